Source: an optimization exercise on an open RTL-to-GDS flow (aim: small area). Production flows keep margins and buffers that such runs may drop. The RTL was checked by simulation tests, not by an equivalence proof against the original design. Runs are listed by start time; runs that overlapped did not see each other's results, and the first one shown may already differ from the original design. Not every run is shown, and edits may drop behaviour that the tests do not exercise. No activity file was given, so power comes from the tool's default toggle rates.

File: flow/config.mk
export PLATFORM = sky130hd
export DESIGN_NAME = smc
export DESIGN_NICKNAME = smc
export VERILOG_FILES = /design/flow/design.v
export SDC_FILE = /design/flow/constraint.sdc
export NUM_CORES = 4
export LEC_CHECK = 0
export CAP_MARGIN = 20
export CORE_MARGIN = 2
export CORE_UTILIZATION = 40
export PLACE_DENSITY = 0.6
export SLEW_MARGIN = 20
File: flow/constraint.sdc
create_clock -name core_clock -period 14.0 [get_ports {clk}]
set_input_delay 2.8000 -clock core_clock [delete_from_list [all_inputs] [get_ports {clk}]]
set_output_delay 2.8000 -clock core_clock [all_outputs]
set_load 0.01 [all_outputs]
File: flow/design.v
module smc (
    input             clk,
    input             rst,
    input      [7:2]  bus_addr,
    input             bus_we,
    input             bus_re,
    input      [31:0] bus_wdata,
    output reg [31:0] bus_rdata,
    output            busy,
    output     [4:0]  step,
    output     [4:0]  dir,
    output     [4:0]  en,
    output            tp_start,
    output     [31:0] tp_period,
    output            tp_stop,
    input             tp_tick,
    input             es_pos,
    input             es_neg
);
    localparam [1:0] PH_IDLE = 2'd0, PH_STEP = 2'd1, PH_WAIT = 2'd2;
    localparam [2:0] ACT_NONE = 3'd0, ACT_MV3 = 3'd1, ACT_MVR = 3'd2, ACT_MVE = 3'd3;
    localparam [2:0] RES_NONE = 3'd0, RES_DONE = 3'd1, RES_ABORTED = 3'd2,
                     RES_REJECTED = 3'd3, RES_ILLEGAL = 3'd4;
    localparam [5:0] A_CMD = 6'h00, A_STATUS = 6'h01, A_PERIOD = 6'h02,
                     A_FMASK = 6'h03, A_OUT = 6'h04;
    localparam [5:0] A_REQ0 = 6'h08, A_CUR0 = 6'h10;
    localparam RZ = 3, E = 4;
    reg [159:0] req;         
    reg [159:0] cur;         
    reg [31:0]  period;
    reg [1:0]   fmask;       
    reg [4:0]   out_step;
    reg [4:0]   out_dir;
    reg [4:0]   out_en;
    reg [1:0]   ph;
    reg [2:0]   act;
    reg [2:0]   result;
    reg         err, cal, esp, esn;
    reg         tick, tprun;
    reg [31:0]  tpper;
    reg         tp_start_q, tp_stop_q;
    reg [159:0] run;         
    reg [159:0] tgt;         
    reg [95:0]  dabs;        
    reg [101:0] acc;         
    reg [1:0]   dom;         
    assign busy      = (ph != PH_IDLE);
    assign step      = out_step;
    assign dir       = out_dir;
    assign en        = out_en;
    assign tp_start  = tp_start_q;
    assign tp_stop   = tp_stop_q;
    assign tp_period = tpper;
    wire [31:0] status = {17'd0, act, ph, tick, tprun, esn, esp, cal, err, result, busy};
    always @* begin
        bus_rdata = 32'd0;
        if (bus_re) begin
            case (bus_addr)
                A_STATUS: bus_rdata = status;
                A_PERIOD: bus_rdata = period;
                A_FMASK:  bus_rdata = {30'd0, fmask};
                A_OUT:    bus_rdata = {11'd0, out_en, 3'd0, out_dir, 3'd0, out_step};
                A_REQ0 + 6'd0: bus_rdata = req[0   +: 32];
                A_REQ0 + 6'd1: bus_rdata = req[32  +: 32];
                A_REQ0 + 6'd2: bus_rdata = req[64  +: 32];
                A_REQ0 + 6'd3: bus_rdata = req[96  +: 32];
                A_REQ0 + 6'd4: bus_rdata = req[128 +: 32];
                A_CUR0 + 6'd0: bus_rdata = cur[0   +: 32];
                A_CUR0 + 6'd1: bus_rdata = cur[32  +: 32];
                A_CUR0 + 6'd2: bus_rdata = cur[64  +: 32];
                A_CUR0 + 6'd3: bus_rdata = cur[96  +: 32];
                A_CUR0 + 6'd4: bus_rdata = cur[128 +: 32];
                default:  bus_rdata = 32'd0;
            endcase
        end
    end
    wire [98:0] d3;          
    wire [95:0] mag3;        
    wire [2:0]  pos3;
    genvar g;
    generate
        for (g = 0; g < 3; g = g + 1) begin : g_delta
            assign d3[33*g +: 33]   = {req[32*g+31], req[32*g +: 32]} - {cur[32*g+31], cur[32*g +: 32]};
            assign mag3[32*g +: 32] = d3[33*g+32] ? (~d3[33*g +: 32] + 32'd1) : d3[33*g +: 32];
            assign pos3[g]          = ~d3[33*g+32] & (|d3[33*g +: 33]);
        end
    endgenerate
    wire [32:0] d_e   = {req[32*E+31], req[32*E +: 32]} - {cur[32*E+31], cur[32*E +: 32]};
    wire        pos_e = ~d_e[32] & (|d_e);
    wire        pos_rz = ~req[32*RZ+31] & (|req[32*RZ +: 32]);
    wire [31:0] mag_x = mag3[0 +: 32];
    wire [31:0] mag_y = mag3[32 +: 32];
    wire [31:0] mag_z = mag3[64 +: 32];
    wire [1:0]  dom_new = (mag_x >= mag_y && mag_x >= mag_z) ? 2'd0 :
                          (mag_y >= mag_z)                   ? 2'd1 : 2'd2;
    wire [31:0] dmax = (dom_new == 2'd0) ? mag_x : (dom_new == 2'd1) ? mag_y : mag_z;
    wire [3:0] op  = bus_wdata[3:0];
    wire [4:0] axm = bus_wdata[8:4];
    wire cmd_illegal = (|bus_wdata[31:9]) ||
                       (op != 4'h4 && axm != 5'd0) ||
                       (op == 4'h0) || (op >= 4'h8);
    reg [159:0] req_n, cur_n, run_n, tgt_n;
    reg [31:0]  period_n, tpper_n;
    reg [1:0]   fmask_n;
    reg [4:0]   out_step_n, out_dir_n, out_en_n;
    reg [1:0]   ph_n, dom_n;
    reg [2:0]   act_n, result_n;
    reg         err_n, cal_n, esp_n, esn_n, tick_n, tprun_n;
    reg         tp_start_n, tp_stop_n;
    reg [95:0]  dabs_n;
    reg [101:0] acc_n;
    reg [33:0] a_i;
    reg [33:0] two_dmax;
    integer    i;
    always @* begin
        req_n      = req;
        cur_n      = cur;
        run_n      = run;
        tgt_n      = tgt;
        period_n   = period;
        tpper_n    = tpper;
        fmask_n    = fmask;
        out_step_n = out_step;
        out_dir_n  = out_dir;
        out_en_n   = out_en;
        ph_n       = ph;
        dom_n      = dom;
        act_n      = act;
        result_n   = result;
        err_n      = err;
        cal_n      = cal;
        esp_n      = esp;
        esn_n      = esn;
        tick_n     = tick;
        tprun_n    = tprun;
        tp_start_n = 1'b0;
        tp_stop_n  = 1'b0;
        dabs_n     = dabs;
        acc_n      = acc;
        a_i        = 34'd0;
        two_dmax   = 34'd0;
        if (ph == PH_IDLE) begin
            if (bus_we) begin
                case (bus_addr)
                    A_PERIOD: period_n = bus_wdata;
                    A_FMASK:  fmask_n  = bus_wdata[1:0];
                    A_OUT: begin
                        out_step_n = bus_wdata[4:0];
                        out_dir_n  = bus_wdata[12:8];
                        out_en_n   = bus_wdata[20:16];
                    end
                    A_REQ0 + 6'd0: req_n[0   +: 32] = bus_wdata;
                    A_REQ0 + 6'd1: req_n[32  +: 32] = bus_wdata;
                    A_REQ0 + 6'd2: req_n[64  +: 32] = bus_wdata;
                    A_REQ0 + 6'd3: req_n[96  +: 32] = bus_wdata;
                    A_REQ0 + 6'd4: req_n[128 +: 32] = bus_wdata;
                    A_CMD: begin
                        if (cmd_illegal) begin
                            result_n = RES_ILLEGAL;
                        end else begin
                            case (op)
                                4'h1, 4'h2, 4'h3: begin        
                                    if (err) begin
                                        result_n = RES_REJECTED;
                                    end else begin
                                        if (op == 4'h1) begin
                                            for (i = 0; i < 3; i = i + 1) begin
                                                out_dir_n[i]        = pos3[i];
                                                dabs_n[32*i +: 32]  = mag3[32*i +: 32];
                                                run_n[32*i +: 32]   = cur[32*i +: 32];
                                                tgt_n[32*i +: 32]   = req[32*i +: 32];
                                                if (dom_new == i[1:0])
                                                    acc_n[34*i +: 34] = 34'd0;
                                                else
                                                    acc_n[34*i +: 34] = {1'b0, mag3[32*i +: 32], 1'b0} - {2'b00, dmax};
                                            end
                                            dom_n = dom_new;
                                            act_n = ACT_MV3;
                                        end else if (op == 4'h2) begin
                                            out_dir_n[RZ]        = pos_rz;
                                            run_n[32*RZ +: 32]   = 32'd0;
                                            tgt_n[32*RZ +: 32]   = req[32*RZ +: 32];
                                            act_n = ACT_MVR;
                                        end else begin
                                            out_dir_n[E]         = pos_e;
                                            run_n[32*E +: 32]    = cur[32*E +: 32];
                                            tgt_n[32*E +: 32]    = req[32*E +: 32];
                                            act_n = ACT_MVE;
                                        end
                                        tprun_n    = 1'b1;
                                        tpper_n    = period;
                                        tick_n     = 1'b0;
                                        tp_start_n = 1'b1;
                                        ph_n       = PH_STEP;
                                        result_n   = RES_NONE;
                                    end
                                end
                                4'h4: begin                    
                                    for (i = 0; i < 5; i = i + 1)
                                        if (axm[i])
                                            cur_n[32*i +: 32] = req[32*i +: 32];
                                    err_n    = 1'b0;
                                    result_n = RES_DONE;
                                end
                                4'h5: begin                    
                                    esp_n    = 1'b0;
                                    esn_n    = 1'b0;
                                    err_n    = 1'b0;
                                    result_n = RES_DONE;
                                end
                                4'h6: begin                    
                                    cur_n[0 +: 96] = 96'd0;
                                    req_n[0 +: 96] = 96'd0;
                                    err_n    = 1'b0;
                                    cal_n    = 1'b1;
                                    result_n = RES_DONE;
                                end
                                default: begin                 
                                    err_n    = 1'b1;
                                    cal_n    = 1'b0;
                                    result_n = RES_DONE;
                                end
                            endcase
                        end
                    end
                    default: ;
                endcase
            end
        end else begin
            if (err) begin
                tprun_n   = 1'b0;
                tick_n    = 1'b0;
                tp_stop_n = 1'b1;
                run_n     = 160'd0;
                tgt_n     = 160'd0;
                dabs_n    = 96'd0;
                acc_n     = 102'd0;
                dom_n     = 2'd0;
                act_n     = ACT_NONE;
                ph_n      = PH_IDLE;
                result_n  = RES_ABORTED;
            end else if (ph == PH_WAIT) begin
                if (tick) begin
                    tick_n = 1'b0;
                    ph_n   = PH_STEP;
                end
            end else begin
                if ((act == ACT_MV3 && run[32*dom +: 32] == tgt[32*dom +: 32]) ||
                    (act == ACT_MVR && run[32*RZ +: 32] == tgt[32*RZ +: 32]) ||
                    (act == ACT_MVE && run[32*E  +: 32] == tgt[32*E  +: 32])) begin
                    tprun_n   = 1'b0;
                    tick_n    = 1'b0;
                    tp_stop_n = 1'b1;
                    if (act == ACT_MV3)
                        cur_n[0 +: 96] = req[0 +: 96];
                    else if (act == ACT_MVR)
                        cur_n[32*RZ +: 32] = req[32*RZ +: 32];
                    else
                        cur_n[32*E +: 32] = req[32*E +: 32];
                    run_n    = 160'd0;
                    tgt_n    = 160'd0;
                    dabs_n   = 96'd0;
                    acc_n    = 102'd0;
                    dom_n    = 2'd0;
                    act_n    = ACT_NONE;
                    ph_n     = PH_IDLE;
                    result_n = RES_DONE;
                end else begin
                    if (act == ACT_MV3) begin
                        two_dmax = {1'b0, dabs[32*dom +: 32], 1'b0};
                        for (i = 0; i < 3; i = i + 1) begin
                            if (dom == i[1:0]) begin
                                out_step_n[i]     = ~out_step[i];
                                run_n[32*i +: 32] = out_dir[i] ? run[32*i +: 32] + 32'd1
                                                               : run[32*i +: 32] - 32'd1;
                            end else begin
                                a_i = acc[34*i +: 34];
                                if (!a_i[33]) begin
                                    out_step_n[i]     = ~out_step[i];
                                    run_n[32*i +: 32] = out_dir[i] ? run[32*i +: 32] + 32'd1
                                                                   : run[32*i +: 32] - 32'd1;
                                    a_i = a_i - two_dmax;
                                end
                                acc_n[34*i +: 34] = a_i + {1'b0, dabs[32*i +: 32], 1'b0};
                            end
                        end
                    end else if (act == ACT_MVR) begin
                        out_step_n[RZ]     = ~out_step[RZ];
                        run_n[32*RZ +: 32] = out_dir[RZ] ? run[32*RZ +: 32] + 32'd1
                                                         : run[32*RZ +: 32] - 32'd1;
                    end else begin
                        out_step_n[E]      = ~out_step[E];
                        run_n[32*E +: 32]  = out_dir[E] ? run[32*E +: 32] + 32'd1
                                                        : run[32*E +: 32] - 32'd1;
                    end
                    ph_n = PH_WAIT;
                end
            end
        end
        if (tp_tick && tprun_n)
            tick_n = 1'b1;
        if (es_pos && !fmask_n[0]) begin
            esp_n = 1'b1;
            err_n = 1'b1;
            cal_n = 1'b0;
        end
        if (es_neg && !fmask_n[1]) begin
            esn_n = 1'b1;
            err_n = 1'b1;
            cal_n = 1'b0;
        end
    end
    always @(posedge clk) begin
        if (rst) begin
            req        <= 160'd0;
            cur        <= 160'd0;
            run        <= 160'd0;
            tgt        <= 160'd0;
            period     <= 32'd0;
            tpper      <= 32'd0;
            fmask      <= 2'd0;
            out_step   <= 5'd0;
            out_dir    <= 5'd0;
            out_en     <= 5'd0;
            ph         <= PH_IDLE;
            dom        <= 2'd0;
            act        <= ACT_NONE;
            result     <= RES_NONE;
            err        <= 1'b0;
            cal        <= 1'b0;
            esp        <= 1'b0;
            esn        <= 1'b0;
            tick       <= 1'b0;
            tprun      <= 1'b0;
            tp_start_q <= 1'b0;
            tp_stop_q  <= 1'b0;
            dabs       <= 96'd0;
            acc        <= 102'd0;
        end else begin
            req        <= req_n;
            cur        <= cur_n;
            run        <= run_n;
            tgt        <= tgt_n;
            period     <= period_n;
            tpper      <= tpper_n;
            fmask      <= fmask_n;
            out_step   <= out_step_n;
            out_dir    <= out_dir_n;
            out_en     <= out_en_n;
            ph         <= ph_n;
            dom        <= dom_n;
            act        <= act_n;
            result     <= result_n;
            err        <= err_n;
            cal        <= cal_n;
            esp        <= esp_n;
            esn        <= esn_n;
            tick       <= tick_n;
            tprun      <= tprun_n;
            tp_start_q <= tp_start_n;
            tp_stop_q  <= tp_stop_n;
            dabs       <= dabs_n;
            acc        <= acc_n;
        end
    end
endmodule
File: flow/run.sh
#!/bin/bash
# synth_recipe.tcl (not shown) runs the flow's synth.tcl, then flattens the netlist and writes it again
# the make line also repeats each setting of config.mk as NAME=value (left out here)
make -C /OpenROAD-flow-scripts/flow DESIGN_CONFIG=/design/flow/config.mk WORK_HOME=/design/flow/orfs CLKGATE_MAP_FILE= SYNTH_SCRIPT=/design/flow/synth_recipe.tcl finish
==> out/results.ini, run 1 <==
[place]
gp_congestion = 1.05
placed_cells = 11900
port_buffers = 126
dp_hpwl_um = 266000

[synth]
ys_types = 103
syn_nets = 10500
synth_edf_count = 0
yosys_warnings = 1
synth_top_area_cell = dfxtp_1
ys.flop_type = dfxtp_1
ys_ff_latch = 933
syn_inst = 9758
synth_top_cell_area_share_pct = 25.4
synth_seq_area_share_pct = 25.4
syn-cell-area_sq_mm = 0.0734
yosys-top-cells-area = dfxtp_1 25%, ha_1 11%, a21oi_1 7.8%
avgSynthCellArea_sq_um = 7.53
postSynth.asyncResetShare_pct = 0

[worst_setup_path]
path_class = reg -> reg
worstSetupStartpointType = flip-flop
reg2regPathDepth = 52
critPathLaunch = req[32]
crit_path_max_incr_delay_ns = 0.93
cpMaxStageDelayCell = o21ai_0
critical_path.most_common_cell = o21ai_0
end_kind = flip-flop
rrSetupSlack_ns = 0.82
cp.arrival_ns = 13.80
reg2reg_to = acc[66]
cp_max_fo = 62
worst_ep_required_time_ns = 14.62
worstReg2RegStart = req[32]

[drt]
drt_iter0_drc = 9982
final_antenna_net_count = 0
via_per_inst = 6.43
route.detailed.drc = 0
post_drt_wl_per_cell_um = 29.2
dr.pass1.iters = 9
routed_wl_um = 354000
via_count = 77900

[sta]
fmax_mhz = 75.9
period_share_pct = 94.2
relSlewSlack_pct = 18.4
skew_ns = 0.0964
hold_viol = 0
rsz0062_at_grt = false
finalMaxSlewViolations = 0
finalSetupViolations = 0
min_period_ns = 13.18
hold_ws_ns = 0.449
fin_tns_setup_ns = 0
tightest_slew_ns = 1.22

[run]
cap_viol_max_count = 0

[finish]
layout_commonest_cell = a21oi_1
drive_gt1_share_pct = 6.42
multi_input_area_sq_mm = 0.0515
final_cell_count_no_fill = 12100
layout_common_cells = 1,140 x a21oi_1, 1,110 x nand2_1, 928 x dfxtp_1
final.fill_count = 18400
area_delta_synth_final_pct = 10.8
final_nets = 10300
regArea_sq_mm = 0.0187

[min_path]
worstHoldPathType = reg -> reg
min_path_cells = 2
min_from = tgt[64]
hold_end = tgt[64]

[global_routing]
grt_util_met3_pct = 7.76
grt_max_degree = 222
use_met1_pct = 46.4
grt_first_pass_wirelength_um = 505000
busiest_layer = met2
grt_pass1_vias = 71800
grt_antenna_before_repair = 25
overflow = 0
grt_util_all_layers_pct = 36.5
use_met2_pct = 55.3

[power]
power_frac_clock_pct = 26.5
p_leak_nw = 31.7
comb_power_share_pct = 51.1
intPower_mw = 6.47
p_sw_share_pct = 45.8
power_density_mw_per_mm2 = 147
max-vdd-ir-drop_uv = 135
power.switching_mw = 5.46
power_frac_seq_pct = 22.4

[die]
core_region_area_sq_mm = 0.183
initial_utilization_pct = 40.2
rows = 157
die_x_um = 432
dieArea_sq_mm = 0.187
boundaryPins = 127
dieHeight_um = 432

[clocking]
post_cts_buffers = 0
htree_levels = 3
cts_sinks = 933
cts_buffer_depth = 3
cts_tree = built
clock_latency_ns = 0.83
cts_hold_buffers = 0
numCtsBuffers = 114
clkSlewWorstSetupHoldPaths_ns = 0.07
cts_root_buf = clkbuf_16

[status]
outcome = no timing/DRC/antenna violations

==> worst max-delay path: cells and delay by family (launching register included) <==
family / cells / cell delay (ns)
XOR/XNOR: 1 / 0.13
adder cells (fa/ha/maj): 4 / 1.50
buffers and inverters: 4 / 0.73
AND/OR/NAND/NOR: 11 / 2.11
flip-flops: 1 / 0.39
AO/OA/AOI/OAI: 32 / 8.11
==> how the worst max path moves through the flow <==
stage,to,depth (start not counted)
2_1_floorplan,acc[32],52
3_3_place_gp,acc[32],51
3_5_place_dp,acc[100],51
4_1_cts,acc[32],51
5_1_grt,acc[100],45
6_report,acc[66],52
==> state kept, by name, summed over array words and instances, names as in the netlist, 3 cells and up <==
signal / count
cur: 160
period: 32
tgt: 160
dabs: 96
out_dir: 5
out_step: 5
run: 160
req: 160
out_en: 5
tpper: 32
acc: 99
result: 3
==> timing repair <==
| item | in CTS | in global routing |
|---|---|---|
| endpoints found under the setup margin | 0 | 7 |
| gates resized for setup | 0 | 10 |
| endpoints found under the hold margin | 0 | 0 |
==> area by class of cell <==
type	instances	share of cell area [%]
Timing Repair Buffer	306	3.31
Tap cell	2385	3.67
Clock buffer	167	4.15
Antenna cell	12	0.0369
Sequential cell	933	23.0
Multi-Input combinational cell	7844	63.2
Inverter	430	1.98
Clock inverter	43	0.638
==> cells in the mapped netlist, drive strengths merged, types with 18 or more instances <==
cell,instances
a211o,21
a211oi,174
a21boi,39
a21o,164
a21oi,1146
a221oi,119
a222oi,19
a22o,30
a22oi,166
a31oi,90
a41oi,18
and2,47
and3,74
buf,41
clkbuf,510
dfxtp,933
fa,18
ha,656
inv,429
mux2i,133
mux4,65
nand2,1112
nand2b,91
nand3,506
nand3b,23
nand4,48
nor2,886
nor2b,61
nor3,341
nor4,59
o2111ai,26
o211ai,43
o21a,64
o21ai,464
o21bai,101
o22ai,23
o31ai,65
o41ai,24
or2,45
or3,62
xnor2,345
xor2,252
==> through the flow <==
stage	area [sq um]	utilization, %	setup slack [ns]	power, mW
floorplan	73400	-	2.90	6.64
global placement	77300	42.3	0.836	8.57
detailed placement	77400	42.4	0.939	8.59
CTS	81300	44.5	0.797	11.7
global route	81400	44.5	0.0137	12.4
finish	81400	44.5	0.818	11.9
==> power groups by stage <==
stage	clock network (mW)	logic [mW]	registers, mW
6_report	3.16	6.10	2.67
5_1_grt	3.28	6.49	2.67
4_1_cts	3.17	5.90	2.67
3_5_place_dp	0	5.86	2.73
3_3_place_gp	0	5.85	2.73
2_1_floorplan	0	3.92	2.72
==> per-layer routing <==
metal | up-vias | wire length (um)
li1 | 35100 | -
met1 | 37400 | 140000
met2 | 4484 | 151000
met3 | 966 | 35800
met4 | 22 | 27700
met5 | - | 161
==> logic make-up after synthesis <==
kind of cell	after synthesis	share of synthesized area, %
AND/OR/NAND/NOR	3401	21.0
AO/OA/AOI/OAI	2956	25.7
buffers and inverters	981	5.05
flip-flops	933	25.4
adder cells (fa/ha/maj)	676	11.7
XOR/XNOR	597	7.14
multiplexers	214	4.05
==> run 2, diff against run 1 <==
==> flow/design.v (replaced) <==
module smc (
    input             clk,
    input             rst,
    input      [7:2]  bus_addr,
    input             bus_we,
    input             bus_re,
    input      [31:0] bus_wdata,
    output reg [31:0] bus_rdata,
    output            busy,
    output     [4:0]  step,
    output     [4:0]  dir,
    output     [4:0]  en,
    output            tp_start,
    output     [31:0] tp_period,
    output            tp_stop,
    input             tp_tick,
    input             es_pos,
    input             es_neg
);
    localparam [2:0] RES_NONE = 3'd0, RES_DONE = 3'd1, RES_ABORTED = 3'd2,
                     RES_REJECTED = 3'd3, RES_ILLEGAL = 3'd4;
    localparam MID = 10;    
    reg [31:0] req0, req1, req2, req3, req4;
    reg [32:0] y0, y1, y2, y4;     
    reg [31:0] cur3;               
    reg [31:0] period, tpper;
    reg [1:0]  fmask;
    reg [4:0]  out_step, out_dir, out_en;
    reg [1:0]  act;          
    reg        wt;           
    reg [2:0]  result;
    reg        err, cal, esp, esn, tick;
    reg        tp_start_q, tp_stop_q;
    reg [31:0] rem;          
    reg        cmr;          
    reg        dom_y, dom_z; 
    reg        fst;          
    reg        hp;           
    reg [32:0] ea, eb;       
    wire       bsy = |act;
    wire [1:0] ph  = {bsy & wt, bsy & ~wt};
    assign busy      = bsy;
    assign step      = out_step;
    assign dir       = out_dir;
    assign en        = out_en;
    assign tp_start  = tp_start_q;
    assign tp_stop   = tp_stop_q;
    assign tp_period = tpper;
    wire [2:0]  ra3 = bus_addr[4:2];
    wire        i0 = (ra3 == 3'd0), i1 = (ra3 == 3'd1), i2 = (ra3 == 3'd2),
                i3 = (ra3 == 3'd3), i4 = (ra3 == 3'd4);
    wire [31:0] rq = ({32{i0}} & req0) | ({32{i1}} & req1) | ({32{i2}} & req2) |
                     ({32{i3}} & req3) | ({32{i4}} & req4);
    wire [31:0] ry = ({32{i0}} & y0[31:0]) | ({32{i1}} & y1[31:0]) |
                     ({32{i2}} & y2[31:0]) | ({32{i4}} & y4[31:0]);
    wire [31:0] rcur = rq + ~ry;
    wire        rd_lo  = bus_re & (bus_addr[7:5] == 3'b000);
    wire        rd_req = bus_re & (bus_addr[7:5] == 3'b001);
    wire        rd_cur = bus_re & (bus_addr[7:5] == 3'b010);
    always @* begin
        bus_rdata = ({32{rd_lo & i1}} & {17'd0, 1'b0, act, ph, tick, bsy, esn, esp, cal, err, result, bsy}) |
                    ({32{rd_lo & i2}} & period) |
                    ({32{rd_lo & i3}} & {30'd0, fmask}) |
                    ({32{rd_lo & i4}} & {11'd0, out_en, 3'd0, out_dir, 3'd0, out_step}) |
                    ({32{rd_req & ~ra3[2] | rd_req & i4}} & rq) |
                    ({32{rd_cur & (i0 | i1 | i2 | i4)}} & rcur) |
                    ({32{rd_cur & i3}} & cur3);
    end
    wire [3:0] op  = bus_wdata[3:0];
    wire [4:0] axm = bus_wdata[8:4];
    wire idle_we   = ~bsy & bus_we;
    wire wr_cmd    = idle_we & (bus_addr == 6'h00);
    wire cmd_illegal = (|bus_wdata[31:9]) || (op != 4'h4 && axm != 5'd0) ||
                       (op == 4'h0) || (op[3]);
    wire cmd_ok    = wr_cmd & ~cmd_illegal;
    wire is_move   = (op[3:2] == 2'b00);                
    wire accept    = cmd_ok & is_move & ~err;
    wire reject    = cmd_ok & is_move & err;
    wire c_setpos  = cmd_ok & (op[2:0] == 3'd4);
    wire c_fltclr  = cmd_ok & (op[2:0] == 3'd5);
    wire c_calok   = cmd_ok & (op[2:0] == 3'd6);
    wire c_calfail = cmd_ok & (op[2:0] == 3'd7);
    wire [1:0]  sel = bsy ? act : bus_wdata[1:0];
    wire        l0x = ~sel[1];
    wire        l0r = (sel == 2'd2);
    wire        l0e = (sel == 2'd3);
    genvar g;
    wire [32:0] yl0 = ({33{l0x}} & y0) | ({33{l0r}} & {req3[31], req3}) | ({33{l0e}} & y4);
    wire c0 = l0r ? yl0[32] : ~yl0[32];
    wire c1 = ~y1[32];
    wire c2 = ~y2[32];
    wire [31:0] m0 = yl0[31:0] ^ {32{yl0[32]}};
    wire [31:0] m1 = y1[31:0] ^ {32{y1[32]}};
    wire [31:0] m2 = y2[31:0] ^ {32{y2[32]}};
    wire        pr = ~req3[31] & (|req3);     
    wire        cX = ~y0[32];
    wire [31:0] mX = y0[31:0] ^ {32{y0[32]}};
    wire ge01 = ({mX, cX | ~c1} >= {m1, 1'b1});
    wire [31:0] mw = ge01 ? mX : m1;
    wire        cw = ge01 ? cX : c1;
    wire gew2 = ({mw, cw | ~c2} >= {m2, 1'b1});
    wire ny_y = gew2 & ~ge01;
    wire ny_z = ~gew2;
    wire cy = bsy ? dom_y : (ny_y & ~sel[1]);
    wire cz = bsy ? dom_z : (ny_z & ~sel[1]);
    wire cx = ~cy & ~cz;
    wire [31:0] dm  = ({32{cx}} & m0) | ({32{cy}} & m1) | ({32{cz}} & m2);    
    wire        cm  = (cx & c0) | (cy & c1) | (cz & c2);
    wire ta = ~ea[32];
    wire tb = ~eb[32];
    wire        sel_a = ~bsy | hp;
    wire        ini   = ~bsy | fst;
    wire        tu    = sel_a ? ta : tb;
    wire [32:0] ndm   = ~{1'b0, dm};
    wire [32:0] nhdm  = ~{2'b00, dm[31:1]};
    wire        wry = ~bsy & bus_addr[5];
    wire [32:0] pu = wry ? {bus_wdata[31], bus_wdata} : ini ? nhdm : sel_a ? ea : eb;
    wire        q0 = ~wry & sel_a & ~cx;
    wire        q1 = ~wry & (sel_a ? cx : cz);
    wire        q2 = ~wry & ~sel_a & ~cz;
    wire [32:0] qu = ({33{q0}} & {1'b0, m0}) | ({33{q1}} & {1'b0, m1}) | ({33{q2}} & {1'b0, m2}) |
                     ({33{wry}} & ~{rcur[31], rcur});
    wire        cq = (q0 & c0) | (q1 & c1) | (q2 & c2);
    wire [32:0] ru = (~ini & tu) ? ndm : 33'd0;
    wire        ci = ~wry & (ini ? (~cm & ~dm[0]) : (tu & ~cm));
    wire [32:0] su = pu ^ qu ^ ru;
    wire [32:0] ku = {(pu[31:0] & qu[31:0]) | (pu[31:0] & ru[31:0]) | (qu[31:0] & ru[31:0]), cq};
    wire [32:0] eu;
    smc_add #(.N(33)) u_add (.a(su), .b(ku), .ci(ci), .s(eu));
    wire sta = ta;
    wire stb = ~eu[32];
    wire [32:0] bb;
    wire [31:0] rem_dec;
    assign bb[0] = 1'b1;
    generate
        for (g = 0; g < 32; g = g + 1) begin : g_rem
            assign rem_dec[g] = rem[g] ^ bb[g];
            assign bb[g+1]    = bb[g] & ~rem[g];
        end
    endgenerate
    reg  done;
    wire done_n = bsy ? (cmr ? (&rem) : ~(|rem)) : (~cm & ~(|dm));
    wire s_step  = bsy & ~err & ~wt;
    wire s_iter  = s_step & ~done;
    wire s_fin   = s_step & done;
    wire s_abort = bsy & err;
    wire s_stop  = s_abort | s_fin;
    wire [4:0] tog_dom = (act == 2'd3) ? 5'b10000 :
                         (act == 2'd2) ? 5'b01000 :
                         {2'b00, cz, cy, cx};
    wire [4:0] tog_a   = (act == 2'd1 && sta) ? (cx ? 5'b00010 : 5'b00001) : 5'd0;
    wire [4:0] tog_b   = (act == 2'd1 && stb) ? (cz ? 5'b00010 : 5'b00100) : 5'd0;
    wire       wr_fmask = idle_we & (bus_addr == 6'h03);
    wire       wr_out   = idle_we & (bus_addr == 6'h04);
    wire [1:0] fmask_n  = wr_fmask ? bus_wdata[1:0] : fmask;
    wire       ep = es_pos & ~fmask_n[0];
    wire       en_ = es_neg & ~fmask_n[1];
    wire [31:0] wd  = rst ? 32'd0 : bus_wdata;
    wire wr_q0 = idle_we && bus_addr == 6'h08;
    wire wr_q1 = idle_we && bus_addr == 6'h09;
    wire wr_q2 = idle_we && bus_addr == 6'h0A;
    wire wr_q3 = idle_we && bus_addr == 6'h0B;
    wire wr_q4 = idle_we && bus_addr == 6'h0C;
    wire we_req0 = rst | c_calok | wr_q0;
    wire we_req1 = rst | c_calok | wr_q1;
    wire we_req2 = rst | c_calok | wr_q2;
    wire we_req3 = rst | wr_q3;
    wire we_req4 = rst | wr_q4;
    wire we_per  = rst | (idle_we && bus_addr == 6'h02);
    wire [31:0] wdr = c_calok ? 32'd0 : wd;
    wire one0 = rst | c_calok | (c_setpos & axm[0]) | (s_fin & act == 2'd1);
    wire one1 = rst | c_calok | (c_setpos & axm[1]) | (s_fin & act == 2'd1);
    wire one2 = rst | c_calok | (c_setpos & axm[2]) | (s_fin & act == 2'd1);
    wire one4 = rst | (c_setpos & axm[4]) | (s_fin & act == 2'd3);
    wire ld_cur3 = rst | (c_setpos & axm[3]) | (s_fin & act == 2'd2);
    wire [32:0] ynw = eu | {33{rst | ~idle_we | ~bus_addr[5]}};
    always @(posedge clk) begin
        if (we_req0) req0 <= wdr;
        if (we_req1) req1 <= wdr;
        if (we_req2) req2 <= wdr;
        if (we_req3) req3 <= wd;
        if (we_req4) req4 <= wd;
        if (we_per)  period <= wd;
        if (rst | accept) tpper <= rst ? 32'd0 : period;
        if (one0 | wr_q0) y0 <= ynw;
        if (one1 | wr_q1) y1 <= ynw;
        if (one2 | wr_q2) y2 <= ynw;
        if (one4 | wr_q4) y4 <= ynw;
        if (ld_cur3) cur3 <= rst ? 32'd0 : req3;
    end
    always @(posedge clk) begin
        if (rst) begin
            fmask      <= 2'd0;
            out_step   <= 5'd0;
            out_dir    <= 5'd0;
            out_en     <= 5'd0;
            act        <= 2'd0;
            wt         <= 1'b0;
            result     <= RES_NONE;
            err        <= 1'b0;
            cal        <= 1'b0;
            esp        <= 1'b0;
            esn        <= 1'b0;
            tick       <= 1'b0;
            tp_start_q <= 1'b0;
            tp_stop_q  <= 1'b0;
        end else begin
            tp_start_q <= accept;
            tp_stop_q  <= s_stop;
            fmask <= fmask_n;
            if (wr_out)
                out_en <= bus_wdata[20:16];
            if (wr_out) begin
                out_step <= bus_wdata[4:0];
                out_dir  <= bus_wdata[12:8];
            end else if (accept) begin
                case (op[1:0])
                    2'd1:    out_dir[2:0] <= {c2, c1, c0};
                    2'd2:    out_dir[3]   <= pr;
                    default: out_dir[4]   <= c0;
                endcase
            end else if (s_iter) begin
                out_step <= out_step ^ tog_dom ^ tog_a ^ tog_b;
            end
            if (accept) begin
                act <= op[1:0];
                wt  <= 1'b0;
            end else if (s_stop) begin
                act <= 2'd0;
            end else if (s_iter) begin
                wt  <= 1'b1;
            end else if (bsy && !err && wt && tick) begin
                wt  <= 1'b0;
            end
            if (bsy)
                tick <= s_stop ? 1'b0 : (wt ? tp_tick : (tick | tp_tick));
            else
                tick <= accept & tp_tick;
            if (wr_cmd) begin
                if (cmd_illegal)   result <= RES_ILLEGAL;
                else if (reject)   result <= RES_REJECTED;
                else if (accept)   result <= RES_NONE;
                else               result <= RES_DONE;
            end else if (s_abort) begin
                result <= RES_ABORTED;
            end else if (s_fin) begin
                result <= RES_DONE;
            end
            if (c_setpos || c_fltclr || c_calok) err <= 1'b0;
            if (c_calfail) err <= 1'b1;
            if (c_fltclr) begin esp <= 1'b0; esn <= 1'b0; end
            if (c_calok) cal <= 1'b1;
            if (c_calfail) cal <= 1'b0;
            if (ep) begin esp <= 1'b1; err <= 1'b1; cal <= 1'b0; end
            if (en_) begin esn <= 1'b1; err <= 1'b1; cal <= 1'b0; end
        end
    end
    always @(posedge clk) begin
        hp <= s_iter;
        if (accept | hp) done <= done_n;
        if (accept) begin
            rem        <= dm;
            cmr        <= cm;
            dom_y      <= ny_y & (op[1:0] == 2'd1);
            dom_z      <= ny_z & (op[1:0] == 2'd1);
            fst        <= 1'b1;
        end else if (s_iter) begin
            rem        <= rem_dec;
            fst        <= 1'b0;
        end
        if (accept | hp)
            ea <= eu;
        if (s_iter)
            eb <= eu;
    end
endmodule
module smc_add #(parameter N = 34) (
    input  [N-1:0] a,
    input  [N-1:0] b,
    input          ci,
    output [N-1:0] s
);
    localparam integer TOP = (N > 32) ? 32 : (N > 16) ? 16 : (N > 8) ? 8 : (N > 4) ? 4 : (N > 2) ? 2 : 1;
    reg [N-1:0] g, p, gg, pp;
    integer i, l, d;
    always @* begin
        p = a ^ b;
        g = a & b;
        gg = g;
        pp = p;
        gg[0] = g[0] | (p[0] & ci);
        for (d = 1; d < N; d = d * 2)
            for (i = 2 * d - 1; i < N; i = i + 2 * d) begin
                gg[i] = gg[i] | (pp[i] & gg[i - d]);
                pp[i] = pp[i] & pp[i - d];
            end
        for (d = TOP; d >= 1; d = d / 2)
            for (i = 3 * d - 1; i < N; i = i + 2 * d) begin
                gg[i] = gg[i] | (pp[i] & gg[i - d]);
                pp[i] = pp[i] & pp[i - d];
            end
    end
    assign s = p ^ {gg[N-2:0], ci};
endmodule
==> flow/config.mk (replaced) <==
export PLATFORM = sky130hd
export DESIGN_NAME = smc
export DESIGN_NICKNAME = smc
export VERILOG_FILES = /design/flow/design.v
export SDC_FILE = /design/flow/constraint.sdc
export NUM_CORES = 4
export LEC_CHECK = 0
export ABC_AREA = 1
export CAP_MARGIN = 0
export CORE_MARGIN = 2
export CORE_UTILIZATION = 65
export CTS_BUF_LIST = sky130_fd_sc_hd__clkbuf_4 sky130_fd_sc_hd__clkbuf_8
export CTS_CLUSTER_DIAMETER = 50
export CTS_CLUSTER_SIZE = 15
export GPL_TIMING_DRIVEN = 0
export PLACE_DENSITY = 0.75
export SLEW_MARGIN = 0
==> run 2 against run 1 <==
Effect of this change: the layout now fails its checks (capacitance limit, slew limit); sequential power decreased by 17%; setup slack got worse by 0.55 ns; die area decreased by 73%; critical path depth decreased by 24; first-iteration DRC count decreased by 48%; non-clock buffer count decreased by 26; area after synthesis decreased by 58%; worst hold slack improved by 0.018 ns; sequential share of layout area increased by 21 points; clock power decreased by 65%; largest cell class is now sequential cells; highest routed layer unchanged.
==> out/results.ini, run 2 <==
[status]
outcome = finished with violations
violations = capacitance limit, slew limit

[clocking]
numCtsBuffers = 52
clock_latency_ns = 0.76
cts_root_buf = clkbuf_8
post_cts_buffers = 0
htree_levels = 2
cts_tree = built
cts_hold_buffers = 0
cts_sinks = 522
clkSlewWorstSetupHoldPaths_ns = 0.09
cts_buffer_depth = 3
cts-resized-gates = 0

[global_routing]
grt_antenna_before_repair = 9
grt_util_all_layers_pct = 49.7
overflow = 0
grt_first_pass_wirelength_um = 177000
grt_pass1_vias = 27500
grt_max_degree = 35

[worst_setup_path]
worstSetupStartpointType = input port
worst_ep_required_time_ns = 11.20
cpMaxStageDelayCell = clkbuf_1
cp_max_fo = 10
rrSetupSlack_ns = 2.01
path_class = in -> out
worst-path-buf-inv = 9
cp.arrival_ns = 10.93
end_kind = output pin
crit_family = buffers and inverters
crit_path_max_incr_delay_ns = 1.16

[synth]
postSynth.asyncResetShare_pct = 0
ys_types = 61
yosys_warnings = 2
yosys-top-cells-area = edfxtp_1 47%, nand2_1 7.6%, ha_1 6.4%
muxShareOfSynthArea_pct = 0.0642
synth_comb_area_leader = simple AND/OR/NAND/NOR gates
synth-compound-area-share_pct = 13.3
netlist_top_cells_count = 629 x nand2_1, 490 x edfxtp_1, 421 x inv_1, 321 x nor2_1, 189 x o21ai_0
synth_top_cell_area_share_pct = 47.2
synth_edf_count = 490
synthAdderAreaFrac_pct = 9.59
synth_top_area_cell = edfxtp_1
syn_inst = 3328
yosysMostFrequentCell = nand2_1
ys_ff_latch = 522
synth_xor_area_share_pct = 4.58
syn_nets = 3582
syn-cell-area_sq_mm = 0.0312
avgSynthCellArea_sq_um = 9.37
synth_simple_gate_area_share_pct = 16.0
synth_seq_area_share_pct = 49.2
ys.flop_type = edfxtp_1

[place]
port_buffers = 125
pre_cts_ws_ns = 0.918
gp_congestion = 1.04
dp_hpwl_um = 96600

[sta]
min_period_ns = 13.73
rsz0062_at_grt = false
fin_tns_setup_ns = 0
relSlewSlack_pct = -0.718
tightest_slew_ns = 1.51
finalSetupViolations = 0
finalMaxSlewViolations = 11
fin_ws_ns = 0.268
hold_viol = 0
skew_ns = 0.0604
period_share_pct = 98.1
fmax_mhz = 72.8

[power]
max-vdd-ir-drop_uv = 354
power.total_mw = 7.61
power_density_mw_per_mm2 = 219
p_leak_nw = 14.2

[finish]
final_nets = 3774
drive_gt1_share_pct = 5.53
final.fill_count = 3366
area_delta_synth_final_pct = 11.5
layout_common_cells = 623 x nand2_1, 490 x edfxtp_1, 419 x inv_1
layout_commonest_cell = nand2_1

[drt]
post_drt_wl_per_cell_um = 29.8
via_count = 28900
dr.pass1.iters = 7
drt_iter0_drc = 5217
wl_met3_um = 19700
wl_met2_um = 51400
met1_length_um = 40500
final_antenna_net_count = 0
routed_wl_um = 125000
route.detailed.drc = 0
via_per_inst = 6.90
highest_layer = met5

[die]
boundaryPins = 127
die_x_um = 223
initial_utilization_pct = 65.6
dieHeight_um = 223
dieArea_sq_mm = 0.0497
rows = 80
core_region_area_sq_mm = 0.0475

[run]
cap_viol_max_count = 1

[min_path]
worstHoldPathType = reg -> reg

==> run 2: logic make-up (layout without fill, tap and decap cells) <==
kind of cell / Yosys count / after routing
multiplexers: 2 / 2
AND/OR/NAND/NOR: 1206 / 1206
other: 0 / 3
AO/OA/AOI/OAI: 651 / 651
flip-flops: 522 / 522
XOR/XNOR: 163 / 163
buffers and inverters: 575 / 810
adder cells (fa/ha/maj): 209 / 209
==> run 2: final timing paths <==
kind                             startpoint            end  cells past startpoint
worst min register to register          fst            fst                      2
worst max-delay path            bus_addr[4]  bus_rdata[30]                     28
worst max register to register       y1[32]         y2[30]                     53
worst min-delay path                    fst            fst                      2
==> run 2: through the flow <==
stage	utilization, %	hold WS, ns	cells	instance area, sq um
2_1_floorplan	-	0.428	3328	31200
3_3_place_gp	69.8	0.442	4068	33200
3_5_place_dp	70.6	0.449	4081	33500
4_1_cts	73.1	0.462	4178	34700
5_1_grt	73.1	0.492	4180	34800
6_report	73.1	0.467	4181	34800
==> run 2: power breakdown <==
group	total, mW	switching (mW)	internal [mW]	leakage, nW
registers	2.21	0.0996	2.11	4.70
logic	4.28	2.94	1.35	8.86
clock network	1.12	0.631	0.485	0.610
total	7.61	3.67	3.94	14.2
==> run 2: metal layers <==
layer / up-vias / global-route usage [%]
li1: 11900 / -
met1: 13300 / 61.9
met2: 2882 / 71.9
met3: 713 / 15.3
met4: 12 / 40.2
met5: - / 0
==> run 2: final cells by class <==
class	count	area (sq um)	area share [%]
Inverter	433	1630	4.68
Clock inverter	29	344	0.990
Antenna cell	3	7.51	0.0216
Timing Repair Buffer	138	1480	4.26
Tap cell	615	769	2.21
Clock buffer	68	861	2.48
Multi-Input combinational cell	2231	13700	39.4
Buffer	142	607	1.75
Sequential cell	522	15400	44.2
==> run 2: worst reg2reg max path: cells and delay by family (launching register included) <==
| kind | cells | cell delay [ns] |
|---|---|---|
| AND/OR/NAND/NOR | 25 | 4.07 |
| AO/OA/AOI/OAI | 13 | 2.83 |
| buffers and inverters | 8 | 2.27 |
| adder cells (fa/ha/maj) | 6 | 1.91 |
| flip-flops | 1 | 0.34 |
| XOR/XNOR | 1 | 0.28 |
==> run 3, diff against run 2 <==
==> flow/flow/run.sh (new file) <==
#!/bin/bash
set -euo pipefail
export BUFFER_PORTS_ARGS="-buffer_cell sky130_fd_sc_hd__buf_1"
export CTS_ARGS="-sink_clustering_enable -repair_clock_nets -sink_clustering_size 15 -sink_clustering_max_diameter 50 -buf_list {sky130_fd_sc_hd__clkbuf_4 sky130_fd_sc_hd__clkbuf_8} -dont_use_dummy_load"
bash standard.sh finish > standard.log 2>&1
==> flow/standard.sh (new file) <==
#!/bin/bash
# synth_recipe.tcl (not shown) runs the flow's synth.tcl, then flattens the netlist and writes it again
# the make line also repeats each setting of config.mk as NAME=value (left out here)
make -C /OpenROAD-flow-scripts/flow DESIGN_CONFIG=/design/flow/config.mk WORK_HOME=/design/flow/orfs CLKGATE_MAP_FILE= SYNTH_SCRIPT=/design/flow/synth_recipe.tcl "${@:-finish}"
--- a/flow/config.mk
+++ b/flow/config.mk
@@ -7,5 +7,5 @@
 export LEC_CHECK = 0
 export ABC_AREA = 1
-export CAP_MARGIN = 0
+export CAP_MARGIN = 10
 export CORE_MARGIN = 2
 export CORE_UTILIZATION = 65
@@ -15,3 +15,3 @@
 export GPL_TIMING_DRIVEN = 0
 export PLACE_DENSITY = 0.75
-export SLEW_MARGIN = 0
+export SLEW_MARGIN = 10
removed: flow/run.sh
==> run 3 against run 2 <==
Effect of this change: the run now finishes clean; area after synthesis stayed put; flip-flop and latch count stayed put; via count is 1.5% lower; die area stayed put; global-route usage is 0.27 points lower; setup slack better by 0.66 ns; sequential share of layout area is 1.5 points higher; count of clock-buffer cells in the layout is 16 lower; clock skew is 0.097 ns higher; first-iteration DRC count is 2.7% lower; synthesized cell count stayed put; core utilization is 2.3 points lower.
==> out/results.ini, run 3 <==
[synth]
ys.flop_type = edfxtp_1
postSynth.asyncResetShare_pct = 0
syn-cell-area_sq_mm = 0.0312
yosysMostFrequentCell = nand2_1
synth_top_cell_area_share_pct = 47.2
yosys-top-cells-area = edfxtp_1 47%, nand2_1 7.6%, ha_1 6.4%
syn_nets = 3582
synth_edf_count = 490
ys_ff_latch = 522
synth_seq_area_share_pct = 49.2
ys_types = 61
netlist_top_cells_count = 629 x nand2_1, 490 x edfxtp_1, 421 x inv_1, 321 x nor2_1, 189 x o21ai_0
yosys_warnings = 2
syn_inst = 3328
synth_top_area_cell = edfxtp_1
avgSynthCellArea_sq_um = 9.37

[global_routing]
grt_first_pass_wirelength_um = 176000
overflow = 0
grt_pass1_vias = 27200
grt_util_all_layers_pct = 49.4
grt_max_degree = 33
grt_antenna_before_repair = 5

[worst_setup_path]
end_kind = output pin
crit_family = buffers and inverters
worst-path-buf-inv = 8
worstReg2RegStart = y1[32]
worst_ep_required_time_ns = 11.20
path_depth = 27
critPathLaunch = bus_addr[3]
crit_path_max_incr_delay_ns = 0.85
cp.arrival_ns = 10.28
path_class = in -> out
cpMaxStageDelayCell = clkbuf_1
cp_max_fo = 10
reg2regPathDepth = 55
worstSetupStartpointType = input port

[drt]
final_antenna_net_count = 0
dr.pass1.iters = 10
via_per_inst = 6.86
drt_iter0_drc = 5078
via_count = 28400
route.detailed.drc = 0
post_drt_wl_per_cell_um = 30.0
routed_wl_um = 124000

[die]
boundaryPins = 127
dieArea_sq_mm = 0.0497
rows = 80
dieHeight_um = 223
core_region_area_sq_mm = 0.0475
die_x_um = 223
initial_utilization_pct = 65.6

[clocking]
cts_hold_buffers = 0
cts-resized-gates = 0
cts_tree = built
clock_latency_ns = 0.78
post_cts_buffers = 0
cts_buffer_depth = 3
cts_root_buf = clkbuf_8
clkSlewWorstSetupHoldPaths_ns = 0.09
cts_sinks = 522
htree_levels = 2
numCtsBuffers = 52

[sta]
rsz0062_at_grt = false
tightest_slew_ns = 1.43
fin_tns_setup_ns = 0
finalMaxSlewViolations = 0
fmax_mhz = 76.5
relSlewSlack_pct = 4.78
hold_viol = 0
min_period_ns = 13.08
period_share_pct = 93.4
finalSetupViolations = 0
skew_ns = 0.158

[place]
dp_hpwl_um = 97400
port_buffers = 125
gp_congestion = 1.09

[power]
p_leak_nw = 13.7
power_density_mw_per_mm2 = 220
max-vdd-ir-drop_uv = 322

[finish]
area_delta_synth_final_pct = 7.88
final_nets = 3781
drive_gt1_share_pct = 4.57
layout_common_cells = 623 x nand2_1, 490 x edfxtp_1, 419 x inv_1
layout_commonest_cell = nand2_1
utilization_pct = 70.8

[run]
cap_viol_max_count = 0

[min_path]
worstHoldPathType = reg -> reg
min_from = fst
min_path_cells = 2

[status]
outcome = no timing/DRC/antenna violations

## run 3: cell counts after synthesis
No cell type changed its count.
## run 3: where the power goes
| part | total (mW) | internal (mW) | switching (mW) |
|---|---|---|---|
| logic | 4.33 | 1.34 | 2.99 |
| registers | 2.21 | 2.11 | 0.0967 |
| clock network | 0.857 | 0.328 | 0.529 |
## run 3: cell families after synthesis
group                      share of synthesized area (%)
AOI/OAI and AO/OA                                   13.3
xor gates and xnor gates                            4.58
adders and majority gates                           9.59
buffers and inverters                               7.17
DFF                                                 49.2
muxes                                             0.0642
and+or+nand+nor                                     16.0
## run 3: path summary, 6_finish.rpt
check / slack [ns] / end
worst max-delay path: 0.92 / bus_rdata[30]
worst max register to register: 1.71 / y0[30]
worst min-delay path: 0.47 / fst
worst min register to register: 0.47 / fst
## run 3: layout make-up
cell class	count	area, sq um
inverter	433	1630
clock buffer	52	716
tap	615	769
antenna	4	10.0
timing repair buffer	145	843
multi-input combinational	2231	13700
sequential	522	15400
buffer	142	608
fill	3583	13900
## run 3: layer usage
layer,GRT usage [%],share of wire (%),routed length (um),vias up
met1,62.3,33,41600,13100
met2,71.1,41,51100,2695
met4,40.4,11,13100,0
li1,-,-,-,11900
met5,0,0,0,-
met3,14.2,15,18400,716
## run 3: per-stage QoR
stage / power, mW / worst slack (ns) / cell area (sq um) / hold slack, ns / std cells
3_5_place_dp: 6.33 / 1.55 / 32900 / 0.454 / 4088
2_1_floorplan: 4.95 / 4.49 / 31200 / 0.428 / 3328
6_report: 7.39 / 0.924 / 33600 / 0.471 / 4144
4_1_cts: 7.15 / 1.55 / 33600 / 0.472 / 4140
3_3_place_gp: 6.17 / 1.71 / 32400 / 0.448 / 4068
5_1_grt: 7.72 / 0.943 / 33600 / 0.488 / 4140
## run 3: worst register-to-register path, delay by kind of cell, from the launching register on
family | cells | cell delay, ns
AND/OR/NAND/NOR | 29 | 4.69
buffers and inverters | 10 | 2.56
AO/OA/AOI/OAI | 9 | 2.10
adder cells (fa/ha/maj) | 6 | 1.95
flip-flops | 1 | 0.35
XOR/XNOR | 1 | 0.35
==> run 4, diff against run 3 <==
--- a/flow/design.v
+++ b/flow/design.v
@@ -20,5 +20,4 @@
     localparam [2:0] RES_NONE = 3'd0, RES_DONE = 3'd1, RES_ABORTED = 3'd2,
                      RES_REJECTED = 3'd3, RES_ILLEGAL = 3'd4;
-    localparam MID = 10;    
     reg [31:0] req0, req1, req2, req3, req4;
     reg [32:0] y0, y1, y2, y4;     
@@ -32,10 +31,10 @@
     reg        err, cal, esp, esn, tick;
     reg        tp_start_q, tp_stop_q;
-    reg [31:0] rem;          
+    reg [31:0] nrem;         
     reg        cmr;          
     reg        dom_y, dom_z; 
     reg        fst;          
     reg        hp;           
-    reg [32:0] ea, eb;       
+    reg [32:0] e1, e2;       
     wire       bsy = |act;
     wire [1:0] ph  = {bsy & wt, bsy & ~wt};
@@ -96,8 +95,10 @@
     wire        cX = ~y0[32];
     wire [31:0] mX = y0[31:0] ^ {32{y0[32]}};
-    wire ge01 = ({mX, cX | ~c1} >= {m1, 1'b1});
+    wire ge01;
+    smc_ge u_ge01 (.a(mX), .b(m1), .ci(cX | ~c1), .ge(ge01));
     wire [31:0] mw = ge01 ? mX : m1;
     wire        cw = ge01 ? cX : c1;
-    wire gew2 = ({mw, cw | ~c2} >= {m2, 1'b1});
+    wire gew2;
+    smc_ge u_gew2 (.a(mw), .b(m2), .ci(cw | ~c2), .ge(gew2));
     wire ny_y = gew2 & ~ge01;
     wire ny_z = ~gew2;
@@ -107,13 +108,11 @@
     wire [31:0] dm  = ({32{cx}} & m0) | ({32{cy}} & m1) | ({32{cz}} & m2);    
     wire        cm  = (cx & c0) | (cy & c1) | (cz & c2);
-    wire ta = ~ea[32];
-    wire tb = ~eb[32];
     wire        sel_a = ~bsy | hp;
     wire        ini   = ~bsy | fst;
-    wire        tu    = sel_a ? ta : tb;
+    wire        tu    = ~e2[32];
     wire [32:0] ndm   = ~{1'b0, dm};
     wire [32:0] nhdm  = ~{2'b00, dm[31:1]};
     wire        wry = ~bsy & bus_addr[5];
-    wire [32:0] pu = wry ? {bus_wdata[31], bus_wdata} : ini ? nhdm : sel_a ? ea : eb;
+    wire [32:0] pu = wry ? {bus_wdata[31], bus_wdata} : ini ? nhdm : e2;
     wire        q0 = ~wry & sel_a & ~cx;
     wire        q1 = ~wry & (sel_a ? cx : cz);
@@ -128,17 +127,17 @@
     wire [32:0] eu;
     smc_add #(.N(33)) u_add (.a(su), .b(ku), .ci(ci), .s(eu));
-    wire sta = ta;
+    wire sta = ~e1[32];
     wire stb = ~eu[32];
     wire [32:0] bb;
-    wire [31:0] rem_dec;
+    wire [31:0] nrem_inc;
     assign bb[0] = 1'b1;
     generate
         for (g = 0; g < 32; g = g + 1) begin : g_rem
-            assign rem_dec[g] = rem[g] ^ bb[g];
-            assign bb[g+1]    = bb[g] & ~rem[g];
+            assign nrem_inc[g] = nrem[g] ^ bb[g];
+            assign bb[g+1]     = bb[g] & nrem[g];
         end
     endgenerate
     reg  done;
-    wire done_n = bsy ? (cmr ? (&rem) : ~(|rem)) : (~cm & ~(|dm));
+    wire done_n = bsy ? (cmr ? ~(|nrem) : (&nrem)) : (~cm & ~(|dm));
     wire s_step  = bsy & ~err & ~wt;
     wire s_iter  = s_step & ~done;
@@ -260,5 +259,5 @@
         if (accept | hp) done <= done_n;
         if (accept) begin
-            rem        <= dm;
+            nrem       <= ~dm;
             cmr        <= cm;
             dom_y      <= ny_y & (op[1:0] == 2'd1);
@@ -266,11 +265,11 @@
             fst        <= 1'b1;
         end else if (s_iter) begin
-            rem        <= rem_dec;
+            nrem       <= nrem_inc;
             fst        <= 1'b0;
         end
-        if (accept | hp)
-            ea <= eu;
-        if (s_iter)
-            eb <= eu;
+        if (accept | hp | s_iter) begin
+            e1 <= eu;
+            e2 <= e1;
+        end
     end
 endmodule
@@ -303,2 +302,22 @@
     assign s = p ^ {gg[N-2:0], ci};
 endmodule
+module smc_ge (
+    input  [31:0] a,
+    input  [31:0] b,
+    input         ci,
+    output        ge
+);
+    reg [31:0] g, p;
+    integer i, d;
+    always @* begin
+        g = a & ~b;
+        p = a | ~b;
+        g[0] = g[0] | (p[0] & ci);
+        for (d = 1; d < 32; d = d * 2)
+            for (i = 2 * d - 1; i < 32; i = i + 2 * d) begin
+                g[i] = g[i] | (p[i] & g[i - d]);
+                p[i] = p[i] & p[i - d];
+            end
+    end
+    assign ge = g[31];
+endmodule
--- a/flow/config.mk
+++ b/flow/config.mk
@@ -9,9 +9,9 @@
 export CAP_MARGIN = 10
 export CORE_MARGIN = 2
-export CORE_UTILIZATION = 65
+export CORE_UTILIZATION = 70
 export CTS_BUF_LIST = sky130_fd_sc_hd__clkbuf_4 sky130_fd_sc_hd__clkbuf_8
 export CTS_CLUSTER_DIAMETER = 50
 export CTS_CLUSTER_SIZE = 15
 export GPL_TIMING_DRIVEN = 0
-export PLACE_DENSITY = 0.75
+export PLACE_DENSITY = 0.8
 export SLEW_MARGIN = 10
==> run 4 against run 3 <==
Effect of this change: highest routed layer is now met5; critical path depth increased by 12; largest cell class unchanged; core utilization grew 5.4 points; sequential power is 7% lower; sequential share of layout area is 1.3 points higher; routed wire length shrank 5.5%; still clean on timing, DRC and antenna; worst hold slack lost 0.078 ns; final cell count shrank 1.9%; first-iteration DRC count increased by 11%.
==> out/results.ini, run 4 <==
[worst_setup_path]
cp_max_fo = 10
cp.arrival_ns = 13.34
worstSetupStartpointType = input port
worst_ep_required_time_ns = 14.55
critical_path.most_common_cell = nand2_1
path_class = in -> reg
crit_path_max_incr_delay_ns = 0.86
end_kind = flip-flop
cpMaxStageDelayCell = a21boi_0

[finish]
final.fill_count = 3000
area_delta_synth_final_pct = 7.45
final_cell_count_no_fill = 4065
layout_commonest_cell = nand2_1
final_nets = 3671
layout_common_cells = 774 x nand2_1, 490 x edfxtp_1, 357 x inv_1
drive_gt1_share_pct = 4.69

[place]
placed_cells = 4013
port_buffers = 125
dp_hpwl_um = 89700
pre_cts_ws_ns = 1.46
gp_congestion = 1.09

[die]
dieArea_sq_mm = 0.0452
core_region_area_sq_mm = 0.0430
initial_utilization_pct = 70.9
boundaryPins = 127
dieHeight_um = 213
rows = 76
die_x_um = 213

[clocking]
cts_sinks = 522
htree_levels = 2
cts_buffer_depth = 3
clkSlewWorstSetupHoldPaths_ns = 0.10
cts-resized-gates = 0
cts_tree = built
post_cts_buffers = 0
numCtsBuffers = 50
cts_hold_buffers = 0
clock_latency_ns = 0.73
cts_root_buf = clkbuf_8

[global_routing]
busiest_layer = met2
grt_util_met3_pct = 17.3
grt_antenna_before_repair = 5
grt_pass1_vias = 26600
grt_util_all_layers_pct = 52.1
use_met1_pct = 63.5
overflow = 0
grt_first_pass_wirelength_um = 167000
use_met2_pct = 75.2
grt_max_degree = 52

[sta]
finalMaxSlewViolations = 0
fmax_mhz = 78.2
relSlewSlack_pct = 9.28
tightest_slew_ns = 1.36
skew_ns = 0.0913
finalSetupViolations = 0
min_period_ns = 12.80
fin_ws_ns = 1.20
hold_viol = 0
period_share_pct = 91.4
fin_tns_setup_ns = 0
rsz0062_at_grt = false

[drt]
via_count = 28300
dr.pass1.iters = 10
final_antenna_net_count = 0
drt_iter0_drc = 5657
routed_wl_um = 117000
via_per_inst = 6.97
post_drt_wl_per_cell_um = 28.9
route.detailed.drc = 0

[synth]
avgSynthCellArea_sq_um = 9.26
postSynth.asyncResetShare_pct = 0
ys.flop_type = edfxtp_1
ys_ff_latch = 522
synth_edf_count = 490
netlist_top_cells_count = 779 x nand2_1, 490 x edfxtp_1, 358 x inv_1, 351 x nor2_1, 164 x o21ai_0
syn_nets = 3482
synth_top_cell_area_share_pct = 48.3
yosysMostFrequentCell = nand2_1
synth_seq_area_share_pct = 50.4
yosys_warnings = 3
syn-cell-area_sq_mm = 0.0305
synth_top_area_cell = edfxtp_1
yosys-top-cells-area = edfxtp_1 48%, nand2_1 9.6%, inv_1 4.4%
syn_inst = 3291
ys_types = 60

[power]
power_density_mw_per_mm2 = 199
p_leak_nw = 13.1
power.total_mw = 6.50
max-vdd-ir-drop_uv = 260

[run]
cap_viol_max_count = 0

[status]
outcome = no timing/DRC/antenna violations

[min_path]
worstHoldPathType = reg -> reg

==> run 4: cell types whose count changed after synthesis, sizes merged, moves of 21 or more <==
cell     previous run  this run
a221oi             82        54
ha                159        96
inv               428       361
nand2             637       784
nor2              323       355
nor3               45        24
o2111ai             8        36
xnor2             107        63
xor2               56        94
==> run 4: worst paths after layout <==
kind / from / endpoint / slack [ns] / depth (start not counted)
max: bus_wdata[1] / out_step[2] / 1.20 / 39
min: e1[10] / e2[10] / 0.39 / 0
max reg2reg: y1[32] / out_step[2] / 2.93 / 60
min reg2reg: e1[10] / e2[10] / 0.39 / 0
==> run 4: where the power goes <==
group / leakage (nW) / switching (mW) / internal [mW]
logic: 8.00 / 2.47 / 1.15
registers: 4.78 / 0.0859 / 1.96
clock network: 0.360 / 0.522 / 0.316
==> run 4: area by class of cell <==
| cell class | count | area [sq um] | area share [%] |
|---|---|---|---|
| flip-flops and latches | 522 | 15400 | 46.9 |
| multi-input cells | 2266 | 13200 | 40.3 |
| inverters | 370 | 1390 | 4.25 |
| well taps | 585 | 732 | 2.24 |
| repair buffers | 137 | 714 | 2.18 |
| clock buffers | 50 | 688 | 2.10 |
| plain buffers | 133 | 649 | 1.98 |
| diodes | 2 | 5.00 | 0.0153 |
==> run 4: metal layers <==
metal / wire length, um / part of all wire, %
met2: 48500 / 41
met1: 36900 / 31
met4: 12900 / 11
met5: 26 / 0.022
met3: 19100 / 16
==> run 4: cell families (layout without fill, tap and decap cells) <==
group | after synthesis | count (layout) | share of synthesized area (%)
buffers and inverters | 503 | 690 | 6.70
XOR/XNOR | 157 | 157 | 4.71
other | 0 | 2 | 0
flip-flops | 522 | 522 | 50.4
adder cells (fa/ha/maj) | 146 | 146 | 7.23
AND/OR/NAND/NOR | 1357 | 1357 | 18.2
AO/OA/AOI/OAI | 606 | 606 | 12.8
==> run 4: per-stage QoR <==
stage	hold slack [ns]	area, sq um	utilization (%)
after global placement	0.401	31700	73.7
final	0.393	32700	76.2
after global routing	0.389	32700	76.1
after detailed placement	0.405	32000	74.5
after CTS	0.396	32700	76.1
after floorplan	0.400	30500	-
==> run 4: critical path: cells and delay by family <==
family | cells | cell delay, ns
buffers and inverters | 5 | 2.11
AND/OR/NAND/NOR | 20 | 3.39
XOR/XNOR | 1 | 0.38
adder cells (fa/ha/maj) | 3 | 1.39
AO/OA/AOI/OAI | 10 | 3.25
==> run 5, diff against run 4 <==
--- a/flow/config.mk
+++ b/flow/config.mk
@@ -9,9 +9,9 @@
 export CAP_MARGIN = 10
 export CORE_MARGIN = 2
-export CORE_UTILIZATION = 70
+export CORE_UTILIZATION = 65
 export CTS_BUF_LIST = sky130_fd_sc_hd__clkbuf_4 sky130_fd_sc_hd__clkbuf_8
 export CTS_CLUSTER_DIAMETER = 50
 export CTS_CLUSTER_SIZE = 15
 export GPL_TIMING_DRIVEN = 0
-export PLACE_DENSITY = 0.8
+export PLACE_DENSITY = 0.75
 export SLEW_MARGIN = 10
==> run 5 against run 4 <==
Effect of this change: setup slack got worse by 0.20 ns; global-route usage decreased by 3.3 points; worst hold slack improved by 0.011 ns; count of clock-buffer cells in the layout increased by 4; sequential share of layout area decreased by 0.33 points; cell area increased by 0.70%; core utilization decreased by 5.1 points; largest cell class unchanged.
==> out/results.ini, run 5 <==
[status]
outcome = no timing/DRC/antenna violations

[finish]
utilization_pct = 71.1
drive_gt1_share_pct = 4.96
layout_commonest_cell = nand2_1
final_cell_count_no_fill = 4096
final_nets = 3680
area_delta_synth_final_pct = 8.21
layout_common_cells = 774 x nand2_1, 490 x edfxtp_1, 357 x inv_1
final_area_sq_mm = 0.0330

[sta]
tightest_slew_ns = 1.42
fin_ws_ns = 1.01
finalSetupViolations = 0
period_share_pct = 92.8
skew_ns = 0.112
min_period_ns = 12.99
fin_tns_setup_ns = 0
relSlewSlack_pct = 5.17
fmax_mhz = 77.0
hold_ws_ns = 0.404
rsz0062_at_grt = false
hold_viol = 0
finalMaxSlewViolations = 0

[place]
dp_hpwl_um = 92400
pre_cts_ws_ns = 1.17
gp_congestion = 1.05
port_buffers = 125
postPlaceCellArea_sq_mm = 0.0322
placed_cells = 4040

[worst_setup_path]
cpMaxStageDelayCell = o21ai_1
cp_max_fo = 10
path_class = in -> reg
worst_ep_required_time_ns = 14.45
cp.arrival_ns = 13.45
worstSetupStartpointType = input port
critical_path.most_common_cell = nand2_1
crit_path_max_incr_delay_ns = 0.99
end_kind = flip-flop

[run]
cap_viol_max_count = 0

[clocking]
clock_latency_ns = 0.77
cts_hold_buffers = 0
cts_root_buf = clkbuf_8
clkSlewWorstSetupHoldPaths_ns = 0.09
cts_buffer_depth = 3
cts_tree = built
htree_levels = 2
post_cts_buffers = 0
cts-resized-gates = 0
cts_sinks = 522
numCtsBuffers = 54

[synth]
ys.flop_type = edfxtp_1
synth_top_area_cell = edfxtp_1
synth_edf_count = 490
yosys_warnings = 3
netlist_top_cells_count = 779 x nand2_1, 490 x edfxtp_1, 358 x inv_1, 351 x nor2_1, 164 x o21ai_0
synth_seq_area_share_pct = 50.4
yosys-top-cells-area = edfxtp_1 48%, nand2_1 9.6%, inv_1 4.4%
ys_types = 60
synth_top_cell_area_share_pct = 48.3
postSynth.asyncResetShare_pct = 0
yosysMostFrequentCell = nand2_1
syn_nets = 3482
ys_ff_latch = 522
syn_inst = 3291
avgSynthCellArea_sq_um = 9.26
syn-cell-area_sq_mm = 0.0305

[global_routing]
busiest_layer = met2
grt_antenna_before_repair = 4
grt_pass1_vias = 26200
grt_first_pass_wirelength_um = 168000
use_met1_pct = 60.4
grt_util_met3_pct = 14.9
grt_util_all_layers_pct = 48.8
grt_max_degree = 52
overflow = 0
use_met2_pct = 70.9

[drt]
dr.pass1.iters = 7
route.detailed.drc = 0
drt_iter0_drc = 5085
final_antenna_net_count = 0
via_count = 27800
routed_wl_um = 119000
post_drt_wl_per_cell_um = 29.0
via_per_inst = 6.79

[die]
dieHeight_um = 220
dieArea_sq_mm = 0.0486
boundaryPins = 127
initial_utilization_pct = 65.7
rows = 79
core_region_area_sq_mm = 0.0464
die_x_um = 220

[min_path]
worstHoldPathType = reg -> reg

[power]
comb_power_share_pct = 55.2
power.total_mw = 6.52
power_density_mw_per_mm2 = 198
power.switching_mw = 3.08
max-vdd-ir-drop_uv = 197
power_frac_clock_pct = 13.4
p_leak_nw = 13.2
p_sw_share_pct = 47.2
power_frac_seq_pct = 31.4
intPower_mw = 3.44

-- run 5: changes by cell type in the layout (fill, tap and decap cells not counted), sizes merged --
cell    before  now
buf        180  185
clkbuf     140  144
-- run 5: worst paths after layout --
kind	to	start	slack, ns	cells after the start
worst min-delay path	e2[10]	e1[10]	0.40	0
worst max-delay path	y2[31]	bus_wdata[1]	1.01	37
worst min register to register	e2[10]	e1[10]	0.40	0
worst max register to register	y2[31]	y1[32]	2.79	57
-- run 5: cell families after synthesis --
group / share of synthesized area [%]
fa+ha+maj: 7.23
flops: 50.4
buf+inv: 6.70
simple gates: 18.2
xor+xnor: 4.71
compound gates: 12.8
-- run 5: final cells by class --
type                       count  area [sq um]
clock buffer                  54           743
buffer                       133           649
sequential                   522         15400
multi-input combinational   2266         13200
timing repair buffer         142           860
inverter                     370          1390
tap                          607           759
antenna                        2          5.00
fill                        3441         13400
-- run 5: power by group through the flow --
stage	registers (mW)	clock network [mW]	logic, mW
after CTS	2.04	0.853	3.45
after global placement	2.08	0	3.31
after detailed placement	2.08	0	3.43
after global routing	2.05	0.910	3.87
final	2.05	0.877	3.60
after floorplan	2.05	0	2.34
-- run 5: routing by layer --
layer	vias to the layer above	share of wire [%]
met5	-	0
met4	0	11
met3	668	15
met2	2656	41
met1	12800	33
li1	11600	-
-- run 5: critical path: cells and delay by family --
kind / cells / cell delay (ns)
compound gates: 10 / 3.43
simple gates: 18 / 3.10
buf+inv: 4 / 1.86
fa+ha+maj: 4 / 1.82
xor+xnor: 1 / 0.38
==> run 6, diff against run 5 <==
--- a/flow/config.mk
+++ b/flow/config.mk
@@ -7,11 +7,11 @@
 export LEC_CHECK = 0
 export ABC_AREA = 1
-export CAP_MARGIN = 10
+export CAP_MARGIN = 5
 export CORE_MARGIN = 2
-export CORE_UTILIZATION = 65
+export CORE_UTILIZATION = 70
 export CTS_BUF_LIST = sky130_fd_sc_hd__clkbuf_4 sky130_fd_sc_hd__clkbuf_8
 export CTS_CLUSTER_DIAMETER = 50
 export CTS_CLUSTER_SIZE = 15
 export GPL_TIMING_DRIVEN = 0
-export PLACE_DENSITY = 0.75
-export SLEW_MARGIN = 10
+export PLACE_DENSITY = 0.85
+export SLEW_MARGIN = 5
==> run 6 against run 5 <==
Effect of this change: still clean on timing, DRC and antenna; flip-flop and latch count did not move; cell area fell by 0.65%; global-route usage rose by 3.6 points; final cell count fell by 0.68%; maximum frequency rose by 0.80%; first-iteration DRC count rose by 10%; core utilization rose by 5.1 points.
==> out/results.ini, run 6 <==
[drt]
routed_wl_um = 118000
post_drt_wl_per_cell_um = 29.1
route.detailed.drc = 0
final_antenna_net_count = 0
dr.pass1.iters = 12
via_per_inst = 7.01
via_count = 28500
drt_iter0_drc = 5597

[worst_setup_path]
crit_path_max_incr_delay_ns = 0.89
end_kind = output pin
cpMaxStageDelayCell = buf_1
cp_max_fo = 10
cp.arrival_ns = 10.09
worstSetupStartpointType = input port
worst_ep_required_time_ns = 11.20
path_class = in -> out

[synth]
yosys_warnings = 3
syn_nets = 3482
synth_edf_count = 490
synth_seq_area_share_pct = 50.4
synth_top_area_cell = edfxtp_1
ys_ff_latch = 522
postSynth.asyncResetShare_pct = 0
yosysMostFrequentCell = nand2_1
syn_inst = 3291
avgSynthCellArea_sq_um = 9.26
ys_types = 60
synth_top_cell_area_share_pct = 48.3
syn-cell-area_sq_mm = 0.0305
ys.flop_type = edfxtp_1
yosys-top-cells-area = edfxtp_1 48%, nand2_1 9.6%, inv_1 4.4%
netlist_top_cells_count = 779 x nand2_1, 490 x edfxtp_1, 358 x inv_1, 351 x nor2_1, 164 x o21ai_0

[sta]
rsz0062_at_grt = false
finalSetupViolations = 0
skew_ns = 0.120
period_share_pct = 92.1
fmax_mhz = 77.6
finalMaxSlewViolations = 0
hold_viol = 0
fin_tns_setup_ns = 0
min_period_ns = 12.89
tightest_slew_ns = 1.46
relSlewSlack_pct = 2.03

[clocking]
cts_root_buf = clkbuf_8
cts_hold_buffers = 0
htree_levels = 2
cts-resized-gates = 0
post_cts_buffers = 0
cts_buffer_depth = 3
numCtsBuffers = 50
cts_sinks = 522
clkSlewWorstSetupHoldPaths_ns = 0.09
cts_tree = built
clock_latency_ns = 0.74

[finish]
area_delta_synth_final_pct = 7.50
final_cell_count_no_fill = 4068
utilization_pct = 76.2
final_nets = 3671
layout_commonest_cell = nand2_1
drive_gt1_share_pct = 4.69
layout_common_cells = 774 x nand2_1, 490 x edfxtp_1, 357 x inv_1

[global_routing]
grt_util_all_layers_pct = 52.4
grt_pass1_vias = 26800
grt_antenna_before_repair = 7
grt_max_degree = 66
grt_first_pass_wirelength_um = 168000
overflow = 0

[run]
cap_viol_max_count = 0

[die]
dieArea_sq_mm = 0.0452
die_x_um = 213
initial_utilization_pct = 70.9
rows = 76
dieHeight_um = 213
boundaryPins = 127
core_region_area_sq_mm = 0.0430

[power]
power_density_mw_per_mm2 = 200
max-vdd-ir-drop_uv = 221
p_leak_nw = 13.1
power.total_mw = 6.53

[place]
gp_congestion = 1.10
dp_hpwl_um = 90700
placed_cells = 4013
port_buffers = 125

[status]
outcome = no timing/DRC/antenna violations

[min_path]
worstHoldPathType = reg -> reg

run 6: cell counts after synthesis:
Identical to the previous run, type by type.
run 6: kinds of logic after synthesis:
kind of cell    synth area share (%)
buf+inv                         6.70
flops                           50.4
compound gates                  12.8
fa+ha+maj                       7.23
simple gates                    18.2
xor+xnor                        4.71
run 6: path summary, 6_finish.rpt:
| path | start | endpoint | slack (ns) | cells past startpoint |
|---|---|---|---|---|
| max | bus_addr[4] | bus_rdata[28] | 1.11 | 27 |
| min reg2reg | e1[8] | e2[8] | 0.39 | 0 |
| min | e1[8] | e2[8] | 0.39 | 0 |
| max reg2reg | y1[32] | y4[31] | 3.14 | 57 |
run 6: metal layers:
metal,track usage [%],part of all wire [%],vias to the layer above
li1,-,-,11600
met1,63.4,31,12900
met4,45.8,12,6
met2,75.6,41,3044
met5,0,0.029,-
met3,17.0,16,873
run 6: worst max-delay path: cells and delay by family:
| kind | cells | cell delay, ns |
|---|---|---|
| AOI/OAI and AO/OA | 8 | 2.02 |
| xor gates and xnor gates | 1 | 0.43 |
| adders and majority gates | 1 | 0.41 |
| buffers and inverters | 6 | 2.50 |
| and+or+nand+nor | 11 | 1.88 |
run 6: cell type report:
| cell class | instances | area, sq um |
|---|---|---|
| sequential | 522 | 15400 |
| multi-input combinational | 2266 | 13200 |
| fill | 2953 | 10200 |
| inverter | 370 | 1390 |
| tap | 585 | 732 |
| timing repair buffer | 137 | 722 |
| clock buffer | 50 | 688 |
| buffer | 133 | 649 |
| antenna | 5 | 12.5 |
run 6: power breakdown:
group          switching (mW)  total, mW  internal (mW)
registers              0.0861       2.05           1.96
logic                    2.49       3.64           1.15
clock network           0.527      0.843          0.317
total                    3.10       6.53           3.43
run 6: metrics by stage:
step                hold slack, ns  setup slack, ns  area, sq um
floorplan                    0.400             4.46        30500
global placement             0.401             1.67        31700
detailed placement           0.405             1.55        32000
CTS                          0.387             1.67        32700
global route                 0.390             1.15        32700
finish                       0.390             1.11        32700

-- afterwards: timing with drivers on the ports --
In the flow no input, the clock included, has a driving cell. The finished layouts below were timed again as built, in two steps.
Step 1 sets driving cells, clkbuf_16 on the clock port and buf_2 on the other inputs (assumed; they add their load-dependent delay and slew).
Step 2, shift: input delay + t, output delay - t, t = (earliest + latest rising clock arrival at the registers) / 2. This alone moves slack from input paths to output paths.
Slacks: ideal / step 1 / step 2; pairs: ideal / step 1.
run | shift t [ns] | slack for setup (ns) | worst setup path at the end | clock arrival spread, ns | worst slew at a driven data input, ns
run 1 | 0.876 | 0.818 / 0.818 / 0.818 | register to register | 0.097 / 0.098 | 0.05
run 2 | 0.796 | 0.268 / 0.246 / 0.203 | input to register | 0.061 / 0.060 | 0.04
run 3 | 0.760 | 0.924 / 0.902 / 0.822 | input to register | 0.158 / 0.157 | 0.04
run 4 | 0.748 | 1.204 / 1.237 / 0.489 | input to register | 0.094 / 0.094 | 0.05
run 5 | 0.773 | 1.005 / 1.036 / 0.263 | input to register | 0.112 / 0.113 | 0.05
run 6 | 0.741 | 1.108 / 1.086 / 0.732 | input to register | 0.120 / 0.120 | 0.07
The setup slack of run 5, which loses most, moves by +0.031 ns with the drivers and by -0.742 ns with both steps.
